Background: an optimization exercise with open tools, aiming at small area, a short achievable clock period and few clock cycles. Do not read the settings as production practice.
At most, simulation tests tie the RTL to the original design; equivalence was not proved.
Order is by start time. A run may have started before the one above it ended, and the first run may already hold edits.
The series may have gaps, and a smaller design here may also do less where the tests do not look.
Function not checked in run 2: the RTL went through the layout flow alone.

## design/flow/run.sh

```bash
#!/bin/bash
# synth_recipe.tcl (not shown) runs the flow's synth.tcl, then flattens the netlist and writes it again
# the make line also repeats each setting of config.mk as NAME=value (left out here)
make -C /OpenROAD-flow-scripts/flow DESIGN_CONFIG=/design/flow/config.mk WORK_HOME=/design/flow/orfs CLKGATE_MAP_FILE= SYNTH_SCRIPT=/design/flow/synth_recipe.tcl finish
```

## design/flow/constraint.sdc

```tcl
create_clock -name core_clock -period 6.0 [get_ports {clk}]
set_input_delay 1.2000 -clock core_clock [delete_from_list [all_inputs] [get_ports {clk}]]
set_output_delay 1.2000 -clock core_clock [all_outputs]
set_load 0.01 [all_outputs]
```

## design/flow/config.mk

```make
export PLATFORM = sky130hd
export DESIGN_NAME = chichi_engine
export DESIGN_NICKNAME = chichi_engine
export VERILOG_FILES = /design/flow/design.v
export SDC_FILE = /design/flow/constraint.sdc
export NUM_CORES = 4
export LEC_CHECK = 0
export CAP_MARGIN = 20
export CORE_MARGIN = 2
export CORE_UTILIZATION = 30
export PLACE_DENSITY = 0.55
export SLEW_MARGIN = 20
```

## design/flow/design.v

```verilog
module chichi_engine (
    input  wire        clk,
    input  wire        rst,
    input  wire        bus_valid,
    input  wire        bus_we,
    input  wire [5:0]  bus_addr,
    input  wire [3:0]  bus_size,
    input  wire [63:0] bus_wdata,
    output wire [63:0] bus_rdata
);
    localparam [7:0] OP_NOP    = 8'h00, OP_LOAD  = 8'h01, OP_EXTR = 8'h02,
                     OP_GETB   = 8'h03, OP_SETB  = 8'h04, OP_XOR  = 8'h05,
                     OP_CHI    = 8'h10, OP_CHICHI = 8'h11, OP_LIN = 8'h18,
                     OP_TINJ   = 8'h20, OP_MERGE = 8'h21, OP_RND  = 8'h22,
                     OP_FRND   = 8'h23, OP_DEC   = 8'h24;
    localparam [7:0] E_RANGE        = 8'h01, E_WIDTH_MISMATCH = 8'h02,
                     E_BAD_WSEL     = 8'h04, E_BAD_ROUNDS     = 8'h05,
                     E_ILL_OPCODE   = 8'h10, E_ILL_REG        = 8'h11,
                     E_ILL_RESERVED = 8'h12, E_BUSY_WRITE     = 8'h20,
                     E_BUS_ACCESS   = 8'h21;
    localparam [2:0] A_CFG = 3'd0, A_STATUS = 3'd1, A_CMD = 3'd2,
                     A_DIN = 3'd3, A_DOUT = 3'd4;
    function automatic [31:0] chi32(input [31:0] x);
        integer i;
        begin
            for (i = 0; i < 32; i = i + 1)
                chi32[i] = x[i] ^ (~x[(i+1)%32] & x[(i+2)%32]);
        end
    endfunction
    function automatic [39:0] chi40(input [39:0] x);
        integer i;
        begin
            for (i = 0; i < 40; i = i + 1)
                chi40[i] = x[i] ^ (~x[(i+1)%40] & x[(i+2)%40]);
        end
    endfunction
    function automatic [63:0] chi64(input [63:0] x);
        integer i;
        begin
            for (i = 0; i < 64; i = i + 1)
                chi64[i] = x[i] ^ (~x[(i+1)%64] & x[(i+2)%64]);
        end
    endfunction
    function automatic [31:0] chichi32(input [31:0] x);
        integer i;
        begin
            for (i = 0; i <= 12; i = i + 1)
                chichi32[i] = x[i] ^ (~x[i+1] & x[i+2]);
            for (i = 17; i <= 29; i = i + 1)
                chichi32[i] = x[i] ^ (~x[i+1] & x[i+2]);
            chichi32[13] = x[16] ^ (~x[14] & x[0]);
            chichi32[14] = x[15] ^ (~x[0] & x[1]);
            chichi32[15] = ~x[13] ^ (~x[16] & ~x[17]);
            chichi32[16] = x[14] ^ (~x[17] & x[18]);
            chichi32[30] = x[30] ^ (~x[31] & x[15]);
            chichi32[31] = x[31] ^ (~x[15] & x[16]);
        end
    endfunction
    function automatic [39:0] chichi40(input [39:0] x);
        integer i;
        begin
            for (i = 0; i <= 16; i = i + 1)
                chichi40[i] = x[i] ^ (~x[i+1] & x[i+2]);
            for (i = 21; i <= 37; i = i + 1)
                chichi40[i] = x[i] ^ (~x[i+1] & x[i+2]);
            chichi40[17] = x[20] ^ (~x[18] & x[0]);
            chichi40[18] = x[19] ^ (~x[0] & x[1]);
            chichi40[19] = ~x[17] ^ (~x[20] & ~x[21]);
            chichi40[20] = x[18] ^ (~x[21] & x[22]);
            chichi40[38] = x[38] ^ (~x[39] & x[19]);
            chichi40[39] = x[39] ^ (~x[19] & x[20]);
        end
    endfunction
    function automatic [63:0] chichi64(input [63:0] x);
        integer i;
        begin
            for (i = 0; i <= 28; i = i + 1)
                chichi64[i] = x[i] ^ (~x[i+1] & x[i+2]);
            for (i = 33; i <= 61; i = i + 1)
                chichi64[i] = x[i] ^ (~x[i+1] & x[i+2]);
            chichi64[29] = x[32] ^ (~x[30] & x[0]);
            chichi64[30] = x[31] ^ (~x[0] & x[1]);
            chichi64[31] = ~x[29] ^ (~x[32] & ~x[33]);
            chichi64[32] = x[30] ^ (~x[33] & x[34]);
            chichi64[62] = x[62] ^ (~x[63] & x[31]);
            chichi64[63] = x[63] ^ (~x[31] & x[32]);
        end
    endfunction
    function automatic [31:0] lin32(input [31:0] x);
        integer i;
        begin
            for (i = 0; i < 32; i = i + 1)
                lin32[i] = x[(11*i+5)%32] ^ x[(11*i+9)%32] ^ x[(11*i+12)%32];
        end
    endfunction
    function automatic [39:0] lin40(input [39:0] x);
        integer i;
        begin
            for (i = 0; i < 40; i = i + 1)
                lin40[i] = x[(17*i+1)%40] ^ x[(17*i+9)%40] ^ x[(17*i+30)%40];
        end
    endfunction
    function automatic [63:0] lin64(input [63:0] x);
        integer i;
        begin
            for (i = 0; i < 64; i = i + 1)
                lin64[i] = x[(3*i+1)%64] ^ x[(3*i+26)%64] ^ x[(3*i+50)%64];
        end
    endfunction
    reg [39:0] x1_q, x2_q, x_q;      
    reg [63:0] t_q;                  
    reg [63:0] din_q, dout_q;
    reg        wsel_q;               
    reg [7:0]  rounds_q;
    reg        err_q;
    reg [7:0]  errcode_q;
    reg [31:0] errinfo_q;
    reg        pend_q;               
    reg [31:0] cmd_q;                
    reg [7:0]  rcnt_q;               
    wire [39:0] wmask = wsel_q ? 40'hFF_FFFF_FFFF : 40'h00_FFFF_FFFF;
    wire       admitted = (bus_size == 4'd8) && (bus_addr[2:0] == 3'd0);
    wire [2:0] off      = bus_addr[5:3];
    wire       acc_rd   = bus_valid && !bus_we;
    wire       acc_wr   = bus_valid && bus_we;
    wire [63:0] status_word = {16'd0, errinfo_q, errcode_q, 6'd0, err_q, pend_q};
    wire [63:0] cfg_word    = {48'd0, rounds_q, 6'd0, 1'b0, wsel_q};
    reg [63:0] rdata_mux;
    always @* begin
        case (off)
            A_CFG:    rdata_mux = cfg_word;
            A_STATUS: rdata_mux = status_word;
            A_DIN:    rdata_mux = din_q;
            A_DOUT:   rdata_mux = dout_q;
            default:  rdata_mux = 64'd0;    
        endcase
    end
    reg [63:0] rdata_q;
    always @(posedge clk) begin
        if (rst)
            rdata_q <= 64'd0;
        else
            rdata_q <= admitted ? rdata_mux : 64'd0;
    end
    assign bus_rdata = rdata_q;
    wire wr_cfg    = acc_wr && admitted && off == A_CFG;
    wire wr_status = acc_wr && admitted && off == A_STATUS;
    wire wr_cmd    = acc_wr && admitted && off == A_CMD;
    wire wr_din    = acc_wr && admitted && off == A_DIN;
    wire cfg_bad_wsel   = bus_wdata[1:0] > 2'd1;
    wire cfg_bad_rounds = bus_wdata[15:8] == 8'd0;
    reg        h_err;         
    reg [7:0]  h_code;
    reg [31:0] h_info;
    always @* begin
        h_err  = 1'b0;
        h_code = 8'd0;
        h_info = 32'd0;
        if (bus_valid && !admitted) begin
            h_err  = 1'b1;
            h_code = E_BUS_ACCESS;
            h_info = {20'd0, bus_size, 2'b00, bus_addr};
        end else if ((wr_cfg || wr_cmd || wr_din) && pend_q) begin
            h_err  = 1'b1;
            h_code = E_BUSY_WRITE;
            h_info = {26'd0, bus_addr};
        end else if (wr_cfg && cfg_bad_wsel) begin
            h_err  = 1'b1;
            h_code = E_BAD_WSEL;
            h_info = bus_wdata[31:0];
        end else if (wr_cfg && cfg_bad_rounds) begin
            h_err  = 1'b1;
            h_code = E_BAD_ROUNDS;
            h_info = bus_wdata[31:0];
        end
    end
    wire cfg_apply = wr_cfg && !pend_q && !cfg_bad_wsel && !cfg_bad_rounds;
    wire cmd_take  = wr_cmd && !pend_q && !err_q;
    wire din_apply = wr_din && !pend_q;
    wire clr_err   = wr_status && bus_wdata[1];
    wire err_after_host = h_err ? 1'b1 : (clr_err ? 1'b0 : err_q);
    wire [7:0] op  = cmd_q[7:0];
    wire [2:0] rd  = cmd_q[10:8];
    wire [2:0] rs  = cmd_q[13:11];
    wire [6:0] fa  = cmd_q[22:16];
    wire       fv  = cmd_q[23];
    wire [6:0] fl  = cmd_q[30:24];
    wire resv_bad = (cmd_q[15:14] != 2'd0) || cmd_q[31];
    reg op_ok;
    always @* begin
        case (op)
            OP_NOP, OP_LOAD, OP_EXTR, OP_GETB, OP_SETB, OP_XOR,
            OP_CHI, OP_CHICHI, OP_LIN,
            OP_TINJ, OP_MERGE, OP_RND, OP_FRND, OP_DEC: op_ok = 1'b1;
            default: op_ok = 1'b0;
        endcase
    end
    wire uses_rd = (op == OP_LOAD) || (op == OP_SETB) || (op == OP_XOR) ||
                   (op == OP_CHI)  || (op == OP_CHICHI) || (op == OP_LIN);
    wire uses_rs = (op == OP_EXTR) || (op == OP_GETB) || (op == OP_XOR);
    wire [6:0] w_n   = wsel_q ? 7'd40 : 7'd32;
    wire [6:0] rd_n  = (rd == 3'd3) ? 7'd64 : w_n;
    wire [6:0] rs_n  = (rs == 3'd3) ? 7'd64 : w_n;
    wire [7:0] extr_end = {1'b0, fa} + {1'b0, fl};
    reg        e_err;
    reg [7:0]  e_code;
    always @* begin
        e_err  = 1'b1;
        e_code = 8'd0;
        if (resv_bad)
            e_code = E_ILL_RESERVED;
        else if (!op_ok)
            e_code = E_ILL_OPCODE;
        else if (uses_rd && rd > 3'd3)
            e_code = E_ILL_REG;
        else if (uses_rs && rs > 3'd3)
            e_code = E_ILL_REG;
        else if (op == OP_XOR && ((rd == 3'd3) != (rs == 3'd3)))
            e_code = E_WIDTH_MISMATCH;
        else if (op == OP_EXTR && extr_end > {1'b0, rs_n})
            e_code = E_RANGE;
        else if (op == OP_GETB && fa >= rs_n)
            e_code = E_RANGE;
        else if (op == OP_SETB && fa >= rd_n)
            e_code = E_RANGE;
        else
            e_err = 1'b0;
    end
    function automatic [63:0] regval(input [1:0] id, input [39:0] a, input [39:0] b,
                                     input [39:0] c, input [63:0] d);
        case (id)
            2'd0: regval = {24'd0, a};
            2'd1: regval = {24'd0, b};
            2'd2: regval = {24'd0, c};
            default: regval = d;
        endcase
    endfunction
    wire [63:0] vrd = regval(rd[1:0], x1_q, x2_q, x_q, t_q);
    wire [63:0] vrs = regval(rs[1:0], x1_q, x2_q, x_q, t_q);
    wire [63:0] chi_rd    = (rd == 3'd3) ? chi64(vrd) :
                            wsel_q ? {24'd0, chi40(vrd[39:0])} : {32'd0, chi32(vrd[31:0])};
    wire [63:0] chichi_rd = (rd == 3'd3) ? chichi64(vrd) :
                            wsel_q ? {24'd0, chichi40(vrd[39:0])} : {32'd0, chichi32(vrd[31:0])};
    wire [63:0] lin_rd    = (rd == 3'd3) ? lin64(vrd) :
                            wsel_q ? {24'd0, lin40(vrd[39:0])} : {32'd0, lin32(vrd[31:0])};
    wire [63:0] setb_rd = fv ? (vrd | (64'd1 << fa[5:0])) : (vrd & ~(64'd1 << fa[5:0]));
    wire [63:0] extr_mask = (fl >= 7'd64) ? {64{1'b1}} : ((64'd1 << fl[5:0]) - 64'd1);
    wire [63:0] extr_val  = (vrs >> fa[5:0]) & extr_mask;
    wire [39:0] nl_x1 = wsel_q ? chichi40(x1_q) : {8'd0, chichi32(x1_q[31:0])};
    wire [39:0] nl_x2 = wsel_q ? chichi40(x2_q) : {8'd0, chichi32(x2_q[31:0])};
    wire [39:0] ln_x1 = wsel_q ? lin40(nl_x1)   : {8'd0, lin32(nl_x1[31:0])};
    wire [39:0] ln_x2 = wsel_q ? lin40(nl_x2)   : {8'd0, lin32(nl_x2[31:0])};
    wire [63:0] t_next = lin64(chi64(t_q));
    wire [39:0] k_next = t_next[39:0] & wmask;
    wire [39:0] x1_full = ln_x1 ^ k_next;
    wire [39:0] x2_full = ln_x2 ^ k_next;
    wire [39:0] merged_nl = nl_x1 ^ nl_x2;
    wire [39:0] x_final = wsel_q ? lin40(merged_nl) : {8'd0, lin32(merged_nl[31:0])};
    wire [39:0] k_now = t_q[39:0] & wmask;
    wire dec_more = (rcnt_q + 8'd1) < rounds_q;    
    wire step     = pend_q;                        
    wire step_end = pend_q && !(op == OP_DEC && !e_err && dec_more);
    reg        wr_rd;
    reg [63:0] res_rd;
    always @* begin
        wr_rd  = 1'b0;
        res_rd = 64'd0;
        case (op)
            OP_LOAD:   begin wr_rd = 1'b1; res_rd = din_q; end
            OP_SETB:   begin wr_rd = 1'b1; res_rd = setb_rd; end
            OP_XOR:    begin wr_rd = 1'b1; res_rd = vrd ^ vrs; end
            OP_CHI:    begin wr_rd = 1'b1; res_rd = chi_rd; end
            OP_CHICHI: begin wr_rd = 1'b1; res_rd = chichi_rd; end
            OP_LIN:    begin wr_rd = 1'b1; res_rd = lin_rd; end
            default:   ;
        endcase
    end
    wire [39:0] res_x = res_rd[39:0] & wmask;
    always @(posedge clk) begin
        if (rst) begin
            x1_q      <= 40'd0;
            x2_q      <= 40'd0;
            x_q       <= 40'd0;
            t_q       <= 64'd0;
            din_q     <= 64'd0;
            dout_q    <= 64'd0;
            wsel_q    <= 1'b0;
            rounds_q  <= 8'd3;
            err_q     <= 1'b0;
            errcode_q <= 8'd0;
            errinfo_q <= 32'd0;
            pend_q    <= 1'b0;
            cmd_q     <= 32'd0;
            rcnt_q    <= 8'd0;
        end else begin
            if (cfg_apply) begin
                wsel_q   <= bus_wdata[0];
                rounds_q <= bus_wdata[15:8];
                if (bus_wdata[0] != wsel_q) begin
                    x1_q <= 40'd0;
                    x2_q <= 40'd0;
                    x_q  <= 40'd0;
                end
            end
            if (din_apply)
                din_q <= bus_wdata;
            if (cmd_take) begin
                pend_q <= 1'b1;
                cmd_q  <= bus_wdata[31:0];
                rcnt_q <= 8'd0;
            end
            if (clr_err) begin
                err_q     <= 1'b0;
                errcode_q <= 8'd0;
                errinfo_q <= 32'd0;
            end
            if (h_err && !err_q) begin
                err_q     <= 1'b1;
                errcode_q <= h_code;
                errinfo_q <= h_info;
            end
            if (step) begin
                if (step_end) begin
                    pend_q <= 1'b0;
                    rcnt_q <= 8'd0;
                end
                if (e_err) begin
                    if (!err_after_host) begin
                        err_q     <= 1'b1;
                        errcode_q <= e_code;
                        errinfo_q <= cmd_q;
                    end
                end else begin
                    if (wr_rd) begin
                        case (rd[1:0])
                            2'd0: x1_q <= res_x;
                            2'd1: x2_q <= res_x;
                            2'd2: x_q  <= res_x;
                            default: t_q <= res_rd;
                        endcase
                    end
                    case (op)
                        OP_EXTR: dout_q <= extr_val;
                        OP_GETB: dout_q <= {63'd0, vrs[fa[5:0]]};
                        OP_TINJ: begin
                            x1_q <= x1_q ^ k_now;
                            x2_q <= x2_q ^ k_now;
                        end
                        OP_MERGE: x_q <= x1_q ^ x2_q;
                        OP_RND: begin
                            x1_q <= x1_full;
                            x2_q <= x2_full;
                            t_q  <= t_next;
                        end
                        OP_FRND: begin
                            x1_q <= nl_x1;
                            x2_q <= nl_x2;
                            x_q  <= x_final;
                        end
                        OP_DEC: begin
                            if (dec_more) begin
                                x1_q   <= x1_full;
                                x2_q   <= x2_full;
                                t_q    <= t_next;
                                rcnt_q <= rcnt_q + 8'd1;
                            end else begin
                                x1_q <= nl_x1;
                                x2_q <= nl_x2;
                                x_q  <= x_final;
                            end
                        end
                        default: ;
                    endcase
                end
            end
        end
    end
endmodule
```

==> summary.md, run 1 <==
| Metric | Value |
|---|---|
| Max-Cap Viols | `0` |
| Critical setup path kind | `reg2reg` |
| TritonRoute pass-1 iters | `7` |
| Final setup TNS | `0 ps` |
| Mapped Area | `0.04905 mm²` |
| Max Fclk | `187.4 MHz` |
| H-tree depth | `2` |
| Min Tclk post-route | `5335 ps` |
| Layout area overhead | `12.95%` |
| Slew at the pin closest to its max-slew limit | `1321 ps` |
| Most common cell after layout, fill and taps aside | `xnor2_1` |
| Post-CTS setup buffer count | `0` |
| Crit path capture type | `flop` |
| Syn nets | `6,272` |
| Synth cell types | `113` |
| Post-CTS Hold Buffers | `0` |
| Post-Syn Area per Cell | `7.954 µm²` |
| Post_cts resized | `0` |
| Fill cell count | `17,250` |
| Gr ovfl total | `0` |
| Yosys top cell area share | `19.10%` |
| Number of global-route vias before repair | `48,730` |
| Startpoint types | `flop` |
| #FFs+latches synth | `468` |
| Detail Route Antenna Nets | `0` |
| Final Slew Violations | `0` |
| Async set or reset register ratio after synthesis | `0%` |
| Initial antenna violation count | `19` |
| WHS Endpoint | `dout_q[63]$_SDFFE_PP0P_` |
| Top FF cell, synth | `dfxtp_1` |
| Chip height | `408.4 µm` |
| Reg-to-reg slack, setup | `670 ps` |
| Part of the cycle the worst path needs | `88.92%` |
| Floorplan Core Area | `0.1626 mm²` |
| Vias per inst | `6.373` |
| Worst Path Max Fanout | `41` |
| Worst Path Arrival | `5950 ps` |
| Sequential element share of the synthesized area | `19.10%` |
| # clock sinks | `468` |
| Yosys warnings | `1` |
| Most frequent cells in the layout | `xnor2_1, nand2_1, a21oi_1, nor2_1, dfxtp_1` |
| FP Rows | `148` |
| Status | `no timing/DRC/antenna violations` |
| Synth Instances | `6,167` |
| WL per Instance | `36.72 µm` |
| CTS Buf Count | `61` |
| Share of cells above drive strength 1 | `12.53%` |
| Top cell type by total area after synthesis | `dfxtp_1` |
| Hold_sp | `dout_q[63]$_SDFFE_PP0P_` |
| Reg2reg start | `cmd_q[17]$_SDFFE_PP0P_` |
| Initial core utilization | `30.17%` |
| CTS Root Cell | `clkbuf_16` |
| Reg clk slew, reported paths | `60 ps` |
| Via Count | `52,680` |
| Nets@finish | `6,132` |
| Ports | `142` |
| Cells on worst reg2reg path | `16` |
| Clock Skew | `45.99 ps` |
| Final WL | `303,600 µm` |
| # port buffers | `141` |
| Die area | `0.1668 mm²` |
| Latest clock arrival within the worst-skew pair | `730 ps` |
| Final Hold Fails | `0` |
| R2R Path End | `dout_q[58]$_SDFFE_PP0P_` |
| Routability cong. | `1.036` |
| Final setup viols | `0` |
| CP required | `6610 ps` |
| Largest cells by area after synthesis | `dfxtp_1, xnor2_1, mux4_2` |
| Total GRT Usage | `34.90%` |
| Setup repair after global routing missed its margin | `no` |
| CTS Buffer Depth | `3` |
| DP HPWL | `226,200 µm` |
| Rel. slew slack | `11.31%` |
| Post-synth EDFFs | `0` |
| Hold depth | `2` |
| HP Class | `reg2reg` |
| DRT iter0 DRCs | `7,683` |
| CTS tree | `built` |
| First-pass GRT wire length | `414,800 µm` |
| Largest net degree at the start of global routing | `158` |
| Die width | `408.4 µm` |
| Drc violations | `0` |
[worst max-delay path, stage by stage, from the launching register on]
cell and delay, ps:
dfxtp_2 350, clkinv_2 210, fa_1 530, nor2b_1 130, o21ai_0 130, nand2_1 100
a21o_1 100, a21oi_1 80, xnor2_1 130, ha_1 290, and4b_1 180, a32oi_1 100
o32a_1 400, o31ai_4 790, nand2_2 750, or4_1 750, a21oi_1 180
[metrics by stage]
stage	hold slack [ps]	worst slack, ps	std cells	instance area (µm²)	utilization (%)
2_1_floorplan	420.1	1066	6167	49050	-
3_3_place_gp	434.6	847.9	8138	53140	32.69
3_5_place_dp	445.3	790.3	8138	53160	32.70
4_1_cts	454.4	763.5	8254	55330	34.03
5_1_grt	476.0	431.9	8255	55380	34.06
6_report	454.9	665.1	8266	55410	34.08
[per-layer routing]
metal | vias up | routed length [µm] | global-route usage, %
met2 | 3927 | 126200 | 51.43
met3 | 1044 | 35300 | 10.01
li1 | 21850 | - | -
met4 | 16 | 27670 | 25.58
met1 | 25840 | 114300 | 43.17
met5 | - | 139 | 0
[final cells by class]
| cell class | instances | area [µm²] | share of cell area, % |
|---|---|---|---|
| timing repair buffer | 441 | 3792 | 6.845 |
| inverter | 63 | 242.7 | 0.4381 |
| clock buffer | 83 | 1769 | 3.193 |
| tap | 2175 | 2721 | 4.912 |
| multi-input combinational | 4992 | 37070 | 66.90 |
| antenna | 11 | 27.53 | 0.04968 |
| clock inverter | 33 | 395.4 | 0.7136 |
| sequential | 468 | 9392 | 16.95 |
[cells by family (layout without fill, tap and decap cells)]
group	count (synthesis)	count (layout)	synth area share, %
xor+xnor	1129	1129	22.17
simple gates	1713	1713	16.38
compound gates	1658	1658	22.71
flops	468	468	19.10
fa+ha+maj	27	27	0.7040
other cells	0	11	0
mux	465	465	12.83
buf+inv	707	620	6.101
[synthesized netlist by cell type, drive strengths merged, types with 27 or more instances]
library cell	number
dfxtp	468
nand2b	61
xnor2	794
nor2b	158
nor2	467
o31ai	36
a211oi	107
nand2	626
a31oi	50
a22o	46
and2	34
inv	62
a22oi	110
a221oi	78
mux2	79
xor2	268
o221ai	52
nand3	108
xnor3	57
buf	239
clkbuf	405
and3	27
mux4	122
o211ai	61
o21ai	261
a21oi	480
nor3	84
o22ai	89
mux2i	264
[registers in the layout, indices dropped and copies added (netlist names), 8 cells and up, named ones only]
name	count
errcode_q	8
errinfo_q	32
din_q	64
rcnt_q	8
dout_q	64
t_q	64
x1_q	40
cmd_q	32
x2_q	40
x_q	40
rounds_q	8
rdata_q	64
[worst max-delay path by stage]
stage	endpoint	start	slack [ps]
floorplan	dout_q[17]$_SDFFE_PP0P_	cmd_q[17]$_SDFFE_PP0P_	1070
global placement	t_q[38]$_SDFFE_PP0P_	cmd_q[17]$_SDFFE_PP0P_	850
detailed placement	dout_q[58]$_SDFFE_PP0P_	cmd_q[17]$_SDFFE_PP0P_	790
CTS	dout_q[58]$_SDFFE_PP0P_	cmd_q[17]$_SDFFE_PP0P_	760
global route	dout_q[58]$_SDFFE_PP0P_	cmd_q[17]$_SDFFE_PP0P_	430
finish	dout_q[58]$_SDFFE_PP0P_	cmd_q[17]$_SDFFE_PP0P_	670
Testbench counts, summed over its fixed seeds: cycles 67,216.
Power of run 1 is not shown: the default activity estimate is doubtful for this run.
==> run 2, diff against run 1 <==
==> design/flow/design.v (replaced) <==
module chichi_engine (
    input  wire        clk,
    input  wire        rst,
    input  wire        bus_valid,
    input  wire        bus_we,
    input  wire [5:0]  bus_addr,
    input  wire [3:0]  bus_size,
    input  wire [63:0] bus_wdata,
    output wire [63:0] bus_rdata
);
    localparam [7:0] OP_NOP    = 8'h00, OP_LOAD  = 8'h01, OP_EXTR = 8'h02,
                     OP_GETB   = 8'h03, OP_SETB  = 8'h04, OP_XOR  = 8'h05,
                     OP_CHI    = 8'h10, OP_CHICHI = 8'h11, OP_LIN = 8'h18,
                     OP_TINJ   = 8'h20, OP_MERGE = 8'h21, OP_RND  = 8'h22,
                     OP_FRND   = 8'h23, OP_DEC   = 8'h24;
    localparam [7:0] E_RANGE        = 8'h01, E_WIDTH_MISMATCH = 8'h02,
                     E_BAD_WSEL     = 8'h04, E_BAD_ROUNDS     = 8'h05,
                     E_ILL_OPCODE   = 8'h10, E_ILL_REG        = 8'h11,
                     E_ILL_RESERVED = 8'h12, E_BUSY_WRITE     = 8'h20,
                     E_BUS_ACCESS   = 8'h21;
    localparam [2:0] A_CFG = 3'd0, A_STATUS = 3'd1, A_CMD = 3'd2,
                     A_DIN = 3'd3, A_DOUT = 3'd4;
    function automatic [39:0] chix40(input [39:0] x, input w40, input cc);
        integer i;
        reg [39:0] y32, y40;
        begin
            for (i = 0; i < 40; i = i + 1)
                y40[i] = x[i] ^ (~x[(i+1)%40] & x[(i+2)%40]);
            for (i = 0; i < 32; i = i + 1)
                y32[i] = x[i] ^ (~x[(i+1)%32] & x[(i+2)%32]);
            y32[39:32] = y40[39:32];
            if (cc) begin
                y32[13] = x[16] ^ (~x[14] & x[0]);
                y32[14] = x[15] ^ (~x[0] & x[1]);
                y32[15] = ~x[13] ^ (~x[16] & ~x[17]);
                y32[16] = x[14] ^ (~x[17] & x[18]);
                y32[30] = x[30] ^ (~x[31] & x[15]);
                y32[31] = x[31] ^ (~x[15] & x[16]);
                y40[17] = x[20] ^ (~x[18] & x[0]);
                y40[18] = x[19] ^ (~x[0] & x[1]);
                y40[19] = ~x[17] ^ (~x[20] & ~x[21]);
                y40[20] = x[18] ^ (~x[21] & x[22]);
                y40[38] = x[38] ^ (~x[39] & x[19]);
                y40[39] = x[39] ^ (~x[19] & x[20]);
            end
            chix40 = w40 ? y40 : y32;
        end
    endfunction
    function automatic [63:0] chix64(input [63:0] x, input cc);
        integer i;
        begin
            for (i = 0; i < 64; i = i + 1)
                chix64[i] = x[i] ^ (~x[(i+1)%64] & x[(i+2)%64]);
            if (cc) begin
                chix64[29] = x[32] ^ (~x[30] & x[0]);
                chix64[30] = x[31] ^ (~x[0] & x[1]);
                chix64[31] = ~x[29] ^ (~x[32] & ~x[33]);
                chix64[32] = x[30] ^ (~x[33] & x[34]);
                chix64[62] = x[62] ^ (~x[63] & x[31]);
                chix64[63] = x[63] ^ (~x[31] & x[32]);
            end
        end
    endfunction
    function automatic [39:0] lin40w(input [39:0] x, input w40);
        integer i;
        reg [39:0] y32, y40;
        begin
            for (i = 0; i < 40; i = i + 1)
                y40[i] = x[(17*i+1)%40] ^ x[(17*i+9)%40] ^ x[(17*i+30)%40];
            for (i = 0; i < 32; i = i + 1)
                y32[i] = x[(11*i+5)%32] ^ x[(11*i+9)%32] ^ x[(11*i+12)%32];
            y32[39:32] = y40[39:32];
            lin40w = w40 ? y40 : y32;
        end
    endfunction
    function automatic [63:0] lin64(input [63:0] x);
        integer i;
        begin
            for (i = 0; i < 64; i = i + 1)
                lin64[i] = x[(3*i+1)%64] ^ x[(3*i+26)%64] ^ x[(3*i+50)%64];
        end
    endfunction
    reg [39:0] x1_q, x2_q, x_q;      
    reg [63:0] t_q;                  
    reg [63:0] din_q, dout_q;
    reg [63:0] rdata_q;
    reg        wsel_q;               
    reg [7:0]  rounds_q;
    reg        err_q;
    reg [7:0]  errcode_q;            
    reg [31:0] errinfo_q;            
    reg        pend_q;               
    reg        run_q;                
    reg        rdec_q;               
    reg        rsetb_q;              
    reg [7:0]  cnt_q;                
    reg [1:0]  rd_q, rs_q;           
    reg [6:0]  ra_q, rl_q;
    reg        rv_q;
    wire       admitted = (bus_size == 4'd8) && (bus_addr[2:0] == 3'd0);
    wire [2:0] off      = bus_addr[5:3];
    wire       acc_wr   = bus_valid && bus_we;
    wire wr_cfg    = acc_wr && admitted && off == A_CFG;
    wire wr_status = acc_wr && admitted && off == A_STATUS;
    wire wr_cmd    = acc_wr && admitted && off == A_CMD;
    wire wr_din    = acc_wr && admitted && off == A_DIN;
    wire cfg_bad_wsel   = bus_wdata[1:0] > 2'd1;
    wire cfg_bad_rounds = bus_wdata[15:8] == 8'd0;
    reg        h_err;
    reg [7:0]  h_code;
    reg [31:0] h_info;
    always @* begin
        h_err  = 1'b0;
        h_code = 8'd0;
        h_info = 32'd0;
        if (bus_valid && !admitted) begin
            h_err  = 1'b1;
            h_code = E_BUS_ACCESS;
            h_info = {20'd0, bus_size, 2'b00, bus_addr};
        end else if ((wr_cfg || wr_cmd || wr_din) && pend_q) begin
            h_err  = 1'b1;
            h_code = E_BUSY_WRITE;
            h_info = {26'd0, bus_addr};
        end else if (wr_cfg && cfg_bad_wsel) begin
            h_err  = 1'b1;
            h_code = E_BAD_WSEL;
            h_info = bus_wdata[31:0];
        end else if (wr_cfg && cfg_bad_rounds) begin
            h_err  = 1'b1;
            h_code = E_BAD_ROUNDS;
            h_info = bus_wdata[31:0];
        end
    end
    wire cfg_apply = wr_cfg && !pend_q && !cfg_bad_wsel && !cfg_bad_rounds;
    wire cfg_zero  = cfg_apply && (bus_wdata[0] != wsel_q);
    wire cmd_take  = wr_cmd && !pend_q && !err_q;
    wire din_apply = wr_din && !pend_q;
    wire clr_err   = wr_status && bus_wdata[1];
    wire rounds_one = (rounds_q == 8'd1);
    wire fast_dec   = cmd_take && (bus_wdata[7:0] == OP_DEC) &&
                      (bus_wdata[15:14] == 2'd0) && !bus_wdata[31] && !rounds_one;
    wire [31:0] cw = errinfo_q;
    wire [7:0] op  = cw[7:0];
    wire [2:0] rd  = cw[10:8];
    wire [2:0] rs  = cw[13:11];
    wire [6:0] fa  = cw[22:16];
    wire [6:0] fl  = cw[30:24];
    wire resv_bad = (cw[15:14] != 2'd0) || cw[31];
    reg op_ok;
    always @* begin
        case (op)
            OP_NOP, OP_LOAD, OP_EXTR, OP_GETB, OP_SETB, OP_XOR,
            OP_CHI, OP_CHICHI, OP_LIN,
            OP_TINJ, OP_MERGE, OP_RND, OP_FRND, OP_DEC: op_ok = 1'b1;
            default: op_ok = 1'b0;
        endcase
    end
    wire uses_rd = (op == OP_LOAD) || (op == OP_SETB) || (op == OP_XOR) ||
                   (op == OP_CHI)  || (op == OP_CHICHI) || (op == OP_LIN);
    wire uses_rs = (op == OP_EXTR) || (op == OP_GETB) || (op == OP_XOR);
    wire [6:0] w_n   = wsel_q ? 7'd40 : 7'd32;
    wire [6:0] rd_n  = (rd == 3'd3) ? 7'd64 : w_n;
    wire [6:0] rs_n  = (rs == 3'd3) ? 7'd64 : w_n;
    wire [7:0] extr_end = {1'b0, fa} + {1'b0, fl};
    reg        e_err;
    reg [7:0]  e_code;
    always @* begin
        e_err  = 1'b1;
        e_code = 8'd0;
        if (resv_bad)
            e_code = E_ILL_RESERVED;
        else if (!op_ok)
            e_code = E_ILL_OPCODE;
        else if (uses_rd && rd > 3'd3)
            e_code = E_ILL_REG;
        else if (uses_rs && rs > 3'd3)
            e_code = E_ILL_REG;
        else if (op == OP_XOR && ((rd == 3'd3) != (rs == 3'd3)))
            e_code = E_WIDTH_MISMATCH;
        else if (op == OP_EXTR && extr_end > {1'b0, rs_n})
            e_code = E_RANGE;
        else if (op == OP_GETB && fa >= rs_n)
            e_code = E_RANGE;
        else if (op == OP_SETB && fa >= rd_n)
            e_code = E_RANGE;
        else
            e_err = 1'b0;
    end
    wire first = pend_q && !run_q;
    wire exec  = first && !e_err;
    wire o_load   = exec && op == OP_LOAD;
    wire o_extr   = exec && op == OP_EXTR;
    wire o_getb   = exec && op == OP_GETB;
    wire o_setb   = exec && op == OP_SETB;
    wire o_xor    = exec && op == OP_XOR;
    wire o_chi    = exec && op == OP_CHI;
    wire o_chichi = exec && op == OP_CHICHI;
    wire o_lin    = exec && op == OP_LIN;
    wire o_tinj   = exec && op == OP_TINJ;
    wire o_merge  = exec && op == OP_MERGE;
    wire o_rnd    = exec && op == OP_RND;
    wire o_frnd   = exec && op == OP_FRND;
    wire o_dec    = exec && op == OP_DEC;
    wire t0 = rd_q == 2'd0, t1 = rd_q == 2'd1, t2 = rd_q == 2'd2, t3 = rd_q == 2'd3;
    wire dec_run  = run_q && rdec_q;
    wire dec_more = (cnt_q + 8'd1) != rounds_q;
    wire rnd_now  = o_rnd || (o_dec && !rounds_one) || (dec_run && dec_more);
    wire fin_now  = o_frnd || (o_dec && rounds_one) || (dec_run && !dec_more);
    wire rot_run   = run_q && !rdec_q;
    wire ra_zero   = ra_q == 7'd0;
    wire rl_zero   = rl_q == 7'd0;
    wire rot_first = o_setb || ((o_extr || o_getb) && !ra_zero && !rl_zero);
    wire rot_step  = rot_first || rot_run;
    wire rot_setb  = run_q ? rsetb_q : o_setb;
    wire [1:0] rreg = rot_setb ? rd_q : rs_q;
    wire [6:0] kstep = run_q ? cnt_q[6:0] : 7'd0;
    wire at_a      = kstep == ra_q;
    wire [6:0] rw_n = (rreg == 2'd3) ? 7'd64 : w_n;
    wire rot_last  = rot_run && (kstep == rw_n - 7'd1);
    wire wrapv     = rot_setb && at_a;
    wire cap_now   = ((o_extr || o_getb) && (ra_zero || rl_zero)) ||
                     (rot_run && !rsetb_q && at_a);
    wire step_done = (first && e_err) ||
                     (exec && !rot_first && !(o_dec && !rounds_one)) ||
                     (dec_run && !dec_more) || rot_last;
    wire pend_next = pend_q && !step_done;
    wire [1:0] vsel = o_merge ? 2'd1 : o_tinj ? 2'd3 : rs_q;
    reg [63:0] vrs;
    always @* begin
        case (vsel)
            2'd0: vrs = {24'd0, x1_q};
            2'd1: vrs = {24'd0, x2_q};
            2'd2: vrs = {24'd0, x_q};
            default: vrs = t_q;
        endcase
    end
    wire        chi_mode = o_chi;                       
    wire [39:0] cx1   = chix40(x1_q, wsel_q, !chi_mode);
    wire [39:0] x2in  = ((o_chi || o_chichi) && t2) ? x_q : x2_q;
    wire [39:0] cx2   = chix40(x2in, wsel_q, !chi_mode);
    wire [39:0] ls1   = (o_lin && t0) ? x1_q :
                        (o_lin && t2) ? x_q :
                        fin_now ? (cx1 ^ cx2) : cx1;
    wire [39:0] ln1   = lin40w(ls1, wsel_q);
    wire [39:0] ls2   = (o_lin && t1) ? x2_q : cx2;
    wire [39:0] ln2   = lin40w(ls2, wsel_q);
    wire [63:0] ct    = chix64(t_q, o_chichi);
    wire [63:0] lst   = (o_lin && t3) ? t_q : ct;
    wire [63:0] tnext = lin64(lst);                    
    function automatic [39:0] rotx(input [39:0] x, input w40, input wrap_sel, input v);
        reg [39:0] y;
        begin
            y = {x[0], x[39:1]};
            if (wrap_sel) y[39] = v;
            if (!w40) y[31] = wrap_sel ? v : x[0];
            rotx = y;
        end
    endfunction
    wire [39:0] r_x1 = rotx(x1_q, wsel_q, wrapv, rv_q);
    wire [39:0] r_x2 = rotx(x2_q, wsel_q, wrapv, rv_q);
    wire [39:0] r_x  = rotx(x_q,  wsel_q, wrapv, rv_q);
    wire [63:0] r_t  = {wrapv ? rv_q : t_q[0], t_q[63:1]};
    reg [63:0] emask;
    integer mi;
    always @* begin
        for (mi = 0; mi < 64; mi = mi + 1)
            emask[mi] = (mi < rl_q);
    end
    wire [63:0] extr_val = vrs & emask;
    wire w1_din = o_load && t0;
    wire w1_x   = (o_xor && t0) || o_tinj;
    wire w1_cx  = ((o_chi || o_chichi) && t0) || fin_now;
    wire w1_ln  = (o_lin && t0) || rnd_now || fast_dec;
    wire w1_rot = rot_step && rreg == 2'd0;
    wire w2_din = o_load && t1;
    wire w2_x   = (o_xor && t1) || o_tinj;
    wire w2_cx  = ((o_chi || o_chichi) && t1) || fin_now;
    wire w2_ln  = (o_lin && t1) || rnd_now || fast_dec;
    wire w2_rot = rot_step && rreg == 2'd1;
    wire w3_din = o_load && t2;
    wire w3_x   = o_xor && t2;
    wire w3_m   = o_merge;
    wire w3_cx  = (o_chi || o_chichi) && t2;
    wire w3_ln  = (o_lin && t2) || fin_now;
    wire w3_rot = rot_step && rreg == 2'd2;
    wire wt_din = o_load && t3;
    wire wt_z   = o_xor && t3;
    wire wt_cx  = (o_chi || o_chichi) && t3;
    wire wt_ln  = (o_lin && t3) || rnd_now || fast_dec;
    wire wt_rot = rot_step && rreg == 2'd3;
    wire [39:0] kt40 = tnext[39:0];
    always @(posedge clk) begin
        if (rst) begin
            x1_q <= 40'd0;
            x2_q <= 40'd0;
            x_q  <= 40'd0;
            t_q  <= 64'd0;
        end else if (cfg_zero) begin
            x1_q <= 40'd0;
            x2_q <= 40'd0;
            x_q  <= 40'd0;
        end else begin
            if (w1_din)      x1_q <= din_q[39:0];
            else if (w1_x)   x1_q <= x1_q ^ vrs[39:0];
            else if (w1_cx)  x1_q <= cx1;
            else if (w1_ln)  x1_q <= ln1 ^ ((o_lin && t0) ? 40'd0 : kt40);
            else if (w1_rot) x1_q <= r_x1;
            if (w2_din)      x2_q <= din_q[39:0];
            else if (w2_x)   x2_q <= x2_q ^ vrs[39:0];
            else if (w2_cx)  x2_q <= cx2;
            else if (w2_ln)  x2_q <= ln2 ^ ((o_lin && t1) ? 40'd0 : kt40);
            else if (w2_rot) x2_q <= r_x2;
            if (w3_din)      x_q <= din_q[39:0];
            else if (w3_x)   x_q <= x_q ^ vrs[39:0];
            else if (w3_m)   x_q <= x1_q ^ vrs[39:0];
            else if (w3_cx)  x_q <= cx2;
            else if (w3_ln)  x_q <= ln1;
            else if (w3_rot) x_q <= r_x;
            if (wt_din)      t_q <= din_q;
            else if (wt_z)   t_q <= 64'd0;
            else if (wt_cx)  t_q <= ct;
            else if (wt_ln)  t_q <= tnext;
            else if (wt_rot) t_q <= r_t;
        end
    end
    always @(posedge clk) begin
        if (rst) begin
            din_q    <= 64'd0;
            dout_q   <= 64'd0;
            wsel_q   <= 1'b0;
            rounds_q <= 8'd3;
            err_q    <= 1'b0;
            pend_q   <= 1'b0;
            run_q    <= 1'b0;
        end else begin
            if (cfg_apply) begin
                wsel_q   <= bus_wdata[0];
                rounds_q <= bus_wdata[15:8];
            end
            if (din_apply)
                din_q <= bus_wdata;
            if (clr_err)
                err_q <= 1'b0;
            if (h_err && !err_q) begin
                err_q     <= 1'b1;
                errcode_q <= h_code;
                errinfo_q <= h_info;
            end
            if (cmd_take) begin
                pend_q    <= 1'b1;
                errinfo_q <= bus_wdata[31:0];
                rd_q      <= bus_wdata[9:8];
                rs_q      <= bus_wdata[12:11];
                ra_q      <= bus_wdata[22:16];
                rv_q      <= bus_wdata[23];
                rl_q      <= (bus_wdata[7:0] == OP_GETB) ? 7'd1 : bus_wdata[30:24];
                if (fast_dec) begin
                    run_q  <= 1'b1;
                    rdec_q <= 1'b1;
                    cnt_q  <= 8'd1;
                end
            end
            if (pend_q) begin
                pend_q <= pend_next;
                if (first && e_err && !h_err) begin
                    err_q     <= 1'b1;
                    errcode_q <= e_code;
                end
                if (cap_now)
                    dout_q <= extr_val;
                if (step_done) begin
                    run_q <= 1'b0;
                end else if (first) begin
                    run_q   <= 1'b1;
                    rdec_q  <= o_dec;
                    rsetb_q <= o_setb;
                    cnt_q   <= 8'd1;
                end else begin
                    cnt_q <= cnt_q + 8'd1;
                end
            end
        end
    end
    wire       err_n  = err_q || (first && e_err);
    wire [7:0] code_n = err_q ? errcode_q : e_code;
    wire [63:0] status_word = {16'd0, err_n ? errinfo_q : 32'd0,
                               err_n ? code_n : 8'd0, 6'd0, err_n, pend_next};
    wire [63:0] cfg_word    = {48'd0, rounds_q, 6'd0, 1'b0, wsel_q};
    reg [63:0] rdata_mux;
    always @* begin
        case (off)
            A_CFG:    rdata_mux = cfg_word;
            A_STATUS: rdata_mux = status_word;
            A_DIN:    rdata_mux = din_q;
            A_DOUT:   rdata_mux = dout_q;
            default:  rdata_mux = 64'd0;
        endcase
    end
    always @(posedge clk)
        rdata_q <= admitted ? rdata_mux : 64'd0;
    assign bus_rdata = rdata_q;
endmodule
==> summary.md, run 2 <==
| Metric | Value |
|---|---|
| Area share of fa/ha/maj cells after synthesis | `0.5599% (-0.14 points)` |
| Syn nets | `5,768 (-8.0%)` |
| Detail Route Antenna Nets | `0 (unchanged)` |
| Post-Syn Area per Cell | `7.328 µm² (-7.9%)` |
| DP HPWL | `224,900 µm (-0.57%)` |
| Largest cells by area after synthesis | `dfxtp_1, xnor2_1, a21oi_1` |
| CTS Buffer Depth | `3 (unchanged)` |
| CTS Buf Count | `58 (-4.9%)` |
| H-tree depth | `2 (unchanged)` |
| # port buffers | `141 (unchanged)` |
| Rel. slew slack | `11.16% (-0.15 points)` |
| Largest family of logic cells by synthesized area | `compound AO/OA/AOI/OAI gates` |
| Fill cell count | `14,480 (-16%)` |
| HP Class | `reg2reg` |
| Setup repair after global routing missed its margin | `no` |
| Max Fclk | `172.8 MHz (-7.8%)` |
| Max-Cap Viols | `0 (unchanged)` |
| TritonRoute pass-1 iters | `8 (+1)` |
| Initial core utilization | `30.23% (+0.060 points)` |
| Final Hold Fails | `0 (unchanged)` |
| Post-CTS setup buffer count | `0 (unchanged)` |
| FP Rows | `136 (-8.1%)` |
| Floorplan Core Area | `0.1375 mm² (-15%)` |
| Mux share of post-synthesis cell area | `3.284% (-9.5 points)` |
| CTS Root Cell | `clkbuf_16` |
| Family with the most delay on the worst path | `simple AND/OR/NAND/NOR gates` |
| Placed Cells | `7,673 (-5.7%)` |
| Via Count | `50,610 (-3.9%)` |
| Sequential element share of the synthesized area | `23.72% (+4.6 points)` |
| Vias per inst | `6.491 (+1.9%)` |
| Final Slew Violations | `0 (unchanged)` |
| Ports | `142 (unchanged)` |
| Slew at the pin closest to its max-slew limit | `1328 ps (+6.908 ps)` |
| Most common cell after layout, fill and taps aside | `xnor2_1` |
| Clock Skew | `45.04 ps (-0.9459 ps)` |
| Part of the cycle the worst path needs | `96.47% (+7.6 points)` |
| Startpoint types | `flop` |
| Number of global-route vias before repair | `46,400 (-4.8%)` |
| Top FF cell, synth | `dfxtp_1` |
| CP cell instances | `nand3b_1 > inv_1 > nor2_1 > ha_1 > or4b_2 > a21oi_1 > or4_1 > o31ai_2 > or4_1 > nor2_4 > buf_4 > nor4b_1 > a21o_1 > a221oi_2 > buf_4 > nor3_1 > a211oi_1 > o21ai_0` |
| Die area | `0.1415 mm² (-15%)` |
| Status | `no timing/DRC/antenna violations` |
| Initial antenna violation count | `25 (+6)` |
| Post-synth EDFFs | `69 (+69)` |
| First-pass GRT wire length | `400,700 µm (-3.4%)` |
| Die width | `376.2 µm (-7.9%)` |
| Critical setup path kind | `reg2reg` |
| Reg-to-reg slack, setup | `210 ps (-450 ps)` |
| #FFs+latches synth | `458 (-2.1%)` |
| Most frequent cells in the layout | `xnor2_1, nor2_1, buf_4, a21oi_1, nand2_1` |
| Mapped Area | `0.04156 mm² (-15%)` |
| Gr ovfl total | `0 (unchanged)` |
| Yosys top cell area share | `18.74% (-0.36 points)` |
| CP Buf/Inv Count | `3 (+2)` |
| # clock sinks | `458 (-2.1%)` |
| WL per Instance | `38.22 µm (+4.1%)` |
| Total GRT Usage | `40.50% (+5.6 points)` |
| Nets@finish | `6,035 (-1.6%)` |
| CTS tree | `built` |
| Post-synthesis compound-gate area fraction | `28.10% (+5.4 points)` |
| Simple-gate share of the synthesized area | `20.83% (+4.4 points)` |
| Yosys warnings | `1 (unchanged)` |
| Xor-xnor portion of the synthesized cell area | `17.67% (-4.5 points)` |
| Synth cell types | `103 (-8.8%)` |
| Post-CTS Hold Buffers | `0 (unchanged)` |
| Async set or reset register ratio after synthesis | `0% (unchanged)` |
| Crit path capture type | `flop` |
| Final setup viols | `0 (unchanged)` |
| Synth Instances | `5,672 (-8.0%)` |
| Min Tclk post-route | `5788 ps (+453.4 ps)` |
| Largest net degree at the start of global routing | `138 (-13%)` |
| Post_cts resized | `0 (unchanged)` |
| Routability cong. | `1.102 (+6.3%)` |
| Drc violations | `0 (unchanged)` |
| Chip height | `376.2 µm (-7.9%)` |
| CP max-delay cell | `edfxtp_1` |
| Final WL | `298,000 µm (-1.8%)` |
| Worst Path Arrival | `6350 ps (+400 ps)` |
| Critical path's largest stage delay | `620 ps (-170 ps)` |
| Post-Layout Cell Count | `7,797 (-5.7%)` |
| Top cell type by total area after synthesis | `dfxtp_1` |
| Share of cells above drive strength 1 | `15.05% (+2.5 points)` |
| Layout area overhead | `22.67%` |
| Most frequent cell after synthesis | `xnor2_1` |
| Reg clk slew, reported paths | `70 ps (about the same)` |
| Final setup TNS | `0 ps (unchanged)` |
| Latest clock arrival within the worst-skew pair | `730 ps (about the same)` |
| DRT iter0 DRCs | `8,490 (+11%)` |
| Worst Path Max Fanout | `20 (-51%)` |
| CP required | `6560 ps (-50 ps)` |
| Synth top cells by count | `xnor2_1, nor2_1, clkbuf_1, a21oi_1, nand2_1` |
[run 2: changes by cell type in the layout (fill, tap and decap cells not counted), moves of 48 or more]
cell | previous run | this run
buf_4 | 289 | 585
nand2_1 | 622 | 491
mux2i_1 | 259 | 99
mux4_2 | 122 | 0
xnor2_1 | 768 | 682
dfxtp_1 | 458 | 388
nor2_1 | 461 | 604
buf_12 | 10 | 66
edfxtp_1 | 0 | 69
xor2_1 | 267 | 142
a211oi_1 | 102 | 150
a222oi_1 | 12 | 63
xnor3_1 | 57 | 3
o21ai_0 | 253 | 308
[run 2: per-layer routing]
| metal | GRT usage [%] | up-vias | routed length [µm] |
|---|---|---|---|
| met5 | 0 | - | 160 |
| li1 | - | 20930 | - |
| met1 | 50.71 | 24510 | 112500 |
| met2 | 57.26 | 4094 | 117900 |
| met3 | 14.38 | 1058 | 41230 |
| met4 | 28.73 | 24 | 26220 |
[run 2: worst min-delay path, cell delays in order (launching register included)]
cell	delay [ps]
dfxtp_1	310
nand2_1	50
a21oi_1	50
[run 2: cell families after synthesis]
group / count (synthesis)
adder cells (fa/ha/maj): 18
multiplexers: 132
AND/OR/NAND/NOR: 1842
flip-flops: 458
AO/OA/AOI/OAI: 1764
XOR/XNOR: 832
buffers and inverters: 626
[run 2: final cells by class]
type,instances,area [µm²],area share (%)
flip-flops and latches,458,9863,19.34
clock inverters,27,314.1,0.6159
well taps,1794,2245,4.402
inverters,41,153.9,0.3018
multi-input cells,4588,29620,58.09
clock buffers,80,1624,3.185
repair buffers,792,7126,13.97
diodes,17,42.54,0.08343
[run 2: per-stage QoR]
step                      worst slack (ps)  hold WS [ps]  instance area [µm²]  utilization [%]
after detailed placement             81.03         452.3                48990            35.63
after CTS                            33.48         461.4                50920            37.04
after floorplan                      544.0         431.6                41560                -
after global placement              -196.2         445.9                48970            35.62
final                                211.7         459.9                50990            37.09
after global routing                 66.17         496.4                50950            37.06
[run 2: path summary, 6_finish.rpt]
check | depth (start not counted) | from | endpoint
worst max-delay path | 18 | errinfo_q[13]$_DFFE_PP_ | x2_q[22]$_SDFFE_PP0P_
worst max register to register | 18 | errinfo_q[13]$_DFFE_PP_ | x2_q[22]$_SDFFE_PP0P_
worst min-delay path | 2 | din_q[25]$_SDFFE_PP0P_ | din_q[25]$_SDFFE_PP0P_
worst min register to register | 2 | din_q[25]$_SDFFE_PP0P_ | din_q[25]$_SDFFE_PP0P_
Power of run 2 is not shown: the default activity estimate is doubtful for this run.
==> run 3, diff against run 2 <==
==> design/flow/design.v (replaced) <==
module chichi_engine (
    input  wire        clk,
    input  wire        rst,
    input  wire        bus_valid,
    input  wire        bus_we,
    input  wire [5:0]  bus_addr,
    input  wire [3:0]  bus_size,
    input  wire [63:0] bus_wdata,
    output wire [63:0] bus_rdata
);
    localparam [7:0] OP_NOP    = 8'h00, OP_LOAD  = 8'h01, OP_EXTR = 8'h02,
                     OP_GETB   = 8'h03, OP_SETB  = 8'h04, OP_XOR  = 8'h05,
                     OP_CHI    = 8'h10, OP_CHICHI = 8'h11, OP_LIN = 8'h18,
                     OP_TINJ   = 8'h20, OP_MERGE = 8'h21, OP_RND  = 8'h22,
                     OP_FRND   = 8'h23, OP_DEC   = 8'h24;
    localparam [7:0] E_RANGE        = 8'h01, E_WIDTH_MISMATCH = 8'h02,
                     E_BAD_WSEL     = 8'h04, E_BAD_ROUNDS     = 8'h05,
                     E_ILL_OPCODE   = 8'h10, E_ILL_REG        = 8'h11,
                     E_ILL_RESERVED = 8'h12, E_BUSY_WRITE     = 8'h20,
                     E_BUS_ACCESS   = 8'h21;
    localparam [2:0] A_CFG = 3'd0, A_STATUS = 3'd1, A_CMD = 3'd2,
                     A_DIN = 3'd3, A_DOUT = 3'd4;
    function automatic [39:0] chix40(input [39:0] x, input w40, input cc, input en);
        integer i;
        reg [39:0] y32, y40;
        begin
            for (i = 0; i < 40; i = i + 1)
                y40[i] = x[i] ^ (en & ~x[(i+1)%40] & x[(i+2)%40]);
            for (i = 0; i < 32; i = i + 1)
                y32[i] = x[i] ^ (en & ~x[(i+1)%32] & x[(i+2)%32]);
            y32[39:32] = y40[39:32];
            if (cc) begin
                y32[13] = x[16] ^ (~x[14] & x[0]);
                y32[14] = x[15] ^ (~x[0] & x[1]);
                y32[15] = ~x[13] ^ (~x[16] & ~x[17]);
                y32[16] = x[14] ^ (~x[17] & x[18]);
                y32[30] = x[30] ^ (~x[31] & x[15]);
                y32[31] = x[31] ^ (~x[15] & x[16]);
                y40[17] = x[20] ^ (~x[18] & x[0]);
                y40[18] = x[19] ^ (~x[0] & x[1]);
                y40[19] = ~x[17] ^ (~x[20] & ~x[21]);
                y40[20] = x[18] ^ (~x[21] & x[22]);
                y40[38] = x[38] ^ (~x[39] & x[19]);
                y40[39] = x[39] ^ (~x[19] & x[20]);
            end
            chix40 = w40 ? y40 : y32;
        end
    endfunction
    function automatic [63:0] chix64(input [63:0] x, input cc, input en);
        integer i;
        begin
            for (i = 0; i < 64; i = i + 1)
                chix64[i] = x[i] ^ (en & ~x[(i+1)%64] & x[(i+2)%64]);
            if (cc) begin
                chix64[29] = x[32] ^ (~x[30] & x[0]);
                chix64[30] = x[31] ^ (~x[0] & x[1]);
                chix64[31] = ~x[29] ^ (~x[32] & ~x[33]);
                chix64[32] = x[30] ^ (~x[33] & x[34]);
                chix64[62] = x[62] ^ (~x[63] & x[31]);
                chix64[63] = x[63] ^ (~x[31] & x[32]);
            end
        end
    endfunction
    function automatic [39:0] lin40w(input [39:0] x, input w40);
        integer i;
        reg [39:0] y32, y40;
        begin
            for (i = 0; i < 40; i = i + 1)
                y40[i] = x[(17*i+1)%40] ^ x[(17*i+9)%40] ^ x[(17*i+30)%40];
            for (i = 0; i < 32; i = i + 1)
                y32[i] = x[(11*i+5)%32] ^ x[(11*i+9)%32] ^ x[(11*i+12)%32];
            y32[39:32] = y40[39:32];
            lin40w = w40 ? y40 : y32;
        end
    endfunction
    function automatic [63:0] lin64(input [63:0] x);
        integer i;
        begin
            for (i = 0; i < 64; i = i + 1)
                lin64[i] = x[(3*i+1)%64] ^ x[(3*i+26)%64] ^ x[(3*i+50)%64];
        end
    endfunction
    function automatic [39:0] rotx(input [39:0] x, input w40, input v);
        reg [39:0] y;
        begin
            y = {v, x[39:1]};
            if (!w40) y[31] = v;
            rotx = y;
        end
    endfunction
    reg [39:0] x1_q, x2_q, x_q;      
    reg [63:0] t_q;                  
    reg [63:0] din_q, dout_q;
    reg [63:0] rdata_q;
    reg        wsel_q;               
    reg [7:0]  rounds_q;
    reg        err_q;
    reg [5:0]  errcode_q;            
    reg [31:0] errinfo_q;            
    reg        pend_q;               
    reg        zpend_q;              
    reg        first_q;              
    reg        exec_q;               
    reg        derr_q;               
    reg [5:0]  dcode_q;              
    reg        single_q;             
    reg [1:0]  vsel_q;               
    reg [6:0]  ra_q, rl_q;
    reg        rv_q;
    reg        ld1_q, ld2_q, ld3_q, ldt_q;       
    reg        xo1_q, xo2_q, xo3_q, mg3_q, zt_q;  
    reg        c1_q, c2_q, c3_q, ct_q;           
    reg        l1_q, l2_q, l3_q, lt_q;           
    reg        k1_q;                             
    reg        f3_q;                             
    reg        cap_q;                            
    reg        rot_q;                            
    reg [3:0]  rr_q;                             
    reg        rsetb_q;
    reg        m_cc_q, m_en_q, m_tcc_q;
    reg        xop_q;                
    reg        xrun_q;               
    reg        rsx_q;                
    reg        rchk_q;               
    reg        rng_q;                
    reg        drun_q;               
    reg        dlast_q;              
    reg [7:0]  rem_q;                
    reg        rrun_q;               
    reg [6:0]  k_q;                  
    reg        at_a_q;               
    reg        rlast_q;              
    wire       admitted = (bus_size == 4'd8) && (bus_addr[2:0] == 3'd0);
    wire [2:0] off      = bus_addr[5:3];
    wire       acc_wr   = bus_valid && bus_we;
    wire wr_cfg    = acc_wr && admitted && off == A_CFG;
    wire wr_status = acc_wr && admitted && off == A_STATUS;
    wire wr_cmd    = acc_wr && admitted && off == A_CMD;
    wire wr_din    = acc_wr && admitted && off == A_DIN;
    wire cfg_bad_wsel   = bus_wdata[1:0] > 2'd1;
    wire cfg_bad_rounds = bus_wdata[15:8] == 8'd0;
    reg        h_err;
    reg [5:0]  h_code;
    always @* begin
        h_err  = 1'b0;
        h_code = 6'd0;
        if (bus_valid && !admitted) begin
            h_err  = 1'b1;
            h_code = E_BUS_ACCESS[5:0];
        end else if ((wr_cfg || wr_cmd || wr_din) && pend_q) begin
            h_err  = 1'b1;
            h_code = E_BUSY_WRITE[5:0];
        end else if (wr_cfg && cfg_bad_wsel) begin
            h_err  = 1'b1;
            h_code = E_BAD_WSEL[5:0];
        end else if (wr_cfg && cfg_bad_rounds) begin
            h_err  = 1'b1;
            h_code = E_BAD_ROUNDS[5:0];
        end
    end
    wire cfg_apply = wr_cfg && !pend_q && !cfg_bad_wsel && !cfg_bad_rounds;
    wire cfg_zero  = cfg_apply && (bus_wdata[0] != wsel_q);
    wire cmd_take  = wr_cmd && !pend_q && !err_q;
    wire din_apply = wr_din && !pend_q;
    wire clr_err   = wr_status && bus_wdata[1];
    wire busy_wr   = (wr_cfg || wr_cmd || wr_din) && pend_q;
    wire info_en   = !err_q && bus_valid && (!pend_q || !admitted || busy_wr);
    wire [31:0] info_sel = !admitted ? {20'd0, bus_size, 2'b00, bus_addr} :
                           pend_q ? {26'd0, bus_addr} : bus_wdata[31:0];
    wire [31:0] nw  = bus_wdata[31:0];
    wire [7:0] n_op = nw[7:0];
    wire [2:0] n_rd = nw[10:8];
    wire [2:0] n_rs = nw[13:11];
    wire [6:0] n_a  = nw[22:16];
    wire [6:0] n_l  = nw[30:24];
    reg n_ok;
    always @* begin
        case (n_op)
            OP_NOP, OP_LOAD, OP_EXTR, OP_GETB, OP_SETB, OP_XOR,
            OP_CHI, OP_CHICHI, OP_LIN,
            OP_TINJ, OP_MERGE, OP_RND, OP_FRND, OP_DEC: n_ok = 1'b1;
            default: n_ok = 1'b0;
        endcase
    end
    wire n_load = n_op == OP_LOAD,  n_extr = n_op == OP_EXTR,   n_getb = n_op == OP_GETB;
    wire n_setb = n_op == OP_SETB,  n_xor  = n_op == OP_XOR,    n_chi  = n_op == OP_CHI;
    wire n_cc   = n_op == OP_CHICHI, n_lin = n_op == OP_LIN,    n_tinj = n_op == OP_TINJ;
    wire n_mrg  = n_op == OP_MERGE, n_rnd  = n_op == OP_RND,    n_frnd = n_op == OP_FRND;
    wire n_dec  = n_op == OP_DEC;
    wire n_uses_rd = n_load || n_setb || n_xor || n_chi || n_cc || n_lin;
    wire n_uses_rs = n_extr || n_getb || n_xor;
    wire [6:0] w_n   = wsel_q ? 7'd40 : 7'd32;
    wire [6:0] nrd_n = (n_rd == 3'd3) ? 7'd64 : w_n;
    wire [6:0] nrs_n = (n_rs == 3'd3) ? 7'd64 : w_n;
    reg        n_err;
    reg [5:0]  n_code;
    always @* begin
        n_err  = 1'b1;
        n_code = 6'd0;
        if ((nw[15:14] != 2'd0) || nw[31])
            n_code = E_ILL_RESERVED[5:0];
        else if (!n_ok)
            n_code = E_ILL_OPCODE[5:0];
        else if (n_uses_rd && n_rd > 3'd3)
            n_code = E_ILL_REG[5:0];
        else if (n_uses_rs && n_rs > 3'd3)
            n_code = E_ILL_REG[5:0];
        else if (n_xor && ((n_rd == 3'd3) != (n_rs == 3'd3)))
            n_code = E_WIDTH_MISMATCH[5:0];
        else if (n_extr && n_a == 7'd0 && n_l > nrs_n)
            n_code = E_RANGE[5:0];
        else if (n_extr && n_l == 7'd0 && n_a > nrs_n)
            n_code = E_RANGE[5:0];
        else if (n_getb && n_a >= nrs_n)
            n_code = E_RANGE[5:0];
        else if (n_setb && n_a >= nrd_n)
            n_code = E_RANGE[5:0];
        else
            n_err = 1'b0;
    end
    wire rounds_one = (rounds_q == 8'd1);
    wire n_t0 = n_rd[1:0] == 2'd0, n_t1 = n_rd[1:0] == 2'd1;
    wire n_t2 = n_rd[1:0] == 2'd2, n_t3 = n_rd[1:0] == 2'd3;
    wire n_ch = n_chi || n_cc;
    wire n_fin = n_frnd || (n_dec && rounds_one);      
    wire n_full = n_rnd || (n_dec && !rounds_one);     
    wire n_rot = n_setb || ((n_extr || n_getb) && n_a != 7'd0 && (n_getb || n_l != 7'd0));
    wire [1:0] n_rr = n_setb ? n_rd[1:0] : n_rs[1:0];
    wire fast_dec = cmd_take && n_dec && (nw[15:14] == 2'd0) && !nw[31] &&
                    !rounds_one && !zpend_q;
    wire exec    = exec_q;                           
    wire rnd_now = (exec && k1_q) || (drun_q && !dlast_q);
    wire fin_now = (exec && f3_q) || (drun_q && dlast_q);
    wire rot_now = rrun_q;
    wire [6:0] rs_n  = rr_q[3] ? 7'd64 : w_n;
    wire [7:0] r_end = {1'b0, ra_q} + {1'b0, rl_q};
    wire rng_err = rchk_q && rng_q;
    wire rot_go  = rchk_q && !rng_q;
    wire wrapv   = rsetb_q && at_a_q;
    wire cap_now = (exec && cap_q) || (rrun_q && !rsetb_q && at_a_q);
    wire step_done = (first_q && derr_q) || (exec && single_q) || rng_err || xrun_q ||
                     (drun_q && dlast_q) || (rrun_q && rlast_q);
    wire pend_next = pend_q && !step_done;
    wire [6:0] rw_m1 = rr_q[3] ? 7'd63 : wsel_q ? 7'd39 : 7'd31;
    reg [63:0] vrs;
    always @* begin
        case (vsel_q)
            2'd0: vrs = {24'd0, x1_q};
            2'd1: vrs = {24'd0, x2_q};
            2'd2: vrs = {24'd0, x_q};
            default: vrs = t_q;
        endcase
    end
    wire [39:0] c1  = chix40(x1_q, wsel_q, m_cc_q, m_en_q);
    wire [39:0] ln1 = lin40w(c1, wsel_q);
    wire [39:0] c2  = chix40(x2_q, wsel_q, m_cc_q, m_en_q);
    wire [39:0] ln2 = lin40w(c2, wsel_q);
    wire [63:0] ct  = chix64(t_q, m_tcc_q, m_en_q);
    wire [63:0] tn  = lin64(ct);
    wire [39:0] r_x1 = rotx(x1_q, wsel_q, wrapv ? rv_q : x1_q[0]);
    wire [39:0] r_x2 = rotx(x2_q, wsel_q, wrapv ? rv_q : x2_q[0]);
    wire [39:0] r_x  = rotx(x_q,  wsel_q, wrapv ? rv_q : x_q[0]);
    wire [63:0] r_t  = {wrapv ? rv_q : t_q[0], t_q[63:1]};
    reg [63:0] emask;
    integer mi;
    always @* begin
        for (mi = 0; mi < 64; mi = mi + 1)
            emask[mi] = (mi < rl_q);
    end
    wire [63:0] extr_val = vrs & emask;
    wire kt = !pend_q || rnd_now;                    
    wire s1_din = exec && ld1_q;
    wire s1_x   = exec && xo1_q;
    wire s1_c   = (exec && c1_q) || (drun_q && dlast_q);
    wire s1_rot = rot_now && rr_q[0];
    wire s1_ln  = !(s1_din || s1_x || s1_c || s1_rot);
    wire w1     = s1_din || s1_x || s1_c || s1_rot || (exec && l1_q) || rnd_now || fast_dec;
    wire [39:0] p1 = ({40{s1_ln}} & ln1) | ({40{s1_c}} & c1) | ({40{s1_din}} & din_q[39:0]) |
                     ({40{s1_x}} & x1_q) | ({40{s1_rot}} & r_x1);
    wire [39:0] q1 = ({40{kt}} & tn[39:0]) | ({40{s1_x}} & vrs[39:0]);
    wire s2_din = exec && ld2_q;
    wire s2_x   = exec && xo2_q;
    wire s2_c   = (exec && c2_q) || (drun_q && dlast_q);
    wire s2_rot = rot_now && rr_q[1];
    wire s2_sw  = (exec && xop_q) || xrun_q;
    wire s2_ln  = !(s2_din || s2_x || s2_c || s2_rot || s2_sw);
    wire w2     = s2_din || s2_x || s2_c || s2_rot || s2_sw || (exec && l2_q) || rnd_now || fast_dec;
    wire [39:0] p2 = ({40{s2_ln}} & ln2) | ({40{s2_c}} & c2) | ({40{s2_din}} & din_q[39:0]) |
                     ({40{s2_x}} & x2_q) | ({40{s2_rot}} & r_x2) | ({40{s2_sw}} & x_q);
    wire [39:0] q2 = ({40{kt}} & tn[39:0]) | ({40{s2_x}} & vrs[39:0]);
    wire s3_din = exec && ld3_q;
    wire s3_x   = exec && xo3_q;
    wire s3_m   = exec && mg3_q;
    wire s3_c   = xrun_q && c3_q;
    wire s3_l2  = xrun_q && l3_q;
    wire s3_sw  = exec && xop_q;
    wire s3_rot = rot_now && rr_q[2];
    wire s3_l1  = fin_now;
    wire w3     = s3_din || s3_x || s3_m || s3_c || s3_l2 || s3_rot || s3_l1 || s3_sw;
    wire [39:0] p3 = ({40{s3_l1}} & ln1) | ({40{s3_l2}} & ln2) | ({40{s3_c}} & c2) |
                     ({40{s3_din}} & din_q[39:0]) | ({40{s3_x}} & x_q) | ({40{s3_m}} & x1_q) |
                     ({40{s3_rot}} & r_x) | ({40{s3_sw}} & x2_q);
    wire [39:0] q3 = ({40{s3_x || s3_m}} & vrs[39:0]) | ({40{s3_l1}} & ln2);
    wire st_din = exec && ldt_q;
    wire st_z   = exec && zt_q;
    wire st_c   = exec && ct_q;
    wire st_rot = rot_now && rr_q[3];
    wire st_ln  = !(st_din || st_z || st_c || st_rot);
    wire wt     = st_din || st_z || st_c || st_rot || (exec && lt_q) || rnd_now || fast_dec;
    wire [63:0] pt = ({64{st_ln}} & tn) | ({64{st_c}} & ct) | ({64{st_din}} & din_q) |
                     ({64{st_rot}} & r_t);
    always @(posedge clk) begin
        if (rst || zpend_q) begin
            x1_q <= 40'd0;
            x2_q <= 40'd0;
            x_q  <= 40'd0;
        end else begin
            if (w1) x1_q <= p1 ^ q1;
            if (w2) x2_q <= p2 ^ q2;
            if (w3) x_q  <= p3 ^ q3;
        end
        if (rst)
            t_q <= 64'd0;
        else if (wt)
            t_q <= pt;
    end
    always @(posedge clk) begin
        if (rst) begin
            din_q    <= 64'd0;
            dout_q   <= 64'd0;
            wsel_q   <= 1'b0;
            rounds_q <= 8'd3;
            err_q    <= 1'b0;
            pend_q   <= 1'b0;
            zpend_q  <= 1'b0;
            first_q  <= 1'b0;
            exec_q   <= 1'b0;
            drun_q   <= 1'b0;
            rrun_q   <= 1'b0;
            m_cc_q   <= 1'b1;
            m_en_q   <= 1'b1;
            m_tcc_q  <= 1'b0;
            xrun_q   <= 1'b0;
            rchk_q   <= 1'b0;
        end else begin
            rng_q <= rsx_q && (r_end > {1'b0, rs_n});
            zpend_q <= cfg_zero;
            if (cfg_apply) begin
                wsel_q   <= bus_wdata[0];
                rounds_q <= bus_wdata[15:8];
            end
            if (din_apply)
                din_q <= bus_wdata;
            if (clr_err)
                err_q <= 1'b0;
            if (h_err && !err_q) begin
                err_q     <= 1'b1;
                errcode_q <= h_code;
            end
            if (info_en)
                errinfo_q <= info_sel;
            if (pend_q) begin
                pend_q  <= pend_next;
                first_q <= 1'b0;
                exec_q  <= 1'b0;
                xrun_q  <= exec && xop_q;
                rchk_q  <= exec && rot_q;
                if (!(exec && xop_q)) begin
                    m_cc_q  <= 1'b1;
                    m_en_q  <= 1'b1;
                    m_tcc_q <= 1'b0;
                end
                if (first_q && derr_q && !h_err) begin
                    err_q     <= 1'b1;
                    errcode_q <= dcode_q;
                end
                if (rng_err && !h_err && !err_q) begin
                    err_q     <= 1'b1;
                    errcode_q <= E_RANGE[5:0];
                end
                if (cap_now)
                    dout_q <= extr_val;
                if (exec && k1_q && !single_q) begin
                    drun_q  <= 1'b1;
                    rem_q   <= rounds_q - 8'd2;
                    dlast_q <= (rounds_q == 8'd2);
                end else if (drun_q) begin
                    if (dlast_q)
                        drun_q <= 1'b0;
                    rem_q   <= rem_q - 8'd1;
                    dlast_q <= (rem_q == 8'd1);
                end
                if (rot_go) begin
                    rrun_q  <= 1'b1;
                    k_q     <= 7'd0;
                    at_a_q  <= ra_q == 7'd0;
                    rlast_q <= 1'b0;
                end else if (rrun_q) begin
                    if (rlast_q)
                        rrun_q <= 1'b0;
                    k_q     <= k_q + 7'd1;
                    at_a_q  <= (k_q + 7'd1) == ra_q;
                    rlast_q <= (k_q + 7'd1) == rw_m1;
                end
            end
            if (cmd_take) begin
                pend_q   <= 1'b1;
                first_q  <= !fast_dec;
                exec_q   <= !n_err && !fast_dec;
                derr_q   <= n_err;
                dcode_q  <= n_code;
                single_q <= !n_rot && !(n_dec && !rounds_one) && !((n_ch || n_lin) && n_t2);
                xop_q    <= (n_ch || n_lin) && n_t2;
                rsx_q    <= n_extr;
                vsel_q   <= n_mrg ? 2'd1 : n_tinj ? 2'd3 : n_rs[1:0];
                ra_q     <= n_a;
                rv_q     <= nw[23];
                rl_q     <= n_getb ? 7'd1 : n_l;
                ld1_q    <= n_load && n_t0;
                ld2_q    <= n_load && n_t1;
                ld3_q    <= n_load && n_t2;
                ldt_q    <= n_load && n_t3;
                xo1_q    <= (n_xor && n_t0) || n_tinj;
                xo2_q    <= (n_xor && n_t1) || n_tinj;
                xo3_q    <= n_xor && n_t2;
                mg3_q    <= n_mrg;
                zt_q     <= n_xor && n_t3;
                c1_q     <= (n_ch && n_t0) || n_fin;
                c2_q     <= (n_ch && n_t1) || n_fin;
                c3_q     <= n_ch && n_t2;
                ct_q     <= n_ch && n_t3;
                l1_q     <= n_lin && n_t0;
                l2_q     <= n_lin && n_t1;
                l3_q     <= n_lin && n_t2;
                lt_q     <= n_lin && n_t3;
                k1_q     <= n_full;
                f3_q     <= n_fin;
                cap_q    <= (n_extr || n_getb) && !n_rot;
                rot_q    <= n_rot;
                rr_q     <= 4'b0001 << n_rr;
                rsetb_q  <= n_setb;
                m_cc_q   <= !(n_chi || n_lin);
                m_en_q   <= !n_lin;
                m_tcc_q  <= n_cc;
                if (fast_dec) begin
                    drun_q  <= 1'b1;
                    rem_q   <= rounds_q - 8'd2;
                    dlast_q <= (rounds_q == 8'd2);
                end
            end
        end
    end
    wire       err_n  = err_q || (first_q && derr_q) || rng_err;   
    wire [5:0] code_n = err_q ? errcode_q : derr_q ? dcode_q : E_RANGE[5:0];
    wire [63:0] status_word = {16'd0, err_n ? errinfo_q : 32'd0,
                               2'd0, err_n ? code_n : 6'd0, 6'd0, err_n, pend_next};
    wire [63:0] cfg_word    = {48'd0, rounds_q, 6'd0, 1'b0, wsel_q};
    reg [63:0] rdata_mux;
    always @* begin
        case (off)
            A_CFG:    rdata_mux = cfg_word;
            A_STATUS: rdata_mux = status_word;
            A_DIN:    rdata_mux = din_q;
            A_DOUT:   rdata_mux = dout_q;
            default:  rdata_mux = 64'd0;
        endcase
    end
    always @(posedge clk)
        rdata_q <= admitted ? rdata_mux : 64'd0;
    assign bus_rdata = rdata_q;
endmodule
--- a/design/flow/config.mk
+++ b/design/flow/config.mk
@@ -8,5 +8,6 @@
 export CAP_MARGIN = 20
 export CORE_MARGIN = 2
-export CORE_UTILIZATION = 30
+export CORE_UTILIZATION = 35
 export PLACE_DENSITY = 0.55
+export SETUP_SLACK_MARGIN = 3.0
 export SLEW_MARGIN = 20
==> summary.md, run 3 <==
| Metric | Value |
|---|---|
| Chip height | `330.0 µm (-12%)` |
| Yosys warnings | `1 (unchanged)` |
| Initial core utilization | `35.29% (+5.1 points)` |
| Share of cells above drive strength 1 | `19.41% (+4.4 points)` |
| # port buffers | `141 (unchanged)` |
| Final setup TNS | `0 ps (unchanged)` |
| Worst Path Arrival | `4040 ps (-2310 ps)` |
| Clock Skew | `76.71 ps (+31.67 ps)` |
| Most frequent cell after synthesis | `nand2_1` |
| Latest clock arrival within the worst-skew pair | `740 ps (about the same)` |
| Via Count | `40,690 (-20%)` |
| Floorplan Core Area | `0.1054 mm² (-23%)` |
| H-tree depth | `2 (unchanged)` |
| Most common cell after layout, fill and taps aside | `nand2_1` |
| Crit path capture type | `flop` |
| Ports | `142 (unchanged)` |
| Routability cong. | `1.054 (-4.4%)` |
| Die width | `330.0 µm (-12%)` |
| Largest net degree at the start of global routing | `88 (-36%)` |
| Post-Route M1 WL | `75,850 µm (-33%)` |
| Initial antenna violation count | `10 (-60%)` |
| Slew at the pin closest to its max-slew limit | `1117 ps (-210.9 ps)` |
| CTS tree | `built` |
| #FFs+latches synth | `504 (+10%)` |
| WHS Endpoint | `dout_q[2]$_SDFFE_PP0P_` |
| DP HPWL | `136,900 µm (-39%)` |
| Final Hold Fails | `0 (unchanged)` |
| Top sig layer | `met5` |
| Top FF cell, synth | `dfxtp_1` |
| Rel. slew slack | `25.29% (+14 points)` |
| Final setup viols | `0 (unchanged)` |
| Syn nets | `4,638 (-20%)` |
| Detail Route Antenna Nets | `0 (unchanged)` |
| Wire length on met2 | `83,990 µm (-29%)` |
| Met3 WL | `29,490 µm (-28%)` |
| Yosys top cell area share | `21.37% (+2.6 points)` |
| CTS Buf Count | `60 (+3.4%)` |
| Final WL | `205,500 µm (-31%)` |
| Synth Instances | `4,536 (-20%)` |
| Sequential element share of the synthesized area | `30.00% (+6.3 points)` |
| Async set or reset register ratio after synthesis | `0% (unchanged)` |
| Fill cell count | `10,500 (-27%)` |
| Startpoint types | `input pin` |
| Reg2reg start | `m_en_q$_SDFFE_PP1P_` |
| Cells on worst reg2reg path | `8 (-10)` |
| Post-synth EDFFs | `107 (+55%)` |
| Critical setup path kind | `in2reg` |
| Synth top cells by count | `nand2_1, dfxtp_1, xnor2_1, clkbuf_1, nor2_1` |
| Most frequent cells in the layout | `nand2_1, dfxtp_1, xnor2_1, a21oi_1, nor2_1` |
| Die area | `0.1089 mm² (-23%)` |
| Top cell type by total area after synthesis | `dfxtp_1` |
| Final Slew Violations | `0 (unchanged)` |
| Setup repair after global routing missed its margin | `yes` |
| Max-Cap Viols | `0 (unchanged)` |
| Layout area overhead | `26.08%` |
| Mapped Area | `0.03720 mm² (-11%)` |
| Largest cells by area after synthesis | `dfxtp_1, edfxtp_1, xnor2_1` |
| CTS Buffer Depth | `3 (unchanged)` |
| CP Buf/Inv Count | `2 (-1)` |
| Nets@finish | `4,753 (-21%)` |
| # clock sinks | `504 (+10%)` |
| Family with the most delay on the worst path | `simple AND/OR/NAND/NOR gates` |
| Max Fclk | `290.5 MHz (+68%)` |
| CP max-delay cell | `or4_4` |
| R2R Path End | `x1_q[24]$_SDFFE_PP0P_` |
| Critical path's largest stage delay | `520 ps (-100 ps)` |
| Gr ovfl total | `0 (unchanged)` |
| TritonRoute pass-1 iters | `12 (+4)` |
| Hold_sp | `dout_q[2]$_SDFFE_PP0P_` |
| FP Rows | `119 (-13%)` |
| Status | `no timing/DRC/antenna violations` |
| Drc violations | `0 (unchanged)` |
| Reg-to-reg slack, setup | `2670 ps (+2460 ps)` |
| Part of the cycle the worst path needs | `57.38% (-39 points)` |
| Min Tclk post-route | `3443 ps (-2345 ps)` |
| HP Class | `reg2reg` |
| Worst Path Max Fanout | `5 (-75%)` |
| WL per Instance | `33.69 µm (-12%)` |
| Post-Syn Area per Cell | `8.201 µm² (+12%)` |
| Reg clk slew, reported paths | `70 ps (about the same)` |
| CP required | `6600 ps (+40 ps)` |
| CP cell instances | `buf_6 > or4b_1 > or4_4 > or4_4 > o21ai_4 > buf_6 > a211o_4 > nand2_1 > or4_1 > o211ai_1` |
| Hold depth | `2 (unchanged)` |
| Vias per inst | `6.668 (+2.7%)` |
| Number of global-route vias before repair | `36,800 (-21%)` |
| CTS Root Cell | `clkbuf_16` |
| Total GRT Usage | `35.56% (-4.9 points)` |
| Synth cell types | `86 (-17%)` |
| DRT iter0 DRCs | `7,087 (-17%)` |
| First-pass GRT wire length | `279,500 µm (-30%)` |
-- run 3: changes by cell type after synthesis, sizes merged, moves of 74 or more --
cell    previous run  this run
xnor2            686       344
nor2             620       332
a21oi            506       321
clkbuf           507       335
nand3b            10       141
xor2             142       273
o22ai            102        12
nor2b            109        27
nand2b            95        21
-- run 3: per-layer routing --
metal | global-route usage [%] | vias up
li1 | - | 16810
met3 | 13.07 | 807
met4 | 20.47 | 12
met2 | 51.02 | 3361
met5 | 0.4783 | -
met1 | 45.63 | 19700
-- run 3: how the worst max path moves through the flow --
| stage | startpoint | to | slack (ps) | cells after the start |
|---|---|---|---|---|
| CTS | bus_addr[1] | x1_q[24]$_SDFFE_PP0P_ | 2480 | 10 |
| floorplan | bus_size[0] | c1_q$_DFFE_PP_ | 2050 | 5 |
| detailed placement | bus_size[0] | x2_q[13]$_SDFFE_PP0P_ | 1010 | 10 |
| finish | bus_addr[1] | x1_q[24]$_SDFFE_PP0P_ | 2560 | 10 |
| global route | bus_addr[3] | x1_q[24]$_SDFFE_PP0P_ | 2540 | 9 |
| global placement | bus_size[0] | x2_q[17]$_SDFFE_PP0P_ | 1030 | 10 |
-- run 3: cell type report --
class | instances | area, µm² | share of cell area, %
multi-input cells | 3572 | 26600 | 56.72
clock buffers | 84 | 1662 | 3.543
well taps | 1391 | 1740 | 3.711
clock inverters | 30 | 364.1 | 0.7764
repair buffers | 469 | 5155 | 10.99
flip-flops and latches | 504 | 11190 | 23.86
inverters | 44 | 165.2 | 0.3522
diodes | 8 | 20.02 | 0.04269
-- run 3: what timing repair did --
item,CTS,global route
pin swaps,45,96
hold buffers,0,0
endpoints found under the setup margin,448,352
cloned,21,20
setup buffers,85,46
resized for setup,279,400
-- run 3: kinds of logic after synthesis --
group | count (synthesis) | share of synthesized area, %
DFF | 504 | 30.00
muxes | 132 | 4.827
buffers and inverters | 464 | 4.874
and+or+nand+nor | 1398 | 17.75
AOI/OAI and AO/OA | 1362 | 25.07
adders and majority gates | 25 | 0.8544
xor gates and xnor gates | 651 | 16.63
-- run 3: per-stage QoR --
stage | util (%) | cells | setup slack, ps | instance area, µm² | hold slack (ps)
2_1_floorplan | - | 4536 | 2051 | 37400 | 431.3
3_3_place_gp | 38.05 | 5808 | 1029 | 40110 | 437.5
3_5_place_dp | 38.05 | 5808 | 1012 | 40110 | 442.7
4_1_cts | 42.16 | 6028 | 2476 | 44450 | 451.8
5_1_grt | 44.47 | 6095 | 2541 | 46880 | 469.5
6_report | 44.49 | 6102 | 2557 | 46900 | 450.1
-- run 3: worst reg2reg max path, stage by stage, from the launching register on --
cell and delay, ps:
dfxtp_4 380, buf_8 360, nand3b_1 260, xor2_1 600, xor2_1 160, xnor2_1 520
a22oi_1 380, or4_1 500, o211ai_1 100
Testbench counts for the RTL of run 3, summed over its fixed seeds: cycles 48,016.
Power of run 3 is not shown: the default activity estimate is doubtful for this run.
==> run 4, diff against run 3 <==
--- a/design/flow/design.v
+++ b/design/flow/design.v
@@ -122,5 +122,7 @@
     reg        xrun_q;               
     reg        rsx_q;                
+    reg        rwt_q;                
     reg        rchk_q;               
+    reg [7:0]  rsum_q;               
     reg        rng_q;                
     reg        drun_q;               
@@ -229,5 +231,5 @@
     wire fast_dec = cmd_take && n_dec && (nw[15:14] == 2'd0) && !nw[31] &&
                     !rounds_one && !zpend_q;
-    wire exec    = exec_q;                           
+    wire exec    = exec_q && !derr_q;                
     wire rnd_now = (exec && k1_q) || (drun_q && !dlast_q);
     wire fin_now = (exec && f3_q) || (drun_q && dlast_q);
@@ -269,14 +271,19 @@
     end
     wire [63:0] extr_val = vrs & emask;
-    wire kt = !pend_q || rnd_now;                    
+    wire clr_x  = rst || zpend_q;
+    wire hot    = rnd_now || fast_dec;               
+    wire hot_x  = hot && !clr_x;
+    wire hot_t  = hot && !rst;
+    wire hot_3  = fin_now && !clr_x;                 
     wire s1_din = exec && ld1_q;
     wire s1_x   = exec && xo1_q;
     wire s1_c   = (exec && c1_q) || (drun_q && dlast_q);
     wire s1_rot = rot_now && rr_q[0];
-    wire s1_ln  = !(s1_din || s1_x || s1_c || s1_rot);
-    wire w1     = s1_din || s1_x || s1_c || s1_rot || (exec && l1_q) || rnd_now || fast_dec;
-    wire [39:0] p1 = ({40{s1_ln}} & ln1) | ({40{s1_c}} & c1) | ({40{s1_din}} & din_q[39:0]) |
-                     ({40{s1_x}} & x1_q) | ({40{s1_rot}} & r_x1);
-    wire [39:0] q1 = ({40{kt}} & tn[39:0]) | ({40{s1_x}} & vrs[39:0]);
+    wire s1_l   = exec && l1_q;
+    wire s1_h   = !(s1_din || s1_x || s1_c || s1_rot || s1_l);
+    wire [39:0] x1_cold = ({40{s1_l}} & ln1) | ({40{s1_c}} & c1) | ({40{s1_din}} & din_q[39:0]) |
+                          ({40{s1_rot}} & r_x1) |
+                          (({40{s1_x || s1_h}} & x1_q) ^ ({40{s1_x}} & vrs[39:0]));
+    wire [39:0] x1_nxt = hot_x ? (ln1 ^ tn[39:0]) : clr_x ? 40'd0 : x1_cold;
     wire s2_din = exec && ld2_q;
     wire s2_x   = exec && xo2_q;
@@ -284,9 +291,10 @@
     wire s2_rot = rot_now && rr_q[1];
     wire s2_sw  = (exec && xop_q) || xrun_q;
-    wire s2_ln  = !(s2_din || s2_x || s2_c || s2_rot || s2_sw);
-    wire w2     = s2_din || s2_x || s2_c || s2_rot || s2_sw || (exec && l2_q) || rnd_now || fast_dec;
-    wire [39:0] p2 = ({40{s2_ln}} & ln2) | ({40{s2_c}} & c2) | ({40{s2_din}} & din_q[39:0]) |
-                     ({40{s2_x}} & x2_q) | ({40{s2_rot}} & r_x2) | ({40{s2_sw}} & x_q);
-    wire [39:0] q2 = ({40{kt}} & tn[39:0]) | ({40{s2_x}} & vrs[39:0]);
+    wire s2_l   = exec && l2_q;
+    wire s2_h   = !(s2_din || s2_x || s2_c || s2_rot || s2_sw || s2_l);
+    wire [39:0] x2_cold = ({40{s2_l}} & ln2) | ({40{s2_c}} & c2) | ({40{s2_din}} & din_q[39:0]) |
+                          ({40{s2_rot}} & r_x2) | ({40{s2_sw}} & x_q) |
+                          (({40{s2_x || s2_h}} & x2_q) ^ ({40{s2_x}} & vrs[39:0]));
+    wire [39:0] x2_nxt = hot_x ? (ln2 ^ tn[39:0]) : clr_x ? 40'd0 : x2_cold;
     wire s3_din = exec && ld3_q;
     wire s3_x   = exec && xo3_q;
@@ -296,32 +304,24 @@
     wire s3_sw  = exec && xop_q;
     wire s3_rot = rot_now && rr_q[2];
-    wire s3_l1  = fin_now;
-    wire w3     = s3_din || s3_x || s3_m || s3_c || s3_l2 || s3_rot || s3_l1 || s3_sw;
-    wire [39:0] p3 = ({40{s3_l1}} & ln1) | ({40{s3_l2}} & ln2) | ({40{s3_c}} & c2) |
-                     ({40{s3_din}} & din_q[39:0]) | ({40{s3_x}} & x_q) | ({40{s3_m}} & x1_q) |
-                     ({40{s3_rot}} & r_x) | ({40{s3_sw}} & x2_q);
-    wire [39:0] q3 = ({40{s3_x || s3_m}} & vrs[39:0]) | ({40{s3_l1}} & ln2);
+    wire s3_h   = !(s3_din || s3_x || s3_m || s3_c || s3_l2 || s3_sw || s3_rot);
+    wire [39:0] x_cold = ({40{s3_l2}} & ln2) | ({40{s3_c}} & c2) | ({40{s3_din}} & din_q[39:0]) |
+                         ({40{s3_rot}} & r_x) | ({40{s3_sw}} & x2_q) |
+                         (({40{s3_x || s3_h}} & x_q) ^ ({40{s3_m}} & x1_q) ^
+                          ({40{s3_x || s3_m}} & vrs[39:0]));
+    wire [39:0] x_nxt = hot_3 ? (ln1 ^ ln2) : clr_x ? 40'd0 : x_cold;
     wire st_din = exec && ldt_q;
     wire st_z   = exec && zt_q;
     wire st_c   = exec && ct_q;
     wire st_rot = rot_now && rr_q[3];
-    wire st_ln  = !(st_din || st_z || st_c || st_rot);
-    wire wt     = st_din || st_z || st_c || st_rot || (exec && lt_q) || rnd_now || fast_dec;
-    wire [63:0] pt = ({64{st_ln}} & tn) | ({64{st_c}} & ct) | ({64{st_din}} & din_q) |
-                     ({64{st_rot}} & r_t);
+    wire st_l   = exec && lt_q;
+    wire st_h   = !(st_din || st_z || st_c || st_rot || st_l);
+    wire [63:0] t_cold = ({64{st_l}} & tn) | ({64{st_c}} & ct) | ({64{st_din}} & din_q) |
+                         ({64{st_rot}} & r_t) | ({64{st_h}} & t_q);
+    wire [63:0] t_nxt = hot_t ? tn : rst ? 64'd0 : t_cold;
     always @(posedge clk) begin
-        if (rst || zpend_q) begin
-            x1_q <= 40'd0;
-            x2_q <= 40'd0;
-            x_q  <= 40'd0;
-        end else begin
-            if (w1) x1_q <= p1 ^ q1;
-            if (w2) x2_q <= p2 ^ q2;
-            if (w3) x_q  <= p3 ^ q3;
-        end
-        if (rst)
-            t_q <= 64'd0;
-        else if (wt)
-            t_q <= pt;
+        x1_q <= x1_nxt;
+        x2_q <= x2_nxt;
+        x_q  <= x_nxt;
+        t_q  <= t_nxt;
     end
     always @(posedge clk) begin
@@ -343,6 +343,8 @@
             xrun_q   <= 1'b0;
             rchk_q   <= 1'b0;
+            rwt_q    <= 1'b0;
         end else begin
-            rng_q <= rsx_q && (r_end > {1'b0, rs_n});
+            rsum_q <= r_end;
+            rng_q  <= rsx_q && (rsum_q > {1'b0, rs_n});
             zpend_q <= cfg_zero;
             if (cfg_apply) begin
@@ -365,5 +367,6 @@
                 exec_q  <= 1'b0;
                 xrun_q  <= exec && xop_q;
-                rchk_q  <= exec && rot_q;
+                rwt_q   <= exec && rot_q;
+                rchk_q  <= rwt_q;
                 if (!(exec && xop_q)) begin
                     m_cc_q  <= 1'b1;
@@ -382,7 +385,5 @@
                     dout_q <= extr_val;
                 if (exec && k1_q && !single_q) begin
-                    drun_q  <= 1'b1;
-                    rem_q   <= rounds_q - 8'd2;
-                    dlast_q <= (rounds_q == 8'd2);
+                    drun_q  <= 1'b1;         
                 end else if (drun_q) begin
                     if (dlast_q)
@@ -407,5 +408,14 @@
                 pend_q   <= 1'b1;
                 first_q  <= !fast_dec;
-                exec_q   <= !n_err && !fast_dec;
+                exec_q   <= !fast_dec;
+                m_cc_q   <= !(n_chi || n_lin);
+                m_en_q   <= !n_lin;
+                m_tcc_q  <= n_cc;
+                if (fast_dec)
+                    drun_q <= 1'b1;
+            end
+            if (!pend_q) begin
+                rem_q    <= rounds_q - 8'd2;
+                dlast_q  <= (rounds_q == 8'd2);
                 derr_q   <= n_err;
                 dcode_q  <= n_code;
@@ -440,12 +450,4 @@
                 rr_q     <= 4'b0001 << n_rr;
                 rsetb_q  <= n_setb;
-                m_cc_q   <= !(n_chi || n_lin);
-                m_en_q   <= !n_lin;
-                m_tcc_q  <= n_cc;
-                if (fast_dec) begin
-                    drun_q  <= 1'b1;
-                    rem_q   <= rounds_q - 8'd2;
-                    dlast_q <= (rounds_q == 8'd2);
-                end
             end
         end
==> design/flow/flow/run.sh (new file) <==
#!/bin/bash
# Own layout flow: the standard ORFS flow (standard.sh, all steps from
# synthesis to finish) with a config that also marks slow wide OR/NOR cells
# don't-use (see flow/dont_use.txt), so that synthesis maps the bus decode
# with faster gates. Everything else, including the clock period, SDC, the
# synthesis script and the power grid, is the standard flow's.
set -euo pipefail
cd "$(dirname "$0")/.."
cp config.mk config_own.mk
printf 'export DONT_USE_CELLS = %s\n' "$(tr '\n' ' ' < flow/dont_use.txt)" >> config_own.mk
sed "s|DESIGN_CONFIG=[^ ]*|DESIGN_CONFIG=$PWD/config_own.mk|" standard.sh > standard_own.sh
bash standard_own.sh finish > flow_make.log 2>&1
test -s out/final.def
==> design/flow/flow/dont_use.txt (new file) <==
sky130_fd_sc_hd__or4_1
sky130_fd_sc_hd__or4_2
sky130_fd_sc_hd__or4_4
sky130_fd_sc_hd__or4b_1
sky130_fd_sc_hd__or4b_2
sky130_fd_sc_hd__or4b_4
sky130_fd_sc_hd__or4bb_1
sky130_fd_sc_hd__or4bb_2
sky130_fd_sc_hd__or4bb_4
sky130_fd_sc_hd__or3_1
sky130_fd_sc_hd__or3_2
sky130_fd_sc_hd__or3_4
sky130_fd_sc_hd__or3b_1
sky130_fd_sc_hd__or3b_2
sky130_fd_sc_hd__or3b_4
sky130_fd_sc_hd__nor4_1
sky130_fd_sc_hd__nor4_2
sky130_fd_sc_hd__nor4_4
sky130_fd_sc_hd__nor4b_1
sky130_fd_sc_hd__nor4b_2
sky130_fd_sc_hd__nor4b_4
sky130_fd_sc_hd__nor4bb_1
sky130_fd_sc_hd__nor4bb_2
sky130_fd_sc_hd__nor4bb_4
sky130_fd_sc_hd__clkdlybuf4s15_1
sky130_fd_sc_hd__clkdlybuf4s15_2
sky130_fd_sc_hd__clkdlybuf4s18_1
sky130_fd_sc_hd__clkdlybuf4s18_2
sky130_fd_sc_hd__clkdlybuf4s25_1
sky130_fd_sc_hd__clkdlybuf4s25_2
sky130_fd_sc_hd__clkdlybuf4s50_1
sky130_fd_sc_hd__clkdlybuf4s50_2
sky130_fd_sc_hd__dlygate4sd1_1
sky130_fd_sc_hd__dlygate4sd2_1
sky130_fd_sc_hd__dlygate4sd3_1
sky130_fd_sc_hd__dlymetal6s2s_1
sky130_fd_sc_hd__dlymetal6s4s_1
sky130_fd_sc_hd__dlymetal6s6s_1
==> design/flow/standard.sh (new file) <==
#!/bin/bash
# synth_recipe.tcl (not shown) runs the flow's synth.tcl, then flattens the netlist and writes it again
# the make line also repeats each setting of config.mk as NAME=value (left out here)
make -C /OpenROAD-flow-scripts/flow DESIGN_CONFIG=/design/flow/config.mk WORK_HOME=/design/flow/orfs CLKGATE_MAP_FILE= SYNTH_SCRIPT=/design/flow/synth_recipe.tcl "${@:-finish}"
--- a/design/flow/config.mk
+++ b/design/flow/config.mk
@@ -8,6 +8,6 @@
 export CAP_MARGIN = 20
 export CORE_MARGIN = 2
-export CORE_UTILIZATION = 35
-export PLACE_DENSITY = 0.55
-export SETUP_SLACK_MARGIN = 3.0
+export CORE_UTILIZATION = 38
+export PLACE_DENSITY = 0.58
+export SETUP_SLACK_MARGIN = 3.25
 export SLEW_MARGIN = 20
removed: design/flow/run.sh
==> summary.md, run 4 <==
| Metric | Value |
|---|---|
| Status | `no timing/DRC/antenna violations` |
| Yosys top cell area share | `21.72% (+0.35 points)` |
| Initial antenna violation count | `14 (+4)` |
| Top cell type by total area after synthesis | `dfxtp_1` |
| Total GRT Usage | `37.31% (+1.8 points)` |
| Final setup viols | `0 (unchanged)` |
| Syn nets | `4,467 (-3.7%)` |
| Setup repair after global routing missed its margin | `yes` |
| Initial core utilization | `38.46% (+3.2 points)` |
| Cells on worst reg2reg path | `8 (unchanged)` |
| Ports | `142 (unchanged)` |
| Rel. slew slack | `21.35% (-3.9 points)` |
| Part of the cycle the worst path needs | `47.43% (-10 points)` |
| Max-Cap Viols | `0 (unchanged)` |
| Hold depth | `2 (unchanged)` |
| Most frequent cells in the layout | `nand2_1, dfxtp_1, xnor2_1, nor2_1` |
| Gr ovfl total | `0 (unchanged)` |
| # port buffers | `141 (unchanged)` |
| Crit path capture type | `flop` |
| TritonRoute pass-1 iters | `14 (+2)` |
| Share of cells above drive strength 1 | `16.36% (-3.0 points)` |
| Largest net degree at the start of global routing | `89 (+1.1%)` |
| Chip height | `314.3 µm (-4.7%)` |
| Clock Skew | `32.29 ps (-44.42 ps)` |
| Final setup TNS | `0 ps (unchanged)` |
| Layout area overhead | `21.04%` |
| Final Hold Fails | `0 (unchanged)` |
| Number of global-route vias before repair | `35,710 (-3.0%)` |
| Final Slew Violations | `0 (unchanged)` |
| WL per Instance | `33.17 µm (-1.5%)` |
| CTS Buffer Depth | `3 (unchanged)` |
| Layout Utilization | `46.55% (+2.1 points)` |
| Post-Syn Area per Cell | `8.386 µm² (+2.3%)` |
| Most frequent cell after synthesis | `nand2_1` |
| CP required | `6560 ps (-40 ps)` |
| WHS Endpoint | `dout_q[2]$_SDFFE_PP0P_` |
| # clock sinks | `512 (+1.6%)` |
| Synth cell types | `89 (+3.5%)` |
| CTS Buf Count | `59 (-1.7%)` |
| Final instance area | `0.04430 mm² (-5.6%)` |
| Reg2reg start | `m_en_q$_SDFFE_PP1P_` |
| #FFs+latches synth | `512 (+1.6%)` |
| Drc violations | `0 (unchanged)` |
| Max Fclk | `351.4 MHz (+21%)` |
| Slew at the pin closest to its max-slew limit | `1180 ps (+62.81 ps)` |
| Critical setup path kind | `reg2reg` |
| Routability cong. | `1.069 (+1.4%)` |
| Reg-to-reg slack, setup | `3150 ps (+480 ps)` |
| FP Rows | `113 (-5.0%)` |
| Min Tclk post-route | `2846 ps (-597.4 ps)` |
| Async set or reset register ratio after synthesis | `0% (unchanged)` |
| Vias per inst | `6.775 (+1.6%)` |
| Top FF cell, synth | `dfxtp_1` |
| Floorplan Core Area | `0.09515 mm² (-9.7%)` |
| HP Class | `reg2reg` |
| Via Count | `39,670 (-2.5%)` |
| Detail Route Antenna Nets | `0 (unchanged)` |
| Latest clock arrival within the worst-skew pair | `690 ps (-50 ps)` |
| CTS tree | `built` |
| Reg clk slew, reported paths | `70 ps (about the same)` |
| Area after DPL | `0.03791 mm² (-5.5%)` |
| Nets@finish | `4,637 (-2.4%)` |
| Placed Cells | `5,466 (-5.9%)` |
| Yosys warnings | `1 (unchanged)` |
| Synth Instances | `4,364 (-3.8%)` |
| R2R Path End | `x2_q[21]$_DFF_P_` |
| Post-synth EDFFs | `115 (+7.5%)` |
| Hold_sp | `dout_q[2]$_SDFFE_PP0P_` |
| Worst Path Arrival | `3400 ps (-640 ps)` |
| Final WL | `194,200 µm (-5.5%)` |
| CTS Root Cell | `clkbuf_16` |
| Most common cell after layout, fill and taps aside | `nand2_1` |
| DP HPWL | `124,700 µm (-8.9%)` |
| Synth top cells by count | `nand2_1, xnor2_1, dfxtp_1, nor2_1, o21ai_0` |
| Die width | `314.3 µm (-4.7%)` |
| Startpoint types | `flop` |
| Sequential element share of the synthesized area | `31.15% (+1.1 points)` |
| Die area | `0.09880 mm² (-9.3%)` |
| Largest cells by area after synthesis | `dfxtp_1, xnor2_1, edfxtp_1` |
| H-tree depth | `2 (unchanged)` |
| Post-Layout Cell Count | `5,856 (-4.0%)` |
| First-pass GRT wire length | `266,400 µm (-4.7%)` |
| Mapped Area | `0.03660 mm² (-1.6%)` |
| DRT iter0 DRCs | `7,521 (+6.1%)` |
| Worst Path Max Fanout | `12 (+7)` |
run 4: cell count changes after synthesis, sizes merged, moves of 24 or more:
cell	previous run	this run
a211oi	110	14
a21oi	321	243
a222oi	78	153
xnor2	344	411
a22o	89	28
nor3	92	34
a221oi	64	10
a31oi	21	73
clkbuf	335	293
o21ai	276	318
o221ai	29	61
nand3	70	99
nor2	332	359
a22oi	157	133
run 4: cell families after synthesis:
| logic type | after synthesis | share of synthesized area [%] |
|---|---|---|
| AOI/OAI and AO/OA | 1231 | 23.14 |
| xor gates and xnor gates | 695 | 17.68 |
| adders and majority gates | 26 | 0.9026 |
| buffers and inverters | 436 | 4.851 |
| DFF | 512 | 31.15 |
| muxes | 137 | 5.429 |
| and+or+nand+nor | 1327 | 16.85 |
run 4: layout make-up:
class / instances / area, µm²
timing repair buffer: 495 / 3253
clock buffer: 82 / 1770
clock inverter: 28 / 302.8
tap: 1265 / 1583
multi-input combinational: 3429 / 25780
sequential: 512 / 11440
inverter: 36 / 138.9
fill: 9264 / 50860
timing repair inverter: 1 / 5.005
antenna: 8 / 20.02
run 4: how the worst max path moves through the flow:
stage	end	startpoint	cells past startpoint
6_report	x2_q[21]$_DFF_P_	m_en_q$_SDFFE_PP1P_	8
5_1_grt	x2_q[21]$_DFF_P_	m_en_q$_SDFFE_PP1P_	8
4_1_cts	x2_q[3]$_DFF_P_	m_en_q$_SDFFE_PP1P_	10
3_5_place_dp	x1_q[27]$_DFF_P_	bus_wdata[2]	9
3_3_place_gp	x2_q[15]$_DFF_P_	rst	7
2_1_floorplan	derr_q$_SDFFCE_PP1P_	bus_wdata[11]	11
run 4: stage by stage:
| step | worst slack [ps] | hold slack (ps) |
|---|---|---|
| global route | 3136 | 468.2 |
| detailed placement | 1732 | 444.8 |
| finish | 3154 | 454.5 |
| global placement | 1787 | 438.1 |
| CTS | 3123 | 454.2 |
| floorplan | 3170 | 428.5 |
run 4: repair_timing:
item / 4_1_cts / 5_1_grt
setup buffers: 134 / 118
pin swaps: 37 / 41
resized for setup: 271 / 161
hold buffers: 0 / 0
endpoints found under the setup margin: 382 / 315
gates cloned: 13 / 6
run 4: worst max-delay path, stage by stage, from the launching register on:
cell	delay, ps
dfxtp_4	450
buf_4	380
nand3b_1	250
xor2_1	450
xor2_1	180
xnor2_2	570
o21ai_0	190
mux2i_1	150
o21ai_1	70
run 4: per-layer routing:
metal	vias to the layer above	GRT usage, %	wire length, µm
met5	-	1.306	396
met4	16	25.39	17840
li1	16190	-	-
met2	3526	52.77	77550
met1	18960	44.35	66710
met3	982	17.92	31730
Testbench counts for the RTL of run 4, summed over its fixed seeds: cycles 48,016.
Power of run 4 is not shown: the default activity estimate is doubtful for this run.
==> run 5, diff against run 4 <==
--- a/design/flow/design.v
+++ b/design/flow/design.v
@@ -118,5 +118,5 @@
     reg [3:0]  rr_q;                             
     reg        rsetb_q;
-    reg        m_cc_q, m_en_q, m_tcc_q;
+    reg        m_cc_q, m_en1_q, m_en2_q, m_ent_q, m_tcc_q;    
     reg        xop_q;                
     reg        xrun_q;               
@@ -254,9 +254,9 @@
         endcase
     end
-    wire [39:0] c1  = chix40(x1_q, wsel_q, m_cc_q, m_en_q);
+    wire [39:0] c1  = chix40(x1_q, wsel_q, m_cc_q, m_en1_q);
     wire [39:0] ln1 = lin40w(c1, wsel_q);
-    wire [39:0] c2  = chix40(x2_q, wsel_q, m_cc_q, m_en_q);
+    wire [39:0] c2  = chix40(x2_q, wsel_q, m_cc_q, m_en2_q);
     wire [39:0] ln2 = lin40w(c2, wsel_q);
-    wire [63:0] ct  = chix64(t_q, m_tcc_q, m_en_q);
+    wire [63:0] ct  = chix64(t_q, m_tcc_q, m_ent_q);
     wire [63:0] tn  = lin64(ct);
     wire [39:0] r_x1 = rotx(x1_q, wsel_q, wrapv ? rv_q : x1_q[0]);
@@ -307,6 +307,6 @@
     wire [39:0] x_cold = ({40{s3_l2}} & ln2) | ({40{s3_c}} & c2) | ({40{s3_din}} & din_q[39:0]) |
                          ({40{s3_rot}} & r_x) | ({40{s3_sw}} & x2_q) |
-                         (({40{s3_x || s3_h}} & x_q) ^ ({40{s3_m}} & x1_q) ^
-                          ({40{s3_x || s3_m}} & vrs[39:0]));
+                         ({40{s3_h}} & x_q) |
+                         (({40{s3_x}} & x_q | {40{s3_m}} & x1_q) ^ ({40{s3_x || s3_m}} & vrs[39:0]));
     wire [39:0] x_nxt = hot_3 ? (ln1 ^ ln2) : clr_x ? 40'd0 : x_cold;
     wire st_din = exec && ldt_q;
@@ -339,5 +339,7 @@
             rrun_q   <= 1'b0;
             m_cc_q   <= 1'b1;
-            m_en_q   <= 1'b1;
+            m_en1_q  <= 1'b1;
+            m_en2_q  <= 1'b1;
+            m_ent_q  <= 1'b1;
             m_tcc_q  <= 1'b0;
             xrun_q   <= 1'b0;
@@ -371,5 +373,7 @@
                 if (!(exec && xop_q)) begin
                     m_cc_q  <= 1'b1;
-                    m_en_q  <= 1'b1;
+                    m_en1_q <= 1'b1;
+                    m_en2_q <= 1'b1;
+                    m_ent_q <= 1'b1;
                     m_tcc_q <= 1'b0;
                 end
@@ -410,5 +414,7 @@
                 exec_q   <= !fast_dec;
                 m_cc_q   <= !(n_chi || n_lin);
-                m_en_q   <= !n_lin;
+                m_en1_q  <= !(n_lin && n_t0);
+                m_en2_q  <= !(n_lin && (n_t1 || n_t2));
+                m_ent_q  <= !(n_lin && n_t3);
                 m_tcc_q  <= n_cc;
                 if (fast_dec)
--- a/design/flow/config.mk
+++ b/design/flow/config.mk
@@ -10,4 +10,4 @@
 export CORE_UTILIZATION = 38
 export PLACE_DENSITY = 0.58
-export SETUP_SLACK_MARGIN = 3.25
+export SETUP_SLACK_MARGIN = 3.3
 export SLEW_MARGIN = 20
==> summary.md, run 5 <==
| Metric | Value |
|---|---|
| Initial core utilization | `38.35% (-0.11 points)` |
| WL per Instance | `34.86 µm (+5.1%)` |
| Routability cong. | `1.072 (+0.27%)` |
| Gr ovfl total | `0 (unchanged)` |
| Setup repair after global routing missed its margin | `yes` |
| Top cell type by total area after synthesis | `dfxtp_1` |
| Final WS setup | `3153 ps (-1.500 ps)` |
| CTS Buffer Depth | `3 (unchanged)` |
| Synth cell types | `103 (+16%)` |
| Die width | `321.7 µm (+2.3%)` |
| HP Class | `reg2reg` |
| Most common cell after layout, fill and taps aside | `nand2_1` |
| Area share of fa/ha/maj cells after synthesis | `0.9658% (+0.063 points)` |
| GRT met2 Usage | `54.06% (+1.3 points)` |
| Drc violations | `0 (unchanged)` |
| Most frequent cells in the layout | `nand2_1, dfxtp_1, nor2_1, xnor2_1, a21oi_1` |
| Simple-gate share of the synthesized area | `15.32% (-1.5 points)` |
| Max Fclk | `351.2 MHz (about the same)` |
| Largest cells by area after synthesis | `dfxtp_1, edfxtp_1, xnor2_1` |
| Layout area overhead | `21.29%` |
| TritonRoute pass-1 iters | `15 (+1)` |
| Synth Instances | `4,484 (+2.7%)` |
| Critical setup path kind | `reg2reg` |
| Vias per inst | `6.958 (+2.7%)` |
| Slew at the pin closest to its max-slew limit | `1261 ps (+80.89 ps)` |
| Startpoint types | `flop` |
| # port buffers | `141 (unchanged)` |
| FP Rows | `116 (+2.7%)` |
| Crit path from | `t_q[8]$_DFF_P_` |
| Final Slew Violations | `0 (unchanged)` |
| Clock Skew | `28.72 ps (-3.569 ps)` |
| Part of the cycle the worst path needs | `47.45% (about the same)` |
| Nets@finish | `4,828 (+4.1%)` |
| Post-synth EDFFs | `115 (unchanged)` |
| Reg2reg start | `t_q[8]$_DFF_P_` |
| Share of cells above drive strength 1 | `20.62% (+4.3 points)` |
| Yosys warnings | `1 (unchanged)` |
| Met3 Use GR | `17.59% (-0.34 points)` |
| DP HPWL | `140,600 µm (+13%)` |
| Final WL | `212,600 µm (+9.5%)` |
| Worst Path Max Fanout | `6 (-6)` |
| Reg-to-reg slack, setup | `3150 ps (about the same)` |
| Via Count | `42,440 (+7.0%)` |
| Worst Path Arrival | `3400 ps (about the same)` |
| Post-Syn Area per Cell | `8.552 µm² (+2.0%)` |
| Hold depth | `2 (unchanged)` |
| Sequential element share of the synthesized area | `29.83% (-1.3 points)` |
| Number of global-route vias before repair | `37,410 (+4.8%)` |
| Fill cell count | `9,648 (+4.1%)` |
| # clock sinks | `514 (+0.39%)` |
| Syn nets | `4,591 (+2.8%)` |
| First-pass GRT wire length | `287,200 µm (+7.8%)` |
| Floorplan Core Area | `0.1000 mm² (+5.1%)` |
| CTS Buf Count | `61 (+3.4%)` |
| Async set or reset register ratio after synthesis | `0% (unchanged)` |
| DRT iter0 DRCs | `8,285 (+10%)` |
| Largest net degree at the start of global routing | `80 (-10%)` |
| Largest family of logic cells by synthesized area | `compound AO/OA/AOI/OAI gates` |
| Total GRT Usage | `38.69% (+1.4 points)` |
| Post-synthesis compound-gate area fraction | `26.24% (+3.1 points)` |
| Top FF cell, synth | `dfxtp_1` |
| H-tree depth | `2 (unchanged)` |
| Most frequent cell after synthesis | `nand2_1` |
| Final setup viols | `0 (unchanged)` |
| Status | `no timing/DRC/antenna violations` |
| CTS tree | `built` |
| Most Used Layer, Global Route | `met2` |
| Initial antenna violation count | `29 (+15)` |
| #FFs+latches synth | `514 (+0.39%)` |
| Xor-xnor portion of the synthesized cell area | `15.75% (-1.9 points)` |
| Detail Route Antenna Nets | `0 (unchanged)` |
| Setup crit end | `x2_q[15]$_DFF_P_` |
| Final setup TNS | `0 ps (unchanged)` |
| Post-CTS Hold Buffers | `0 (unchanged)` |
| Cells on worst reg2reg path | `8 (unchanged)` |
| Max-Cap Viols | `0 (unchanged)` |
| Rel. slew slack | `15.66% (-5.7 points)` |
| Place WS | `1411 ps (-320.8 ps)` |
| Die area | `0.1035 mm² (+4.7%)` |
| Mux share of post-synthesis cell area | `6.692% (+1.3 points)` |
| Crit path capture type | `flop` |
| CTS Root Cell | `clkbuf_16` |
| Met1 GRT Util | `47.25% (+2.9 points)` |
| Reg clk slew, reported paths | `70 ps (about the same)` |
| CP required | `6550 ps (about the same)` |
| Final Hold Fails | `0 (unchanged)` |
| Synth top cells by count | `nand2_1, dfxtp_1, xnor2_1, nor2_1, a21oi_1` |
| R2R Path End | `x2_q[15]$_DFF_P_` |
| Yosys top cell area share | `20.83% (-0.89 points)` |
| Chip height | `321.7 µm (+2.3%)` |
| Latest clock arrival within the worst-skew pair | `710 ps (+20 ps)` |
| Ports | `142 (unchanged)` |
| Mapped Area | `0.03835 mm² (+4.8%)` |
| Min Tclk post-route | `2847 ps (+1.500 ps)` |
run 5: cell count changes after synthesis, moves of 38 or more:
cell,delta
a21oi_1,+82
a221oi_1,+38
buf_2,+50
clkbuf_1,-52
mux2_2,+58
nand3_1,-44
o21ai_0,-50
o221a_2,+38
o22ai_1,+55
xnor2_1,-39
xor2_1,-56
run 5: layer usage:
metal / share of wire, % / wire length (µm)
met1: 36 / 75570
met3: 16 / 33170
met2: 40 / 84320
met5: 0.28 / 594
met4: 8.9 / 18930
run 5: worst min-delay path by stage:
stage,from,to,slack (ps)
3_3_place_gp,dout_q[42]$_SDFFE_PP0P_,dout_q[42]$_SDFFE_PP0P_,440
3_5_place_dp,dout_q[38]$_SDFFE_PP0P_,dout_q[38]$_SDFFE_PP0P_,440
4_1_cts,dout_q[43]$_SDFFE_PP0P_,dout_q[43]$_SDFFE_PP0P_,460
6_report,dout_q[46]$_SDFFE_PP0P_,dout_q[46]$_SDFFE_PP0P_,460
5_1_grt,dout_q[39]$_SDFFE_PP0P_,dout_q[39]$_SDFFE_PP0P_,470
2_1_floorplan,dout_q[0]$_SDFFE_PP0P_,dout_q[0]$_SDFFE_PP0P_,430
run 5: timing repair:
item / in CTS / in global routing
setup endpoints to repair: 390 / 247
setup buffers: 151 / 152
endpoints found under the hold margin: 0 / 0
resized for setup: 284 / 176
pin swaps: 31 / 53
cloned: 11 / 11
run 5: cell type report:
cell class | instances | area (µm²) | share of cell area, %
diodes | 29 | 72.57 | 0.1560
clock buffers | 75 | 1672 | 3.594
clock inverters | 39 | 515.5 | 1.108
inverters | 38 | 146.4 | 0.3147
multi-input cells | 3536 | 27270 | 58.63
flip-flops and latches | 514 | 11500 | 24.72
well taps | 1298 | 1624 | 3.492
repair buffers | 570 | 3714 | 7.984
run 5: critical path: stages (launching register included):
cell	delay, ps
dfxtp_1	710
nand3b_1	200
xor2_1	420
xor2_1	250
xnor2_4	410
clkbuf_2	340
nor2_1	100
a22oi_1	140
o21ai_1	120
run 5: cells by family (layout without fill, tap and decap cells):
family,count (synthesis),after routing
xor gates and xnor gates,619,619
AOI/OAI and AO/OA,1425,1429
DFF,514,514
muxes,190,190
buffers and inverters,451,722
adders and majority gates,29,29
other,0,29
and+or+nand+nor,1256,1269
run 5: per-stage QoR:
stage	cell area (µm²)	utilization (%)	hold WS, ps	std cells
5_1_grt	46450	46.45	468.9	6072
3_3_place_gp	39650	39.65	440.3	5630
4_1_cts	44520	44.51	458.0	5907
6_report	46510	46.51	457.4	6099
3_5_place_dp	39660	39.66	444.8	5631
2_1_floorplan	38920	-	430.1	4484
Testbench counts for the RTL of run 5, summed over its fixed seeds: cycles 48,016.
Power of run 5 is not shown: the default activity estimate is doubtful for this run.
==> run 6, diff against run 5 <==
--- a/design/flow/design.v
+++ b/design/flow/design.v
@@ -101,5 +101,4 @@
     reg        zpend_q;              
     reg        first_q;              
-    reg        exec_q;               
     reg        derr_q;               
     reg [5:0]  dcode_q;              
@@ -231,5 +230,5 @@
     wire fast_dec = cmd_take && n_dec && (nw[15:14] == 2'd0) && !nw[31] &&
                     !rounds_one && !zpend_q;
-    wire exec    = exec_q && !derr_q;                
+    wire exec    = first_q && !derr_q;               
     wire rnd_now = (exec && k1_q) || (drun_q && !dlast_q);
     wire fin_now = (exec && f3_q) || (drun_q && dlast_q);
@@ -335,5 +334,4 @@
             zpend_q  <= 1'b0;
             first_q  <= 1'b0;
-            exec_q   <= 1'b0;
             drun_q   <= 1'b0;
             rrun_q   <= 1'b0;
@@ -367,5 +365,4 @@
                 pend_q  <= pend_next;
                 first_q <= 1'b0;
-                exec_q  <= 1'b0;
                 xrun_q  <= exec && xop_q;
                 rwt_q   <= exec && rot_q;
@@ -412,5 +409,4 @@
                 pend_q   <= 1'b1;
                 first_q  <= !fast_dec;
-                exec_q   <= !fast_dec;
                 m_cc_q   <= !(n_chi || n_lin);
                 m_en1_q  <= !(n_lin && n_t0);
--- a/design/flow/config.mk
+++ b/design/flow/config.mk
@@ -10,4 +10,4 @@
 export CORE_UTILIZATION = 38
 export PLACE_DENSITY = 0.58
-export SETUP_SLACK_MARGIN = 3.3
+export SETUP_SLACK_MARGIN = 3.25
 export SLEW_MARGIN = 20
==> summary.md, run 6 <==
| Metric | Value |
|---|---|
| CTS Buffer Depth | `3 (unchanged)` |
| Crit path capture type | `flop` |
| Rel. slew slack | `21.91% (+6.2 points)` |
| Slew at the pin closest to its max-slew limit | `1171 ps (-89.23 ps)` |
| Reg clk slew, reported paths | `60 ps (about the same)` |
| Hold_sp | `dout_q[2]$_SDFFE_PP0P_` |
| Most frequent cell after synthesis | `nand2_1` |
| CP required | `6550 ps (about the same)` |
| Total GRT Usage | `37.28% (-1.4 points)` |
| Vias per inst | `7.004 (+0.67%)` |
| Critical path's largest stage delay | `560 ps (-150 ps)` |
| Family with the most delay on the worst path | `compound AO/OA/AOI/OAI gates` |
| Post-CTS Hold Buffers | `0 (unchanged)` |
| # port buffers | `141 (unchanged)` |
| Layout area overhead | `18.07%` |
| Final setup TNS | `0 ps (unchanged)` |
| Syn nets | `4,477 (-2.5%)` |
| Most frequent cells in the layout | `nand2_1, dfxtp_1, nor2_1, xnor2_1, a21oi_1` |
| Initial core utilization | `38.41% (+0.058 points)` |
| Final setup viols | `0 (unchanged)` |
| Synth top cells by count | `nand2_1, dfxtp_1, xnor2_1, nor2_1, a21oi_1` |
| Max-Cap Viols | `0 (unchanged)` |
| Met1 GRT Util | `45.57% (-1.7 points)` |
| Ports | `142 (unchanged)` |
| Latest clock arrival within the worst-skew pair | `690 ps (-20 ps)` |
| CP cell instances | `buf_1 > nand4b_1 > a22o_2 > xor2_1 > mux2i_4 > xor2_2 > a2111oi_0 > o22ai_1` |
| Startpoint types | `flop` |
| Final hold slack | `455.2 ps (-2.160 ps)` |
| Status | `no timing/DRC/antenna violations` |
| Via Count | `40,930 (-3.5%)` |
| TritonRoute pass-1 iters | `14 (-1)` |
| Reg2reg start | `x2_q[0]$_DFF_P_` |
| Worst Path Max Fanout | `9 (+3)` |
| Most Used Layer, Global Route | `met2` |
| Gr ovfl total | `0 (unchanged)` |
| Sequential element share of the synthesized area | `30.22% (+0.39 points)` |
| Detail Route Antenna Nets | `0 (unchanged)` |
| DRT iter0 DRCs | `8,370 (+1.0%)` |
| #FFs+latches synth | `514 (unchanged)` |
| Post-Syn Area per Cell | `8.662 µm² (+1.3%)` |
| Crit path from | `x2_q[0]$_DFF_P_` |
| Post-synth EDFFs | `115 (unchanged)` |
| Largest net degree at the start of global routing | `78 (-2.5%)` |
| Setup repair after global routing missed its margin | `yes` |
| Final Slew Violations | `0 (unchanged)` |
| Mapped Area | `0.03785 mm² (-1.3%)` |
| Synth Instances | `4,370 (-2.5%)` |
| Yosys warnings | `1 (unchanged)` |
| Async set or reset register ratio after synthesis | `0% (unchanged)` |
| WL per Instance | `34.57 µm (-0.81%)` |
| Met3 Use GR | `16.84% (-0.74 points)` |
| Max Fclk | `351.6 MHz (about the same)` |
| Synth cell types | `102 (-0.97%)` |
| GRT met2 Usage | `52.26% (-1.8 points)` |
| Multi-input logic area | `0.02640 mm² (-3.2%)` |
| Yosys top cell area share | `21.10% (+0.27 points)` |
| Critical setup path kind | `reg2reg` |
| First-pass GRT wire length | `277,400 µm (-3.4%)` |
| Final Hold Fails | `0 (unchanged)` |
| Part of the cycle the worst path needs | `47.41% (about the same)` |
| HP Class | `reg2reg` |
| Clock Skew | `53.95 ps (+25.23 ps)` |
| CP Buf/Inv Count | `1 (unchanged)` |
| CTS Root Cell | `clkbuf_16` |
| Fill cell count | `9,530 (-1.2%)` |
| Drc violations | `0 (unchanged)` |
| # clock sinks | `514 (unchanged)` |
| Chip height | `319.6 µm (-0.64%)` |
| Floorplan Core Area | `0.09856 mm² (-1.4%)` |
| H-tree depth | `2 (unchanged)` |
| Die area | `0.1022 mm² (-1.3%)` |
| Most common cell after layout, fill and taps aside | `nand2_1` |
| Final WL | `202,000 µm (-5.0%)` |
| Worst Path Arrival | `3400 ps (about the same)` |
| Top cell type by total area after synthesis | `dfxtp_1` |
| Top FF cell, synth | `dfxtp_1` |
| Storage element area | `0.01150 mm² (about the same)` |
| Number of global-route vias before repair | `36,930 (-1.3%)` |
| FP Rows | `115 (-0.86%)` |
| Nets@finish | `4,604 (-4.6%)` |
| CTS Buf Count | `59 (-3.3%)` |
| Share of cells above drive strength 1 | `18.04% (-2.6 points)` |
| CP max-delay cell | `dfxtp_2` |
| Routability cong. | `1.058 (-1.3%)` |
| Initial antenna violation count | `21 (-28%)` |
| Largest cells by area after synthesis | `dfxtp_1, edfxtp_1, xnor2_1` |
| Die width | `319.6 µm (-0.64%)` |
| CTS tree | `built` |
| Min Tclk post-route | `2844 ps (-2.750 ps)` |
| DP HPWL | `138,000 µm (-1.9%)` |
==> run 6: cell types whose count changed in the layout (fill, tap and decap cells not counted), sizes merged, moves of 37 or more <==
cell   before  now
buf       544  450
mux2       77   38
nand2     525  445
o22ai      79  116
o21ai     293  183
nand3      55  121
a21oi     331  278
a22oi     112   72
==> run 6: layout make-up <==
| class | instances | share of cell area (%) |
|---|---|---|
| multi-input cells | 3416 | 59.08 |
| flip-flops and latches | 514 | 25.72 |
| repair buffers | 472 | 6.685 |
| well taps | 1287 | 3.603 |
| clock buffers | 67 | 3.438 |
| clock inverters | 42 | 1.120 |
| inverters | 34 | 0.2856 |
| diodes | 12 | 0.06719 |
==> run 6: worst register-to-register path: cells and delay by family, from the launching register on <==
kind,cells,cell delay (ps)
AO/OA/AOI/OAI,3,950
flip-flops,1,560
XOR/XNOR,2,500
buffers and inverters,1,480
AND/OR/NAND/NOR,1,170
multiplexers,1,110
==> run 6: logic make-up (layout without fill, tap and decap cells) <==
family | Yosys count | in the layout | share of synthesized area (%)
compound gates | 1298 | 1299 | 25.31
simple gates | 1290 | 1299 | 16.30
xor+xnor | 621 | 621 | 15.85
flops | 514 | 514 | 30.22
buf+inv | 450 | 615 | 5.226
mux | 167 | 167 | 6.079
fa+ha+maj | 30 | 30 | 1.005
other cells | 0 | 12 | 0
==> run 6: final timing paths <==
| check | depth (start not counted) | slack, ps | endpoint |
|---|---|---|---|
| min reg2reg | 2 | 460 | dout_q[2]$_SDFFE_PP0P_ |
| max reg2reg | 8 | 3160 | x_q[24]$_DFF_P_ |
| min | 2 | 460 | dout_q[2]$_SDFFE_PP0P_ |
| max | 8 | 3160 | x_q[24]$_DFF_P_ |
==> run 6: what timing repair did <==
item                       CTS  global route
pin swaps                   36            39
setup endpoints to repair  359           270
resized for setup          258           139
cloned                      10             5
setup buffers              111            97
==> run 6: per-stage QoR <==
| step | area (µm²) | std cells | utilization [%] | worst slack [ps] |
|---|---|---|---|---|
| 3_5_place_dp | 39000 | 5500 | 39.56 | 1630 |
| 2_1_floorplan | 38240 | 4370 | - | 3127 |
| 3_3_place_gp | 38990 | 5500 | 39.56 | 1598 |
| 4_1_cts | 43390 | 5730 | 44.02 | 3208 |
| 5_1_grt | 44660 | 5832 | 45.31 | 3116 |
| 6_report | 44690 | 5844 | 45.34 | 3156 |
==> run 6: per-layer routing <==
layer,vias to the layer above,part of all wire [%]
li1,16520,-
met4,34,8.5
met2,3715,40
met5,-,0.35
met3,1075,17
met1,19590,35
Testbench counts for the RTL of run 6, summed over its fixed seeds: cycles 48,016.
Power of run 6 is not shown: the default activity estimate is doubtful for this run.
==> run 7, diff against run 6 <==
--- a/design/flow/config.mk
+++ b/design/flow/config.mk
@@ -8,6 +8,6 @@
 export CAP_MARGIN = 20
 export CORE_MARGIN = 2
-export CORE_UTILIZATION = 38
-export PLACE_DENSITY = 0.58
-export SETUP_SLACK_MARGIN = 3.25
+export CORE_UTILIZATION = 40
+export PLACE_DENSITY = 0.6
+export SETUP_SLACK_MARGIN = 3.2
 export SLEW_MARGIN = 20
==> summary.md, run 7 <==
| Metric | Value |
|---|---|
| Post-CTS Hold Buffers | `0 (unchanged)` |
| Final setup viols | `0 (unchanged)` |
| CTS Buffer Depth | `3 (unchanged)` |
| WL per Instance | `34.46 µm (-0.32%)` |
| Final Hold Fails | `0 (unchanged)` |
| Ports | `142 (unchanged)` |
| Most frequent cell after synthesis | `nand2_1` |
| DRT iter0 DRCs | `7,949 (-5.0%)` |
| Hold depth | `2 (unchanged)` |
| Hold_sp | `dout_q[13]$_SDFFE_PP0P_` |
| Detail Route Antenna Nets | `0 (unchanged)` |
| Initial core utilization | `40.44% (+2.0 points)` |
| TritonRoute pass-1 iters | `13 (-1)` |
| CTS Buf Count | `59 (unchanged)` |
| Final instance area | `0.04469 mm² (about the same)` |
| DP HPWL | `138,300 µm (+0.21%)` |
| CTS tree | `built` |
| Met1 GRT Util | `48.06% (+2.5 points)` |
| Reg clk slew, reported paths | `60 ps (about the same)` |
| # port buffers | `141 (unchanged)` |
| Share of cells above drive strength 1 | `18.16% (+0.12 points)` |
| Max Fclk | `341.0 MHz (-3.0%)` |
| Largest net degree at the start of global routing | `90 (+15%)` |
| Top FF cell, synth | `dfxtp_1` |
| Most common cell after layout, fill and taps aside | `nand2_1` |
| Rel. slew slack | `23.92% (+2.0 points)` |
| Critical path's largest stage delay | `990 ps (+430 ps)` |
| Nets@finish | `4,627 (+0.50%)` |
| Part of the cycle the worst path needs | `48.87% (+1.5 points)` |
| Max-Cap Viols | `0 (unchanged)` |
| Min Tclk post-route | `2932 ps (+88.19 ps)` |
| Slew at the pin closest to its max-slew limit | `1141 ps (-30.18 ps)` |
| CP cell instances | `and2_1 > buf_1 > a2111oi_1 > o22ai_1` |
| Synth cell types | `102 (unchanged)` |
| Crit path from | `xrun_q$_SDFFE_PP0P_` |
| Yosys top cell area share | `21.10% (unchanged)` |
| Fill cell count | `9,122 (-4.3%)` |
| Post-Syn Area per Cell | `8.662 µm² (unchanged)` |
| Worst Path Arrival | `3500 ps (+100 ps)` |
| CTS Root Cell | `clkbuf_16` |
| WHS Endpoint | `dout_q[13]$_SDFFE_PP0P_` |
| Post-synth EDFFs | `115 (unchanged)` |
| FP Rows | `112 (-2.6%)` |
| Latest clock arrival within the worst-skew pair | `700 ps (about the same)` |
| Family with the most delay on the worst path | `simple AND/OR/NAND/NOR gates` |
| Async set or reset register ratio after synthesis | `0% (unchanged)` |
| Chip height | `311.6 µm (-2.5%)` |
| Die area | `0.09711 mm² (-4.9%)` |
| Crit path capture type | `flop` |
| Status | `no timing/DRC/antenna violations` |
| Clock Skew | `63.13 ps (+9.174 ps)` |
| Mapped Area | `0.03785 mm² (unchanged)` |
| Area after DPL | `0.03887 mm² (-0.33%)` |
| Multi-input logic area | `0.02651 mm² (+0.41%)` |
| First-pass GRT wire length | `279,200 µm (+0.66%)` |
| Yosys warnings | `1 (unchanged)` |
| Reg-to-reg slack, setup | `3070 ps (-90 ps)` |
| H-tree depth | `2 (unchanged)` |
| Vias per inst | `6.948 (-0.81%)` |
| Synth top cells by count | `nand2_1, dfxtp_1, xnor2_1, nor2_1, a21oi_1` |
| CP max-delay cell | `and2_1` |
| Initial antenna violation count | `15 (-29%)` |
| Gr ovfl total | `0 (unchanged)` |
| GRT met2 Usage | `54.03% (+1.8 points)` |
| Via Count | `40,530 (-1.0%)` |
| Total GRT Usage | `39.27% (+2.0 points)` |
| HP Class | `reg2reg` |
| CP Buf/Inv Count | `1 (unchanged)` |
| Setup repair after global routing missed its margin | `yes` |
| Startpoint types | `flop` |
| Reg2reg start | `xrun_q$_SDFFE_PP0P_` |
| Sequential element share of the synthesized area | `30.22% (unchanged)` |
| Syn nets | `4,477 (unchanged)` |
| #FFs+latches synth | `514 (unchanged)` |
| Cells on worst reg2reg path | `4 (-4)` |
| R2R Path End | `x_q[10]$_DFF_P_` |
| Drc violations | `0 (unchanged)` |
| Critical setup path kind | `reg2reg` |
| Final hold slack | `457.1 ps (+1.870 ps)` |
| CP required | `6560 ps (about the same)` |
| Most Used Layer, Global Route | `met2` |
| Final Slew Violations | `0 (unchanged)` |
| Final WL | `201,000 µm (-0.51%)` |
| Top cell type by total area after synthesis | `dfxtp_1` |
| Storage element area | `0.01149 mm² (about the same)` |
| Layout area overhead | `18.06% (about the same)` |
| Routability cong. | `1.069 (+1.0%)` |
| Most frequent cells in the layout | `nand2_1, dfxtp_1, nor2_1, xnor2_1, buf_1` |
| Number of global-route vias before repair | `36,610 (-0.89%)` |
| Die width | `311.6 µm (-2.5%)` |
| Floorplan Core Area | `0.09361 mm² (-5.0%)` |
| Synth Instances | `4,370 (unchanged)` |
| Final setup TNS | `0 ps (unchanged)` |
| Largest cells by area after synthesis | `dfxtp_1, edfxtp_1, xnor2_1` |
| # clock sinks | `514 (unchanged)` |
| Met3 Use GR | `18.66% (+1.8 points)` |
| Worst Path Max Fanout | `10 (+1)` |
[run 7: per-stage QoR]
step	instances	util, %	setup WS (ps)
after floorplan	4370	-	3127
after global placement	5457	41.50	1340
after detailed placement	5458	41.52	1274
after CTS	5670	46.06	3142
after global routing	5827	47.73	3095
final	5833	47.74	3068
[run 7: logic make-up after synthesis]
group	synth area share [%]
xor gates and xnor gates	15.85
muxes	6.079
buffers and inverters	5.226
AOI/OAI and AO/OA	25.31
DFF	30.22
adders and majority gates	1.005
and+or+nand+nor	16.30
[run 7: layout make-up]
class                   count  share of cell area [%]
flip-flops and latches    514                   25.72
clock inverters            25                  0.6691
repair buffers            495                   6.512
diodes                      8                 0.04479
inverters                  34                  0.2940
clock buffers              87                   3.925
multi-input cells        3416                   59.32
well taps                1254                   3.511
[run 7: worst max-delay path by stage]
stage / end / cells past startpoint
floorplan: derr_q$_SDFFCE_PP1P_ / 10
global placement: x1_q[36]$_DFF_P_ / 10
detailed placement: x1_q[6]$_DFF_P_ / 10
CTS: x1_q[37]$_DFF_P_ / 8
global route: x1_q[4]$_DFF_P_ / 8
finish: x_q[10]$_DFF_P_ / 4
[run 7: worst min-delay path: cells and delay by family (launching register included)]
kind / cells / cell delay [ps]
flops: 1 / 310
simple gates: 1 / 50
compound gates: 1 / 50
[run 7: per-layer routing]
layer | up-vias | share of wire, % | wire length, µm
met4 | 20 | 9.0 | 18000
met3 | 1002 | 17 | 33870
li1 | 16590 | - | -
met1 | 19340 | 35 | 70500
met2 | 3570 | 39 | 78490
met5 | - | 0.082 | 165
[run 7: repair_timing]
| item | 4_1_cts | 5_1_grt |
|---|---|---|
| gates resized for setup | 255 | 150 |
| setup buffers | 93 | 149 |
| pin swaps | 26 | 36 |
| gates cloned | 7 | 5 |
| endpoints found under the setup margin | 384 | 375 |
Power of run 7 is not shown: the default activity estimate is doubtful for this run.
==> run 8, diff against run 7 <==
--- a/design/flow/config.mk
+++ b/design/flow/config.mk
@@ -8,6 +8,6 @@
 export CAP_MARGIN = 20
 export CORE_MARGIN = 2
-export CORE_UTILIZATION = 40
-export PLACE_DENSITY = 0.6
-export SETUP_SLACK_MARGIN = 3.2
+export CORE_UTILIZATION = 38
+export PLACE_DENSITY = 0.64
+export SETUP_SLACK_MARGIN = 3.25
 export SLEW_MARGIN = 20
==> summary.md, run 8 <==
| Metric | Value |
|---|---|
| Final setup TNS | `0 ps (unchanged)` |
| Latest clock arrival within the worst-skew pair | `690 ps (about the same)` |
| Drc violations | `0 (unchanged)` |
| Worst Path Max Fanout | `8 (-2)` |
| Sequential element share of the synthesized area | `30.22% (unchanged)` |
| Startpoint types | `flop` |
| H-tree depth | `2 (unchanged)` |
| Number of global-route vias before repair | `37,350 (+2.0%)` |
| Reg-to-reg slack, setup | `3070 ps (about the same)` |
| WHS Endpoint | `dout_q[0]$_SDFFE_PP0P_` |
| Part of the cycle the worst path needs | `48.88% (about the same)` |
| Critical path's largest stage delay | `670 ps (-320 ps)` |
| Reg2reg start | `m_en1_q$_SDFFE_PP1P_` |
| Synth Instances | `4,370 (unchanged)` |
| Nets@finish | `4,640 (+0.28%)` |
| First-pass GRT wire length | `278,900 µm (-0.12%)` |
| Most frequent cell after synthesis | `nand2_1` |
| Yosys top cell area share | `21.10% (unchanged)` |
| Routability cong. | `1.070 (+0.10%)` |
| Family with the most delay on the worst path | `XOR/XNOR gates` |
| Die area | `0.1022 mm² (+5.2%)` |
| Detail Route Antenna Nets | `0 (unchanged)` |
| Crit path capture type | `flop` |
| Largest net degree at the start of global routing | `86 (-4.4%)` |
| Hold_sp | `dout_q[0]$_SDFFE_PP0P_` |
| Most used cell, CP | `xnor2_1` |
| Final WL | `205,300 µm (+2.1%)` |
| Total GRT Usage | `37.55% (-1.7 points)` |
| WL per Instance | `34.91 µm (+1.3%)` |
| Cells on worst reg2reg path | `11 (+7)` |
| Ports | `142 (unchanged)` |
| Min Tclk post-route | `2933 ps (+0.09000 ps)` |
| Via Count | `41,680 (+2.8%)` |
| DRT iter0 DRCs | `8,706 (+9.5%)` |
| Final setup viols | `0 (unchanged)` |
| Chip height | `319.6 µm (+2.6%)` |
| Critical setup path kind | `reg2reg` |
| Max Fclk | `341.0 MHz (about the same)` |
| CTS Root Cell | `clkbuf_16` |
| Layout area overhead | `19.37%` |
| Share of cells above drive strength 1 | `19.17% (+1.0 points)` |
| Worst Path Arrival | `3450 ps (-50 ps)` |
| R2R Path End | `x_q[18]$_DFF_P_` |
| Final Hold Fails | `0 (unchanged)` |
| DP HPWL | `137,400 µm (-0.61%)` |
| Floorplan Core Area | `0.09856 mm² (+5.3%)` |
| Yosys warnings | `1 (unchanged)` |
| Gr ovfl total | `0 (unchanged)` |
| Post-CTS Hold Buffers | `0 (unchanged)` |
| Async set or reset register ratio after synthesis | `0% (unchanged)` |
| CP cell instances | `clkbuf_2 > buf_12 > buf_2 > nand3b_1 > xor2_2 > xor2_1 > xnor2_1 > nand2_1 > o21ai_1 > xnor2_1 > o22ai_1` |
| CTS tree | `built` |
| Largest cells by area after synthesis | `dfxtp_1, edfxtp_1, xnor2_1` |
| Synth cell types | `102 (unchanged)` |
| Clock Skew | `38.07 ps (-25.06 ps)` |
| Top cell type by total area after synthesis | `dfxtp_1` |
| Initial core utilization | `38.41% (-2.0 points)` |
| # port buffers | `141 (unchanged)` |
| Most common cell after layout, fill and taps aside | `nand2_1` |
| TritonRoute pass-1 iters | `13 (unchanged)` |
| Post-synth EDFFs | `115 (unchanged)` |
| CTS Buf Count | `61 (+3.4%)` |
| #FFs+latches synth | `514 (unchanged)` |
| Setup repair after global routing missed its margin | `yes` |
| CP Buf/Inv Count | `3 (+2)` |
| Status | `no timing/DRC/antenna violations` |
| Rel. slew slack | `14.74% (-9.2 points)` |
| Hold depth | `2 (unchanged)` |
| CP required | `6520 ps (-40 ps)` |
| CP max-delay cell | `xor2_2` |
| HP Class | `reg2reg` |
| FP Rows | `115 (+2.7%)` |
| Reg clk slew, reported paths | `60 ps (about the same)` |
| Slew at the pin closest to its max-slew limit | `1279 ps (+137.8 ps)` |
| Max-Cap Viols | `0 (unchanged)` |
| Vias per inst | `7.087 (+2.0%)` |
| Mapped Area | `0.03785 mm² (unchanged)` |
| Synth top cells by count | `nand2_1, dfxtp_1, xnor2_1, nor2_1, a21oi_1` |
| Most frequent cells in the layout | `nand2_1, dfxtp_1, nor2_1, xnor2_1, a21oi_1` |
| Initial antenna violation count | `11 (-4)` |
| Top FF cell, synth | `dfxtp_1` |
| CTS Buffer Depth | `3 (unchanged)` |
| Final Slew Violations | `0 (unchanged)` |
| Syn nets | `4,477 (unchanged)` |
| Post-Syn Area per Cell | `8.662 µm² (unchanged)` |
| Die width | `319.6 µm (+2.6%)` |
| # clock sinks | `514 (unchanged)` |
-- run 8: per-layer routing --
metal | routed length, µm | share of wire [%] | track usage (%)
met1 | 70360 | 34 | 45.54
met2 | 80170 | 39 | 52.44
met3 | 36110 | 18 | 18.83
met4 | 18350 | 8.9 | 23.47
met5 | 303 | 0.15 | 0
-- run 8: through the flow --
step           cells  hold slack, ps  util (%)  area (µm²)  worst slack, ps
4_1_cts         5732           455.6     43.95       43310             3123
3_5_place_dp    5503           446.6     39.60       39030             1642
5_1_grt         5873           475.1     45.83       45170             3130
3_3_place_gp    5502           441.2     39.57       39010             1747
2_1_floorplan   4370           431.5         -       38240             3127
6_report        5881           455.2     45.85       45190             3067
-- run 8: cell type report --
class,count,area (µm²)
inverters,34,127.6
diodes,9,22.52
clock buffers,81,1703
clock inverters,34,366.6
flip-flops and latches,514,11510
repair buffers,501,3177
well taps,1287,1610
multi-input cells,3421,26670
fillers,9451,53380
-- run 8: tightest hold or removal path, stage by stage, from the launching register on --
cell     delay [ps]
dfxtp_1         310
nand2_1          50
a21oi_1          50
-- run 8: kinds of logic after synthesis --
group / Yosys count / share of synthesized area [%]
AOI/OAI and AO/OA: 1298 / 25.31
DFF: 514 / 30.22
buffers and inverters: 450 / 5.226
adders and majority gates: 30 / 1.005
xor gates and xnor gates: 621 / 15.85
muxes: 167 / 6.079
and+or+nand+nor: 1290 / 16.30
-- run 8: how the worst max path moves through the flow --
stage | from | end | slack (ps) | depth (start not counted)
after CTS | x1_q[18]$_DFF_P_ | x1_q[12]$_DFF_P_ | 3120 | 8
final | m_en1_q$_SDFFE_PP1P_ | x_q[18]$_DFF_P_ | 3070 | 11
after global routing | x1_q[36]$_DFF_P_ | x1_q[12]$_DFF_P_ | 3130 | 8
after global placement | bus_wdata[2] | x1_q[30]$_DFF_P_ | 1750 | 10
after detailed placement | bus_wdata[2] | x2_q[5]$_DFF_P_ | 1640 | 10
after floorplan | bus_wdata[11] | derr_q$_SDFFCE_PP1P_ | 3130 | 10
-- run 8: timing repair --
item / CTS / global route
setup buffers: 105 / 133
cloned: 9 / 7
pin swaps: 25 / 43
gates resized for setup: 255 / 208
endpoints found under the setup margin: 352 / 336
Power of run 8 is not shown: the default activity estimate is doubtful for this run.

[what the ideal ports hide]
No port has a modelled driver above. Below, the same layouts with a new extraction and two added sets of constraints. Step 1: set_driving_cell puts a clkbuf_16 on clk and a buf_2 on each other input, an assumption about the parent block. Step 2, shift: input delay + t, output delay - t, t = (earliest + latest rising clock arrival at the registers) / 2. This alone moves slack from input paths to output paths. a / b / c = ideal / step 1 / step 2; a / b = the first two.
| run | shift t [ns] | setup slack, ns | clock arrival spread, ns | pins driven straight from the clock port |
|---|---|---|---|---|
| run 1 | 0.796 | 0.665 / 0.665 / 0.665 | 0.046 / 0.046 | 1 |
| run 2 | 0.780 | 0.212 / 0.212 / 0.212 | 0.046 / 0.045 | 1 |
| run 3 | 0.775 | 2.557 / 2.603 / 1.828 | 0.077 / 0.077 | 1 |
| run 4 | 0.748 | 3.154 / 3.154 / 2.523 | 0.033 / 0.033 | 1 |
| run 5 | 0.774 | 3.153 / 3.153 / 2.511 | 0.030 / 0.029 | 1 |
| run 6 | 0.740 | 3.156 / 3.156 / 2.570 | 0.054 / 0.054 | 1 |
| run 7 | 0.739 | 3.068 / 3.068 / 2.544 | 0.064 / 0.064 | 1 |
| run 8 | 0.750 | 3.067 / 3.067 / 2.476 | 0.039 / 0.039 | 1 |
After both steps setup and hold are still met in every run listed. The setup slack of run 3, which loses most, moves by +0.046 ns with the drivers and by -0.729 ns with both steps.
